What follows belongs to an exercise in optimizing a design on an open flow for a short achievable clock period and few clock cycles; a production flow would make more cautious choices. Function was checked by simulation only, so behaviour that the tests miss may differ from the original. The runs stand in the order in which they began. Some may have run side by side, so a run need not build on the results above it, and the first need not be the original design. Not every run is shown, and edits may drop behaviour that the tests do not exercise. No activity file was given, so power comes from the tool's default toggle rates.

==> flow/config.mk <==
export PLATFORM = sky130hd
export DESIGN_NAME = simplevm_core
export DESIGN_NICKNAME = simplevm_core
export VERILOG_FILES = /design/flow/design.v
export SDC_FILE = /design/flow/constraint.sdc
export NUM_CORES = 4
export LEC_CHECK = 0
export CAP_MARGIN = 20
export CORE_MARGIN = 2
export CORE_UTILIZATION = 40
export PLACE_DENSITY = 0.6
export SLEW_MARGIN = 20
==> flow/constraint.sdc <==
create_clock -name core_clock -period 10.0 [get_ports {clk}]
set_input_delay 2.0000 -clock core_clock [delete_from_list [all_inputs] [get_ports {clk}]]
set_output_delay 2.0000 -clock core_clock [all_outputs]
set_load 0.01 [all_outputs]
==> flow/design.v <==
module simplevm_core (
    input  wire        clk,
    input  wire        rst,           
    input  wire        start,         
    input  wire [15:0] entry,         
    input  wire        line_valid,    
    input  wire [7:0]  line_len,      
    output wire [7:0]  line_idx,      
    input  wire [15:0] line_char,     
    input  wire        dbg_cont,      
    input  wire        dbg_term,      
    output reg         mem_req,
    output reg         mem_we,
    output reg  [7:0]  mem_addr,
    output reg  [15:0] mem_wdata,
    input  wire        mem_ack,
    input  wire [15:0] mem_rdata,
    output reg         out_valid,
    output reg  [15:0] out_data,
    output wire [2:0]  run_state,
    output wire [3:0]  cause,
    input  wire [3:0]  rd_sel,
    output reg  [15:0] rd_data
);
    localparam RS_READY = 3'd0, RS_RUN = 3'd1, RS_SUSP_IN = 3'd2,
               RS_SUSP_DBG = 3'd3, RS_HALT = 3'd4, RS_FAULT = 3'd5;
    localparam F_EOM = 4'd1, F_INVOP = 4'd2, F_BADREG = 4'd3, F_BADADDR = 4'd4,
               F_OVER = 4'd5, F_UNDER = 4'd6, F_BADINT = 4'd7, F_BADARG = 4'd8,
               F_UNBAL = 4'd9, F_BADCHR = 4'd10;
    localparam OP_BRK = 5'd1, OP_DBG = 5'd2, OP_LOAD = 5'd3, OP_MOV = 5'd4,
               OP_PUSH = 5'd5, OP_POP = 5'd6, OP_ADD = 5'd7, OP_ADDI = 5'd8,
               OP_SUB = 5'd9, OP_SUBI = 5'd10, OP_MUL = 5'd11, OP_MULI = 5'd12,
               OP_INC = 5'd13, OP_DEC = 5'd14, OP_CMP = 5'd15, OP_CLF = 5'd16,
               OP_JMP = 5'd17, OP_JZ = 5'd18, OP_JNZ = 5'd19, OP_JE = 5'd20,
               OP_JNE = 5'd21, OP_CALL = 5'd22, OP_RET = 5'd23, OP_INT = 5'd24;
    localparam REG_AC = 4'd8, REG_SP = 4'd9, REG_FP = 4'd10;
    localparam S_IDLE = 4'd0, S_F0 = 4'd1, S_DEC = 4'd2, S_F1 = 4'd3, S_F2 = 4'd4,
               S_CHK = 4'd5, S_EXEC = 4'd6, S_PUSH = 4'd7, S_POP = 4'd8,
               S_CALL = 4'd9, S_RETN = 4'd10, S_RETR = 4'd11, S_INT0 = 4'd12,
               S_INT1S = 4'd13, S_INT1E = 4'd14, S_INT2W = 4'd15;
    reg [15:0] x [0:10];
    reg [15:0] pc;
    reg        ef, zf, df;
    reg [15:0] fs;
    reg [15:0] cd;
    reg [2:0]  rs;
    reg [3:0]  cause_r;
    reg [15:0] info;
    reg [3:0]  st;
    reg [15:0] ir, w1, w2, npc, fpc;
    reg [15:0] tmp;        
    reg [15:0] ra;         
    reg [15:0] f0;         
    reg [15:0] nargs;      
    reg [7:0]  k;          
    reg [7:0]  cnt;
    assign run_state = rs;
    assign cause     = cause_r;
    assign line_idx  = cnt;
    wire [15:0] sp = x[REG_SP];
    wire [15:0] fp = x[REG_FP];
    wire [4:0] op = ir[4:0];
    wire op_valid = ($signed(ir) >= 1) && ($signed(ir) <= 24);
    reg [1:0] arity;
    reg       r1_is_reg, r2_is_reg;
    always @* begin
        arity = 2'd0; r1_is_reg = 1'b0; r2_is_reg = 1'b0;
        case (op)
            OP_LOAD, OP_ADDI, OP_SUBI, OP_MULI: begin arity = 2'd2; r1_is_reg = 1'b1; end
            OP_MOV, OP_ADD, OP_SUB, OP_MUL, OP_CMP: begin arity = 2'd2; r1_is_reg = 1'b1; r2_is_reg = 1'b1; end
            OP_PUSH, OP_POP, OP_INC, OP_DEC: begin arity = 2'd1; r1_is_reg = 1'b1; end
            OP_JMP, OP_JZ, OP_JNZ, OP_JE, OP_JNE, OP_CALL, OP_INT: arity = 2'd1;
            default: arity = 2'd0;
        endcase
    end
    function bad_reg(input [15:0] w);
        bad_reg = ($signed(w) < 0) || ($signed(w) > 10);
    endfunction
    wire [15:0] xa = x[w1[3:0]];
    wire [15:0] xb = x[w2[3:0]];
    wire        imm_form = (op == OP_ADDI) || (op == OP_SUBI) || (op == OP_MULI);
    wire [15:0] opb = imm_form ? w2 : xb;
    wire signed [17:0] sp_s  = {{2{sp[15]}}, sp};
    wire signed [17:0] f0_s  = {{2{f0[15]}}, f0};
    wire signed [17:0] rdata_s = {{2{mem_rdata[15]}}, mem_rdata};
    wire signed [17:0] ret_sp = f0_s - 18'sd11 - rdata_s;    
    wire [15:0] ap = tmp;
    reg [15:0] call_word;
    always @* begin
        if (cnt < 8)       call_word = x[cnt[3:0]];
        else if (cnt == 8) call_word = npc;
        else               call_word = fs + 16'd9;
    end
    always @* begin
        mem_req = 1'b0; mem_we = 1'b0; mem_addr = 8'd0; mem_wdata = 16'd0;
        case (st)
            S_F0: if ($signed(pc) >= 0 && $signed(pc) < 256) begin
                mem_req = 1'b1; mem_addr = pc[7:0];
            end
            S_F1, S_F2: if ($signed(npc) < 256) begin
                mem_req = 1'b1; mem_addr = npc[7:0];
            end
            S_PUSH: begin
                mem_req = 1'b1; mem_we = 1'b1; mem_addr = sp[7:0]; mem_wdata = xa;
            end
            S_POP: begin
                mem_req = 1'b1; mem_addr = sp[7:0] - 8'd1;
            end
            S_CALL: begin
                mem_req = 1'b1; mem_we = 1'b1; mem_addr = sp[7:0] + cnt; mem_wdata = call_word;
            end
            S_RETN: begin
                mem_req = 1'b1; mem_addr = f0[7:0] - 8'd11;
            end
            S_RETR: begin
                mem_req = 1'b1; mem_addr = f0[7:0] - 8'd1 - cnt;
            end
            S_INT0: begin
                mem_req = 1'b1; mem_addr = sp[7:0];
            end
            S_INT1S, S_INT1E: if ($signed(ap) >= 0 && $signed(ap) < 256) begin
                mem_req = 1'b1; mem_addr = ap[7:0];
            end
            S_INT2W: begin
                mem_req = 1'b1; mem_we = 1'b1; mem_addr = sp[7:0] + cnt;
                mem_wdata = (cnt < k) ? line_char : 16'd0;
            end
            default: ;
        endcase
    end
    always @* begin
        case (rd_sel)
            4'd11:   rd_data = pc;
            4'd12:   rd_data = {13'd0, df, zf, ef};
            4'd13:   rd_data = fs;
            4'd14:   rd_data = cd;
            4'd15:   rd_data = info;
            default: rd_data = x[rd_sel];
        endcase
    end
    integer i;
    always @(posedge clk) begin
        out_valid <= 1'b0;
        if (rst) begin
            for (i = 0; i < 9; i = i + 1) x[i] <= 16'd0;
            x[REG_SP] <= 16'd128;
            x[REG_FP] <= 16'd128;
            pc <= 16'd0;
            ef <= 1'b0; zf <= 1'b0; df <= 1'b0;
            fs <= 16'd0;
            cd <= 16'd0;
            rs <= RS_READY;
            cause_r <= 4'd0;
            info <= 16'd0;
            st <= S_IDLE;
            out_data <= 16'd0;
            cnt <= 8'd0;
        end else begin
            case (st)
                S_IDLE: begin
                    case (rs)
                        RS_READY: if (start) begin
                            pc <= entry;
                            rs <= RS_RUN;
                            st <= S_F0;
                        end
                        RS_SUSP_IN: if (line_valid) begin
                            if ($signed(sp) < 0) begin
                                pc <= fpc;
                                fault(F_BADADDR, sp);
                            end else if (sp_s + $signed({10'd0, line_len}) >= 256) begin
                                pc <= fpc;
                                fault(F_BADADDR, ($signed(sp) > 256) ? sp : 16'd256);
                            end else begin
                                k <= line_len;
                                cnt <= 8'd0;
                                rs <= RS_RUN;
                                st <= S_INT2W;
                            end
                        end
                        RS_SUSP_DBG: begin
                            if (dbg_term) begin
                                rs <= RS_HALT;
                                cause_r <= 4'd1;
                            end else if (dbg_cont) begin
                                rs <= RS_RUN;
                                st <= S_F0;
                            end
                        end
                        default: ;
                    endcase
                end
                S_F0: begin
                    fpc <= pc;
                    if ($signed(pc) >= 256)      fault(F_EOM, pc);
                    else if ($signed(pc) < 0)    fault(F_BADADDR, pc);
                    else if (mem_ack) begin
                        ir  <= mem_rdata;
                        npc <= pc + 16'd1;
                        st  <= S_DEC;
                    end
                end
                S_DEC: begin
                    if (!op_valid)          fault(F_INVOP, ir);
                    else if (arity == 2'd0) st <= S_EXEC;
                    else                    st <= S_F1;
                end
                S_F1: begin
                    if ($signed(npc) >= 256) fault(F_EOM, npc);
                    else if (mem_ack) begin
                        w1  <= mem_rdata;
                        npc <= npc + 16'd1;
                        st  <= (arity == 2'd2) ? S_F2 : S_CHK;
                    end
                end
                S_F2: begin
                    if ($signed(npc) >= 256) fault(F_EOM, npc);
                    else if (mem_ack) begin
                        w2  <= mem_rdata;
                        npc <= npc + 16'd1;
                        st  <= S_CHK;
                    end
                end
                S_CHK: begin
                    if (r1_is_reg && bad_reg(w1))                         fault(F_BADREG, w1);
                    else if (r2_is_reg && bad_reg(w2))                    fault(F_BADREG, w2);
                    else if (op == OP_INT && ($signed(w1) < 0 || $signed(w1) > 2)) fault(F_BADINT, w1);
                    else                                                  st <= S_EXEC;
                end
                S_EXEC: begin
                    case (op)
                        OP_BRK: begin
                            pc <= npc;
                            rs <= RS_HALT;
                            cause_r <= 4'd0;
                            st <= S_IDLE;
                        end
                        OP_DBG: begin
                            pc <= npc;
                            rs <= RS_SUSP_DBG;
                            st <= S_IDLE;
                        end
                        OP_LOAD: begin x[w1[3:0]] <= w2; next_insn(); end
                        OP_MOV:  begin x[w1[3:0]] <= xb; next_insn(); end
                        OP_PUSH: begin
                            if ($signed(sp) >= 256)  fault(F_OVER, sp);
                            else if ($signed(sp) < 0) fault(F_UNDER, sp);
                            else st <= S_PUSH;
                        end
                        OP_POP: begin
                            if (sp_s - 1 < 0)         fault(F_UNDER, sp);
                            else if (sp_s - 1 >= 256) fault(F_OVER, sp);
                            else st <= S_POP;
                        end
                        OP_ADD, OP_ADDI: begin x[REG_AC] <= xa + opb; next_insn(); end
                        OP_SUB, OP_SUBI: begin x[REG_AC] <= xa - opb; next_insn(); end
                        OP_MUL, OP_MULI: begin x[REG_AC] <= xa * opb; next_insn(); end
                        OP_INC: begin x[w1[3:0]] <= xa + 16'd1; next_insn(); end
                        OP_DEC: begin x[w1[3:0]] <= xa - 16'd1; next_insn(); end
                        OP_CMP: begin
                            if (xa == xb)     ef <= 1'b1;
                            if (xb == 16'd0)  zf <= 1'b1;
                            next_insn();
                        end
                        OP_CLF: begin
                            ef <= 1'b0; zf <= 1'b0; df <= 1'b0;
                            next_insn();
                        end
                        OP_JMP: begin pc <= w1; st <= S_F0; end
                        OP_JZ:  begin pc <= zf  ? w1 : npc; st <= S_F0; end
                        OP_JNZ: begin pc <= !zf ? w1 : npc; st <= S_F0; end
                        OP_JE:  begin pc <= ef  ? w1 : npc; st <= S_F0; end
                        OP_JNE: begin pc <= !ef ? w1 : npc; st <= S_F0; end
                        OP_CALL: begin
                            if ($signed(sp) < 0)           fault(F_UNDER, sp);
                            else if ($signed(sp) >= 256)   fault(F_OVER, sp);
                            else if ($signed(sp) > 246)    fault(F_OVER, 16'd256);
                            else begin
                                cnt <= 8'd0;
                                st <= S_CALL;
                            end
                        end
                        OP_RET: begin
                            if (cd == 16'd0)               fault(F_UNBAL, 16'd0);
                            else if ($signed(fp) <= 0)     fault(F_UNDER, fp);
                            else if ($signed(fp) > 256)    fault(F_OVER, fp);
                            else if ($signed(fp) < 11)     fault(F_UNDER, 16'd0);
                            else begin
                                f0 <= fp;
                                st <= S_RETN;
                            end
                        end
                        OP_INT: begin
                            case (w1[1:0])
                                2'd0: begin
                                    if ($signed(sp) < 0 || $signed(sp) >= 256) fault(F_BADADDR, sp);
                                    else st <= S_INT0;
                                end
                                2'd1: begin
                                    tmp <= sp;
                                    st <= S_INT1S;
                                end
                                default: begin
                                    pc <= npc;
                                    rs <= RS_SUSP_IN;
                                    st <= S_IDLE;
                                end
                            endcase
                        end
                        default: fault(F_INVOP, ir);
                    endcase
                end
                S_PUSH: if (mem_ack) begin
                    x[REG_SP] <= sp + 16'd1;
                    fs <= fs + 16'd1;
                    next_insn();
                end
                S_POP: if (mem_ack) begin
                    x[REG_SP] <= sp - 16'd1;
                    fs <= fs - 16'd1;
                    x[w1[3:0]] <= mem_rdata;    
                    next_insn();
                end
                S_CALL: if (mem_ack) begin
                    if (cnt == 8'd9) begin
                        x[REG_SP] <= sp + 16'd10;
                        x[REG_FP] <= sp + 16'd10;
                        fs <= 16'd0;
                        cd <= cd + 16'd1;
                        pc <= w1;
                        st <= S_F0;
                    end else begin
                        cnt <= cnt + 8'd1;
                    end
                end
                S_RETN: if (mem_ack) begin
                    if ($signed(mem_rdata) < 0) fault(F_BADARG, mem_rdata);
                    else if (ret_sp < 0)        fault(F_UNDER, 16'd0);
                    else begin
                        nargs <= mem_rdata;
                        cnt <= 8'd0;
                        st <= S_RETR;
                    end
                end
                S_RETR: if (mem_ack) begin
                    if (cnt == 8'd0)      tmp <= mem_rdata;
                    else if (cnt == 8'd1) ra <= mem_rdata;
                    else                  x[4'd9 - cnt[3:0]] <= mem_rdata;
                    if (cnt == 8'd9) begin
                        fs <= tmp - 16'd10 - nargs;
                        pc <= ra;
                        x[REG_FP] <= f0 - tmp - 16'd1;
                        x[REG_SP] <= f0 - 16'd11 - nargs;
                        cd <= cd - 16'd1;
                        st <= S_F0;
                    end else begin
                        cnt <= cnt + 8'd1;
                    end
                end
                S_INT0: if (mem_ack) begin
                    if ($signed(mem_rdata) < 0) fault(F_BADCHR, mem_rdata);
                    else begin
                        out_valid <= 1'b1;
                        out_data <= mem_rdata;
                        next_insn();
                    end
                end
                S_INT1S: begin
                    if ($signed(ap) < 0 || $signed(ap) >= 256) fault(F_BADADDR, ap);
                    else if (mem_ack) begin
                        if (mem_rdata == 16'd0) begin
                            tmp <= sp;
                            st <= S_INT1E;
                        end else if ($signed(mem_rdata) < 0) begin
                            fault(F_BADCHR, mem_rdata);
                        end else begin
                            tmp <= tmp + 16'd1;
                        end
                    end
                end
                S_INT1E: if (mem_ack) begin
                    out_valid <= 1'b1;
                    if (mem_rdata == 16'd0) begin
                        out_data <= 16'd10;
                        next_insn();
                    end else begin
                        out_data <= mem_rdata;
                        tmp <= tmp + 16'd1;
                    end
                end
                S_INT2W: if (mem_ack) begin
                    if (cnt == k) begin
                        x[REG_SP] <= sp + {8'd0, k} + 16'd1;
                        st <= S_F0;
                    end else begin
                        cnt <= cnt + 8'd1;
                    end
                end
                default: st <= S_IDLE;
            endcase
        end
    end
    task next_insn;
        begin
            pc <= npc;
            st <= S_F0;
        end
    endtask
    task fault(input [3:0] kind, input [15:0] val);
        begin
            rs <= RS_FAULT;
            cause_r <= kind;
            info <= val;
            st <= S_IDLE;
        end
    endtask
endmodule
==> flow/run.sh <==
#!/bin/bash
# synth_recipe.tcl (not shown) runs the flow's synth.tcl, then flattens the netlist and writes it again
# the make line also repeats each setting of config.mk as NAME=value (left out here)
make -C /OpenROAD-flow-scripts/flow DESIGN_CONFIG=/design/flow/config.mk WORK_HOME=/design/flow/orfs CLKGATE_MAP_FILE= SYNTH_SCRIPT=/design/flow/synth_recipe.tcl finish
==> summary.md, run 1 <==
| Metric | Value |
|---|---|
| Top reg by flops | `x` |
| CTS root buf | `clkbuf_16` |
| Xor/xnor cell area share of the yosys netlist | `0.0475` |
| RSZ-0062 raised after global routing | `false` |
| Required @ worst endpoint | `between 10 and 15 ns` |
| Slew HR | `0.166` |
| Core area | `about 110000 µm²` |
| Adder-cell share of the synthesized area | `0.113` |
| Crit Path Class | `flip-flop to flip-flop` |
| Top cell type's share of synthesized area | `0.266` |
| Synthesized flop and latch total | `526` |
| Die area | `approximately 120000 µm²` |
| Largest net degree at the start of global routing | `between 70 and 80` |
| DRT Pass-1 Iters | `9` |
| Worst slew pin tran | `around 1.3 ns` |
| Post-Route Skew | `about 0.074 ns` |
| First-pass GRT wire length | `297000 µm` |
| Cts bufs inserted | `60` |
| HPWL Detailed | `about 150000 µm` |
| Synth area leaders | `edfxtp_1 (27%), mux4_2 (13%), ha_1 (7.3%)` |
| Max-cap violation count | `0` |
| Ratio of cells with drive above 1 in the final layout | `0.131` |
| Number of fill cells | `about 11000` |
| Post_cts resized | `0` |
| Number of global-route vias before repair | `40300` |
| CTS Hold Bufs | `0` |
| Initial antenna violation count | `8` |
| Starting Density | `0.403` |
| CTS sink count | `526` |
| Async set-reset flop share out of synthesis | `0` |
| Clock latency (worst-skew pair) | `0.74 ns` |
| Post-synth net total | `roughly 5200` |
| GRT overflow | `0` |
| Main combinational cell family by area after synthesis | `multiplexers` |
| Max Buffers Root-to-Sink | `3` |
| Library cells used by synthesis | `87` |
| Routed Antenna Nets | `0` |
| Post-synthesis simple-gate area fraction | `0.142` |
| Sequential Area | `approximately 15000 µm²` |
| Hold_ws | `around 0.45 ns` |
| GP Congestion | `between 1 and 1.5` |
| # DRC | `0` |
| Count leader, synth | `nor2_1` |
| Area Growth Syn to Fin | `12.6%` |
| Main synth FF type | `edfxtp_1` |
| H-tree level count | `2` |
| Number of flops mapped to enable cells by yosys | `between 400 and 500` |
| Total GRT Usage | `0.351` |
| Max reg flops | `around 260` |
| PwrDens | `170 nW/µm²` |
| Leak | `between 15 and 20 nW` |
| CP max stage cell | `dfxtp_2` |
| Buf/Inv on CP | `7` |
| Area of the multi-input gates | `a little under 30000 µm²` |
| Synthesis Warnings | `1` |
| Post-CTS Setup Bufs | `0` |
| TritonCTS clock tree | `done` |
| Area leader, netlist | `edfxtp_1` |
| I/O pin count | `between 100 and 150` |
| Hold WC Path Type | `flip-flop to flip-flop` |
| # port buffers | `140` |
| CP max stage delay | `~0.8 ns` |
| Final worst path period need | `roughly 8.7 ns` |
| Mapped Area | `roughly 46000 µm²` |
| Fmax | `~0.11 GHz` |
| Seq/Total Area, Yosys | `0.317` |
| Violation count after the first detailed-routing iteration | `~7300` |
| Vias after detailed routing | `42800` |
| Reg clk slew, reported paths | `roughly 0.070 ns` |
| # setup viols final | `0` |
| CP arrival | `just over 9 ns` |
| Synth Instances | `4800` |
| Die X | `between 300 and 400 µm` |
| Final Hold Fails | `0` |
| Crit path max fanout | `32` |
| Fin Setup TNS | `0 ns` |
| Top cells by count, synth | `nor2_1 (498), nand2_1 (409), edfxtp_1 (408)` |
| CP top delay family | `adder cells` |
| Row count | `around 120` |
| Via-to-Cell Ratio | `~6.7` |
| DR WL/cell | `32.7 µm` |
| CP startpoint kind | `flip-flop` |
| Post-synthesis average cell area | `9.60 µm²` |
| Peak supply drop | `around 190 µV` |
| Total Wirelength | `roughly 210000 µm` |
| Compound-Gate Fraction of Synth Area | `0.158` |
| CP endpoint kind | `flip-flop` |
| Pins Over Slew Limit | `0` |
| Mux cell area share after synthesis | `0.166` |
| Final period utilization | `0.870` |
| Die height | `343 µm` |
| Outcome | `no timing/DRC/antenna violations` |
| Layout net count | `5293` |
## stage by stage
stage,instances,utilization,cell area [µm²],total power (W),setup slack [ns]
final,6433,0.454,51900,0.00880,1.30
after global routing,6430,0.454,51900,0.00915,0.804
after floorplan,4800,-,46100,0.00503,1.95
after detailed placement,6316,0.434,49600,0.00616,1.14
after CTS,6430,0.454,51900,0.00868,1.14
after global placement,6316,0.434,49600,0.00614,1.26
## power breakdown
group	switching, W	internal [W]	total (W)
Clock	0.00103	0.00152	0.00255
Sequential	0.000212	0.00251	0.00272
Combinational	0.00210	0.00142	0.00352
Total	0.00335	0.00545	0.00880
## layout make-up
| type | instances | share of cell area |
|---|---|---|
| Clock buffer | 75 | 0.0314 |
| Clock inverter | 39 | 0.0117 |
| Inverter | 363 | 0.0263 |
| Timing Repair Buffer | 328 | 0.0542 |
| Tap cell | 1512 | 0.0365 |
| Antenna cell | 3 | 0.000145 |
| Multi-Input combinational cell | 3587 | 0.558 |
| Sequential cell | 526 | 0.282 |
## final timing paths
| kind | from | to | slack [ns] | cells past startpoint |
|---|---|---|---|---|
| max | flip-flop | x[8][15] | 1.30 | 28 |
| min | out_data[14] | out_data[14] | 0.45 | 2 |
| max reg2reg | flip-flop | x[8][15] | 1.30 | 28 |
| min reg2reg | out_data[14] | out_data[14] | 0.45 | 2 |
## placed cells by master (no fill, tap or decap), types with 87 or more instances in the layout
| cell type | n |
|---|---|
| clkdlybuf4s50_1 | 136 |
| o21ai_0 | 234 |
| dfxtp_1 | 110 |
| nor2_1 | 489 |
| nand2_1 | 409 |
| inv_1 | 345 |
| xnor2_1 | 180 |
| buf_4 | 189 |
| ha_1 | 269 |
| fa_1 | 91 |
| nor3_1 | 87 |
| edfxtp_1 | 408 |
| nand3_1 | 107 |
| mux4_2 | 256 |
| mux2i_1 | 148 |
| a21oi_1 | 298 |
## cell families after synthesis
| family | count (synthesis) |
|---|---|
| xor gates and xnor gates | 248 |
| and+or+nand+nor | 1430 |
| buffers and inverters | 687 |
| muxes | 438 |
| adders and majority gates | 360 |
| DFF | 526 |
| AOI/OAI and AO/OA | 1111 |
## per-layer routing
metal  GRT usage  routed length [µm]
met5           0                  40
met4       0.207               15600
met3       0.124               31800
met2       0.499               84800
met1       0.458               78100
## worst register-to-register path, delay by kind of cell (launching register included)
family                     cells  cell delay [ns]
DFF                            1             0.80
and+or+nand+nor                1             0.14
adders and majority gates      8             3.60
AOI/OAI and AO/OA              9             1.81
xor gates and xnor gates       1             0.43
muxes                          2             0.57
buffers and inverters          7             1.07
Testbench counts, summed over its fixed seeds: cycles 132,726.
==> inputs of run 2 (changes only) <==
==> flow/design.v (replaced) <==
module simplevm_core (
    input  wire        clk,
    input  wire        rst,           
    input  wire        start,         
    input  wire [15:0] entry,         
    input  wire        line_valid,    
    input  wire [7:0]  line_len,      
    output wire [7:0]  line_idx,      
    input  wire [15:0] line_char,     
    input  wire        dbg_cont,      
    input  wire        dbg_term,      
    output reg         mem_req,
    output reg         mem_we,
    output reg  [7:0]  mem_addr,
    output reg  [15:0] mem_wdata,
    input  wire        mem_ack,
    input  wire [15:0] mem_rdata,
    output reg         out_valid,
    output reg  [15:0] out_data,
    output wire [2:0]  run_state,
    output wire [3:0]  cause,
    input  wire [3:0]  rd_sel,
    output reg  [15:0] rd_data
);
    localparam RS_READY = 3'd0, RS_RUN = 3'd1, RS_SUSP_IN = 3'd2,
               RS_SUSP_DBG = 3'd3, RS_HALT = 3'd4, RS_FAULT = 3'd5;
    localparam F_EOM = 4'd1, F_INVOP = 4'd2, F_BADREG = 4'd3, F_BADADDR = 4'd4,
               F_OVER = 4'd5, F_UNDER = 4'd6, F_BADINT = 4'd7, F_BADARG = 4'd8,
               F_UNBAL = 4'd9, F_BADCHR = 4'd10;
    localparam OP_BRK = 5'd1, OP_DBG = 5'd2, OP_LOAD = 5'd3, OP_MOV = 5'd4,
               OP_PUSH = 5'd5, OP_POP = 5'd6, OP_ADD = 5'd7, OP_ADDI = 5'd8,
               OP_SUB = 5'd9, OP_SUBI = 5'd10, OP_MUL = 5'd11, OP_MULI = 5'd12,
               OP_INC = 5'd13, OP_DEC = 5'd14, OP_CMP = 5'd15, OP_CLF = 5'd16,
               OP_JMP = 5'd17, OP_JZ = 5'd18, OP_JNZ = 5'd19, OP_JE = 5'd20,
               OP_JNE = 5'd21, OP_CALL = 5'd22, OP_RET = 5'd23, OP_INT = 5'd24;
    localparam REG_AC = 4'd8, REG_SP = 4'd9, REG_FP = 4'd10;
    localparam S_IDLE = 3'd0, S_RUN = 3'd1, S_CALL = 3'd2, S_RETR = 3'd3,
               S_INT1S = 3'd4, S_INT1E = 3'd5, S_INT2W = 3'd6;
    localparam EBN = 32;              
    reg [15:0] x [0:10];
    reg [15:0] pc;         
    reg        ef, zf, df;
    reg [15:0] fs;
    reg [15:0] cd;
    reg [2:0]  rs;
    reg [3:0]  cause_r;
    reg [15:0] info;
    reg [2:0]  st;
    reg [15:0] fa;         
    reg [1:0]  wi;         
    reg [15:0] ipc;        
    reg [15:0] ir, w1, w2;
    reg [15:0] tmp;        
    reg [15:0] ra;         
    reg [15:0] nargs;      
    reg [7:0]  k;          
    reg [7:0]  cnt;
    reg [8:0]  scnt;       
    reg [15:0] eb [0:EBN-1];
    reg        ebusy;
    reg [5:0]  epos, elen;
    reg        fcv;
    reg [7:0]  fcb;        
    reg [15:0] fcr [0:7];
    reg [15:0] fcra, fcs;
    reg        icv [0:15];
    reg [3:0]  ictag [0:15];
    reg [4:0]  icop [0:15];
    reg [15:0] icw1 [0:15];
    reg [15:0] icw2 [0:15];
    reg        fromc;      
    reg        pw_v;       
    reg        pend;       
    reg        scv;
    reg [7:0]  scb;        
    reg [5:0]  scl;        
    reg  [7:0] pw_a;       
    assign run_state = (ebusy || out_valid) ? RS_RUN : rs;
    assign cause     = cause_r;
    assign line_idx  = cnt;
    wire [15:0] sp = x[REG_SP];
    wire [15:0] fp = x[REG_FP];
    wire [4:0] op = ir[4:0];
    function [13:0] decode(input [15:0] w);
        reg       v, r1, r2, im, sm;
        reg [1:0] ar;
        reg [4:0] o;
        begin
            o = w[4:0];
            v = (w[15:5] == 11'd0) && (o != 5'd0) && (o <= 5'd24);
            ar = 2'd0; r1 = 1'b0; r2 = 1'b0; im = 1'b0;
            case (o)
                OP_LOAD, OP_ADDI, OP_SUBI, OP_MULI: begin ar = 2'd2; r1 = 1'b1; im = 1'b1; end
                OP_MOV, OP_ADD, OP_SUB, OP_MUL, OP_CMP: begin ar = 2'd2; r1 = 1'b1; r2 = 1'b1; end
                OP_PUSH, OP_POP, OP_INC, OP_DEC: begin ar = 2'd1; r1 = 1'b1; end
                OP_JMP, OP_JZ, OP_JNZ, OP_JE, OP_JNE, OP_CALL, OP_INT: ar = 2'd1;
                default: ar = 2'd0;
            endcase
            sm = (o == OP_LOAD) || (o == OP_MOV) || ((o >= OP_ADD) && (o <= OP_JNE));
            decode = {v, v ? ar : 2'd0, v && r1, v && r2, v && im,
                      v && (o == OP_PUSH), v && (o == OP_POP), v && (o == OP_CALL),
                      v && (o == OP_RET), v && (o == OP_INT),
                      v && ((o == OP_MUL) || (o == OP_MULI)), v && sm,
                      v && ((o == OP_BRK) || (o == OP_DBG))};
        end
    endfunction
    reg  [13:0] dr;
    wire       op_valid  = dr[13];
    wire [1:0] arity     = dr[12:11];
    wire       r1_is_reg = dr[10];
    wire       r2_is_reg = dr[9];
    wire       imm2      = dr[8];
    wire       d_push    = dr[7];
    wire       d_pop     = dr[6];
    wire       d_call    = dr[5];
    wire       d_ret     = dr[4];
    wire       d_int     = dr[3];
    wire       d_mul     = dr[2];
    wire       d_simple  = dr[1];
    function bad_reg(input [15:0] w);
        bad_reg = ($signed(w) < 0) || ($signed(w) > 10);
    endfunction
    wire complete = (st == S_RUN) && (wi != 2'd0) && (wi == arity + 2'd1);
    wire reg_fault = (r1_is_reg && bad_reg(w1)) || (r2_is_reg && bad_reg(w2));
    wire int_bad = ($signed(w1) < 0) || ($signed(w1) > 2);
    wire [15:0] xa = x[w1[3:0]];
    wire [15:0] xb = x[w2[3:0]];
    wire [15:0] opb = imm2 ? w2 : xb;
    reg  [15:0] m0, m1, m2, m3;
    wire [15:0] pp0 = opb[0] ? xa : 16'd0;
    wire [15:0] pp1 = opb[1] ? {xa[14:0], 1'd0} : 16'd0;
    wire [15:0] pp2 = opb[2] ? {xa[13:0], 2'd0} : 16'd0;
    wire [15:0] pp3 = opb[3] ? {xa[12:0], 3'd0} : 16'd0;
    wire [15:0] pp4 = opb[4] ? {xa[11:0], 4'd0} : 16'd0;
    wire [15:0] pp5 = opb[5] ? {xa[10:0], 5'd0} : 16'd0;
    wire [15:0] pp6 = opb[6] ? {xa[9:0], 6'd0} : 16'd0;
    wire [15:0] pp7 = opb[7] ? {xa[8:0], 7'd0} : 16'd0;
    wire [15:0] pp8 = opb[8] ? {xa[7:0], 8'd0} : 16'd0;
    wire [15:0] pp9 = opb[9] ? {xa[6:0], 9'd0} : 16'd0;
    wire [15:0] pp10 = opb[10] ? {xa[5:0], 10'd0} : 16'd0;
    wire [15:0] pp11 = opb[11] ? {xa[4:0], 11'd0} : 16'd0;
    wire [15:0] pp12 = opb[12] ? {xa[3:0], 12'd0} : 16'd0;
    wire [15:0] pp13 = opb[13] ? {xa[2:0], 13'd0} : 16'd0;
    wire [15:0] pp14 = opb[14] ? {xa[1:0], 14'd0} : 16'd0;
    wire [15:0] pp15 = opb[15] ? {xa[0:0], 15'd0} : 16'd0;
    wire [15:0] mas0 = pp0 ^ pp1 ^ pp2;
    wire [15:0] mac0 = {(pp0[14:0] & pp1[14:0]) | (pp0[14:0] & pp2[14:0]) | (pp1[14:0] & pp2[14:0]), 1'b0};
    wire [15:0] mas1 = pp3 ^ pp4 ^ pp5;
    wire [15:0] mac1 = {(pp3[14:0] & pp4[14:0]) | (pp3[14:0] & pp5[14:0]) | (pp4[14:0] & pp5[14:0]), 1'b0};
    wire [15:0] mas2 = pp6 ^ pp7 ^ pp8;
    wire [15:0] mac2 = {(pp6[14:0] & pp7[14:0]) | (pp6[14:0] & pp8[14:0]) | (pp7[14:0] & pp8[14:0]), 1'b0};
    wire [15:0] mas3 = pp9 ^ pp10 ^ pp11;
    wire [15:0] mac3 = {(pp9[14:0] & pp10[14:0]) | (pp9[14:0] & pp11[14:0]) | (pp10[14:0] & pp11[14:0]), 1'b0};
    wire [15:0] mas4 = pp12 ^ pp13 ^ pp14;
    wire [15:0] mac4 = {(pp12[14:0] & pp13[14:0]) | (pp12[14:0] & pp14[14:0]) | (pp13[14:0] & pp14[14:0]), 1'b0};
    wire [15:0] mas5 = mas0 ^ mac0 ^ mas1;
    wire [15:0] mac5 = {(mas0[14:0] & mac0[14:0]) | (mas0[14:0] & mas1[14:0]) | (mac0[14:0] & mas1[14:0]), 1'b0};
    wire [15:0] mas6 = mac1 ^ mas2 ^ mac2;
    wire [15:0] mac6 = {(mac1[14:0] & mas2[14:0]) | (mac1[14:0] & mac2[14:0]) | (mas2[14:0] & mac2[14:0]), 1'b0};
    wire [15:0] mas7 = mas3 ^ mac3 ^ mas4;
    wire [15:0] mac7 = {(mas3[14:0] & mac3[14:0]) | (mas3[14:0] & mas4[14:0]) | (mac3[14:0] & mas4[14:0]), 1'b0};
    wire [15:0] mas8 = mas5 ^ mac5 ^ mas6;
    wire [15:0] mac8 = {(mas5[14:0] & mac5[14:0]) | (mas5[14:0] & mas6[14:0]) | (mac5[14:0] & mas6[14:0]), 1'b0};
    wire [15:0] mas9 = mac6 ^ mas7 ^ mac7;
    wire [15:0] mac9 = {(mac6[14:0] & mas7[14:0]) | (mac6[14:0] & mac7[14:0]) | (mas7[14:0] & mac7[14:0]), 1'b0};
    wire [15:0] mas10 = mas8 ^ mac8 ^ mas9;
    wire [15:0] mac10 = {(mas8[14:0] & mac8[14:0]) | (mas8[14:0] & mas9[14:0]) | (mac8[14:0] & mas9[14:0]), 1'b0};
    wire [15:0] mas11 = mac9 ^ mac4 ^ pp15;
    wire [15:0] mac11 = {(mac9[14:0] & mac4[14:0]) | (mac9[14:0] & pp15[14:0]) | (mac4[14:0] & pp15[14:0]), 1'b0};
    wire [15:0] mul_r0 = mas10, mul_r1 = mac10, mul_r2 = mas11, mul_r3 = mac11;
    wire [15:0] mbs0 = m0 ^ m1 ^ m2;
    wire [15:0] mbc0 = {(m0[14:0] & m1[14:0]) | (m0[14:0] & m2[14:0]) | (m1[14:0] & m2[14:0]), 1'b0};
    wire [15:0] mbs1 = mbs0 ^ mbc0 ^ m3;
    wire [15:0] mbc1 = {(mbs0[14:0] & mbc0[14:0]) | (mbs0[14:0] & m3[14:0]) | (mbc0[14:0] & m3[14:0]), 1'b0};
    wire [15:0] mul_res = mbs1 + mbc1;
    reg         mph;
    wire is_mul = d_mul;
    wire sp_in   = ($signed(sp) >= 0) && ($signed(sp) < 256);
    wire fa_in   = ($signed(fa) >= 0) && ($signed(fa) < 256);
    wire tmp_in  = ($signed(tmp) >= 0) && ($signed(tmp) < 256);
    wire pop_ok  = ($signed(sp) >= 1) && ($signed(sp) <= 256);
    wire call_ok = ($signed(sp) >= 0) && ($signed(sp) <= 246);
    wire ret_ok  = (cd != 16'd0) && ($signed(fp) >= 11) && ($signed(fp) <= 256);
    wire signed [17:0] fp_s    = {{2{fp[15]}}, fp};
    wire signed [17:0] rdata_s = {{2{mem_rdata[15]}}, mem_rdata};
    wire signed [17:0] ret_sp  = fp_s - 18'sd11 - rdata_s;    
    wire sc_hit = scv && (sp[15:8] == 8'd0) && (sp[7:0] == scb);
    wire fc_hit = fcv && (fp == {8'd0, fcb} + 16'd10);
    wire is_int0 = d_int && (w1[1:0] == 2'd0);
    wire is_int1 = d_int && (w1[1:0] == 2'd1);
    wire port_op = complete && (d_push || d_pop || d_call || d_ret || is_int0 || is_int1);
    wire ex_ok   = !reg_fault && !(d_int && int_bad);
    wire ex_stall = (is_int0 || is_int1) && ebusy;
    wire cont = !complete || (d_simple && !reg_fault && !(is_mul && !mph));
    wire boundary = (wi == 2'd0) || complete;
    wire [3:0]  ci   = fa[3:0];
    wire [4:0]  c_op = icop[ci];
    wire [15:0] c_w1 = icw1[ci];
    wire [15:0] c_w2 = icw2[ci];
    wire c_jcc = (c_op >= OP_JZ) && (c_op <= OP_JNE);
    wire flags_busy = complete && ((op == OP_CMP) || (op == OP_CLF));
    wire [7:0] pw_off = pw_a - fa[7:0];
    wire tagm = (fa[15:8] == 8'd0) && icv[ci] && (ictag[ci] == fa[7:4]);
    wire fetch_req = fa_in && (!complete || (d_simple && !reg_fault)) && (pend || !(boundary && tagm));
    wire hit = cont && boundary && tagm && !pend &&
               !(c_jcc && flags_busy) && !(pw_v && pw_off < {6'd0, c_len});
    reg [1:0] c_len;
    reg       c_taken;
    always @* begin
        case (c_op)
            OP_LOAD, OP_ADDI, OP_SUBI, OP_MULI,
            OP_MOV, OP_ADD, OP_SUB, OP_MUL, OP_CMP: c_len = 2'd3;
            OP_PUSH, OP_POP, OP_INC, OP_DEC,
            OP_JMP, OP_JZ, OP_JNZ, OP_JE, OP_JNE, OP_CALL, OP_INT: c_len = 2'd2;
            default: c_len = 2'd1;
        endcase
        case (c_op)
            OP_JMP:  c_taken = 1'b1;
            OP_JZ:   c_taken = zf;
            OP_JNZ:  c_taken = !zf;
            OP_JE:   c_taken = ef;
            OP_JNE:  c_taken = !ef;
            default: c_taken = 1'b0;
        endcase
    end
    reg [15:0] call_word;
    always @* begin
        if (cnt < 8)       call_word = x[cnt[2:0]];
        else if (cnt == 8) call_word = fa;
        else               call_word = fs + 16'd9;
    end
    always @* begin
        mem_req = 1'b0; mem_we = 1'b0; mem_addr = fa[7:0]; mem_wdata = xa;
        case (st)
            S_RUN: begin
                if (port_op) begin
                    mem_we = d_push || d_call;
                    if (d_call) mem_wdata = x[0];
                    if (d_pop)      mem_addr = sp[7:0] - 8'd1;
                    else if (d_ret) mem_addr = fp[7:0] - 8'd11;
                    else            mem_addr = sp[7:0];
                    mem_req = ex_ok && !ex_stall && !(is_int1 && sc_hit) &&
                              (d_pop ? pop_ok : d_call ? call_ok : d_ret ? ret_ok : sp_in);
                end else begin
                    mem_req = fetch_req;
                end
            end
            S_CALL: begin
                mem_req = 1'b1; mem_we = 1'b1; mem_addr = sp[7:0] + cnt; mem_wdata = call_word;
            end
            S_RETR: begin
                mem_req = 1'b1; mem_addr = fp[7:0] - 8'd1 - cnt;
            end
            S_INT1S, S_INT1E: begin
                mem_req = tmp_in; mem_addr = tmp[7:0];
            end
            S_INT2W: begin
                mem_req = 1'b1; mem_we = 1'b1; mem_addr = sp[7:0] + cnt;
                mem_wdata = (cnt < k) ? line_char : 16'd0;
            end
            default: ;
        endcase
    end
    always @* begin
        case (rd_sel)
            4'd11:   rd_data = pc;
            4'd12:   rd_data = {13'd0, df, zf, ef};
            4'd13:   rd_data = fs;
            4'd14:   rd_data = cd;
            4'd15:   rd_data = info;
            default: rd_data = x[rd_sel];
        endcase
    end
    wire wr_ack = mem_req && mem_we && mem_ack;
    wire [7:0] inv_p0 = pw_a, inv_p1 = pw_a - 8'd1, inv_p2 = pw_a - 8'd2;
    wire [3:0] inv_a [0:2];
    wire [3:0] inv_t [0:2];
    assign inv_a[0] = inv_p0[3:0]; assign inv_t[0] = inv_p0[7:4];
    assign inv_a[1] = inv_p1[3:0]; assign inv_t[1] = inv_p1[7:4];
    assign inv_a[2] = inv_p2[3:0]; assign inv_t[2] = inv_p2[7:4];
    wire [7:0] fc_off = mem_addr - fcb;
    reg taken;
    always @* begin
        case (op)
            OP_JMP:  taken = 1'b1;
            OP_JZ:   taken = zf;
            OP_JNZ:  taken = !zf;
            OP_JE:   taken = ef;
            OP_JNE:  taken = !ef;
            default: taken = 1'b0;
        endcase
    end
    integer i;
    always @(posedge clk) begin
        out_valid <= 1'b0;
        if (rst) begin
            for (i = 0; i < 9; i = i + 1) x[i] <= 16'd0;
            x[REG_SP] <= 16'd128;
            x[REG_FP] <= 16'd128;
            pc <= 16'd0;
            ef <= 1'b0; zf <= 1'b0; df <= 1'b0;
            fs <= 16'd0;
            cd <= 16'd0;
            rs <= RS_READY;
            cause_r <= 4'd0;
            info <= 16'd0;
            st <= S_IDLE;
            out_data <= 16'd0;
            cnt <= 8'd0;
            wi <= 2'd0;
            ebusy <= 1'b0;
            fcv <= 1'b0;
            mph <= 1'b0;
            pw_v <= 1'b0;
            pend <= 1'b0;
            scv <= 1'b0;
            for (i = 0; i < 16; i = i + 1) icv[i] <= 1'b0;
        end else begin
            pw_v <= wr_ack;
            pend <= mem_req && !mem_ack;
            if (wr_ack && (mem_addr - scb) <= {2'd0, scl}) scv <= 1'b0;
            pw_a <= mem_addr;
            if (complete && !fromc && op_valid) begin
                icv[ipc[3:0]]   <= 1'b1;
                ictag[ipc[3:0]] <= ipc[7:4];
                icop[ipc[3:0]]  <= op;
                icw1[ipc[3:0]]  <= w1;
                icw2[ipc[3:0]]  <= w2;
            end
            if (pw_v)
                for (i = 0; i < 3; i = i + 1)
                    if (ictag[inv_a[i]] == inv_t[i]) icv[inv_a[i]] <= 1'b0;
            if (wr_ack && fc_off < 8'd10) fcv <= 1'b0;
            if (ebusy) begin
                out_valid <= 1'b1;
                if (epos == elen) begin
                    out_data <= 16'd10;
                    ebusy <= 1'b0;
                end else begin
                    out_data <= eb[epos[4:0]];
                    epos <= epos + 6'd1;
                end
            end
            case (st)
                S_IDLE: begin
                    case (rs)
                        RS_READY: if (start) begin
                            pc <= entry;
                            fa <= entry;
                            wi <= 2'd0;
                            fcv <= 1'b0;
                            scv <= 1'b0;
                            for (i = 0; i < 16; i = i + 1) icv[i] <= 1'b0;
                            rs <= RS_RUN;
                            st <= S_RUN;
                        end
                        RS_SUSP_IN: if (line_valid) begin
                            if ($signed(sp) < 0) begin
                                pc <= ipc;
                                fault(F_BADADDR, sp);
                            end else if ($signed({sp[15], sp}) + $signed({9'd0, line_len}) >= 256) begin
                                pc <= ipc;
                                fault(F_BADADDR, ($signed(sp) > 256) ? sp : 16'd256);
                            end else begin
                                k <= line_len;
                                cnt <= 8'd0;
                                scv <= 1'b0;
                                rs <= RS_RUN;
                                st <= S_INT2W;
                            end
                        end
                        RS_SUSP_DBG: begin
                            if (dbg_term) begin
                                rs <= RS_HALT;
                                cause_r <= 4'd1;
                            end else if (dbg_cont) begin
                                rs <= RS_RUN;
                                wi <= 2'd0;
                                st <= S_RUN;
                            end
                        end
                        default: ;
                    endcase
                end
                S_RUN: begin
                    if (complete && !op_valid) begin
                        pc <= ipc; fault(F_INVOP, ir);
                    end else if (complete && r1_is_reg && bad_reg(w1)) begin
                        pc <= ipc; fault(F_BADREG, w1);
                    end else if (complete && r2_is_reg && bad_reg(w2)) begin
                        pc <= ipc; fault(F_BADREG, w2);
                    end else if (complete && op == OP_INT && int_bad) begin
                        pc <= ipc; fault(F_BADINT, w1);
                    end else if (complete && (op == OP_BRK || op == OP_DBG ||
                                              (op == OP_INT && w1[1:0] == 2'd2))) begin
                        pc <= fa;
                        rs <= (op == OP_BRK) ? RS_HALT : (op == OP_DBG) ? RS_SUSP_DBG : RS_SUSP_IN;
                        cause_r <= 4'd0;
                        wi <= 2'd0;
                        st <= S_IDLE;
                    end else if (complete && is_mul && !mph) begin
                        m0 <= mul_r0;
                        m1 <= mul_r1;
                        m2 <= mul_r2;
                        m3 <= mul_r3;
                        mph <= 1'b1;
                    end else if (port_op) begin
                        if (!ex_stall)
                        case (op)
                            OP_PUSH: begin
                                if ($signed(sp) >= 256)   begin pc <= ipc; fault(F_OVER, sp); end
                                else if ($signed(sp) < 0) begin pc <= ipc; fault(F_UNDER, sp); end
                                else if (mem_ack) begin
                                    x[REG_SP] <= sp + 16'd1;
                                    fs <= fs + 16'd1;
                                    wi <= 2'd0;
                                end
                            end
                            OP_POP: begin
                                if ($signed(sp) < 1)        begin pc <= ipc; fault(F_UNDER, sp); end
                                else if ($signed(sp) > 256) begin pc <= ipc; fault(F_OVER, sp); end
                                else if (mem_ack) begin
                                    x[REG_SP] <= sp - 16'd1;
                                    fs <= fs - 16'd1;
                                    x[w1[3:0]] <= mem_rdata;    
                                    wi <= 2'd0;
                                end
                            end
                            OP_CALL: begin
                                if ($signed(sp) < 0)           begin pc <= ipc; fault(F_UNDER, sp); end
                                else if ($signed(sp) >= 256)   begin pc <= ipc; fault(F_OVER, sp); end
                                else if ($signed(sp) > 246)    begin pc <= ipc; fault(F_OVER, 16'd256); end
                                else if (mem_ack) begin
                                    cnt <= 8'd1;
                                    wi <= 2'd0;
                                    st <= S_CALL;
                                end
                            end
                            OP_RET: begin
                                if (cd == 16'd0)               begin pc <= ipc; fault(F_UNBAL, 16'd0); end
                                else if ($signed(fp) <= 0)     begin pc <= ipc; fault(F_UNDER, fp); end
                                else if ($signed(fp) > 256)    begin pc <= ipc; fault(F_OVER, fp); end
                                else if ($signed(fp) < 11)     begin pc <= ipc; fault(F_UNDER, 16'd0); end
                                else if (mem_ack) begin
                                    if ($signed(mem_rdata) < 0) begin pc <= ipc; fault(F_BADARG, mem_rdata); end
                                    else if (ret_sp < 0)        begin pc <= ipc; fault(F_UNDER, 16'd0); end
                                    else begin
                                        nargs <= mem_rdata;
                                        wi <= 2'd0;
                                        if (fc_hit) begin
                                            for (i = 0; i < 8; i = i + 1) x[i] <= fcr[i];
                                            fs <= fcs - 16'd10 - mem_rdata;
                                            fa <= fcra;
                                            x[REG_FP] <= fp - fcs - 16'd1;
                                            x[REG_SP] <= fp - 16'd11 - mem_rdata;
                                            cd <= cd - 16'd1;
                                        end else begin
                                            cnt <= 8'd0;
                                            st <= S_RETR;
                                        end
                                    end
                                end
                            end
                            default: begin    
                                if (!sp_in) begin pc <= ipc; fault(F_BADADDR, sp); end
                                else if (is_int1 && sc_hit) begin
                                    elen <= scl;
                                    epos <= 6'd0;
                                    ebusy <= 1'b1;
                                    wi <= 2'd0;
                                end else if (mem_ack) begin
                                    if ($signed(mem_rdata) < 0) begin
                                        pc <= ipc; fault(F_BADCHR, mem_rdata);
                                    end else if (is_int0) begin
                                        out_valid <= 1'b1;
                                        out_data <= mem_rdata;
                                        wi <= 2'd0;
                                    end else if (mem_rdata == 16'd0) begin
                                        elen <= 6'd0;
                                        epos <= 6'd0;
                                        ebusy <= 1'b1;
                                        wi <= 2'd0;
                                        scv <= 1'b1;
                                        scb <= sp[7:0];
                                        scl <= 6'd0;
                                    end else begin
                                        scv <= 1'b0;
                                        eb[0] <= mem_rdata;
                                        tmp <= sp + 16'd1;
                                        scnt <= 9'd1;
                                        wi <= 2'd0;
                                        st <= S_INT1S;
                                    end
                                end
                            end
                        endcase
                    end else begin
                        if (complete) begin
                            case (op)
                                OP_LOAD: x[w1[3:0]] <= w2;
                                OP_MOV:  x[w1[3:0]] <= xb;
                                OP_ADD, OP_ADDI: x[REG_AC] <= xa + opb;
                                OP_SUB, OP_SUBI: x[REG_AC] <= xa - opb;
                                OP_MUL, OP_MULI: begin x[REG_AC] <= mul_res; mph <= 1'b0; end
                                OP_INC: x[w1[3:0]] <= xa + 16'd1;
                                OP_DEC: x[w1[3:0]] <= xa - 16'd1;
                                OP_CMP: begin
                                    if (xa == xb)     ef <= 1'b1;
                                    if (xb == 16'd0)  zf <= 1'b1;
                                end
                                OP_CLF: begin
                                    ef <= 1'b0; zf <= 1'b0; df <= 1'b0;
                                end
                                default: ;    
                            endcase
                        end
                        if (hit) begin
                            ir  <= {11'd0, c_op};
                            dr  <= decode({11'd0, c_op});
                            w1  <= c_w1;
                            w2  <= c_w2;
                            ipc <= fa;
                            fa  <= c_taken ? c_w1 : fa + {14'd0, c_len};
                            wi  <= c_len;
                            fromc <= 1'b1;
                        end else if (wi == 2'd0 || complete) begin
                            fromc <= 1'b0;
                            if ($signed(fa) < 0)        begin pc <= fa; fault(F_BADADDR, fa); end
                            else if ($signed(fa) >= 256) begin pc <= fa; fault(F_EOM, fa); end
                            else if (fetch_req && mem_ack) begin
                                ir  <= mem_rdata;
                                dr  <= decode(mem_rdata);
                                ipc <= fa;
                                fa  <= fa + 16'd1;
                                wi  <= 2'd1;
                            end else begin
                                wi  <= 2'd0;
                            end
                        end else begin
                            if ($signed(fa) >= 256) begin pc <= ipc; fault(F_EOM, fa); end
                            else if (fetch_req && mem_ack) begin
                                if (wi == 2'd1) begin
                                    w1 <= mem_rdata;
                                    fa <= taken ? mem_rdata : fa + 16'd1;
                                end else begin
                                    w2 <= mem_rdata;
                                    fa <= fa + 16'd1;
                                end
                                wi <= wi + 2'd1;
                            end
                        end
                    end
                end
                S_CALL: if (mem_ack) begin
                    if (cnt == 8'd9) begin
                        x[REG_SP] <= sp + 16'd10;
                        x[REG_FP] <= sp + 16'd10;
                        fs <= 16'd0;
                        cd <= cd + 16'd1;
                        fa <= w1;
                        cnt <= 8'd0;
                        st <= S_RUN;
                        fcv <= 1'b1;
                        fcb <= sp[7:0];
                        for (i = 0; i < 8; i = i + 1) fcr[i] <= x[i];
                        fcra <= fa;
                        fcs <= fs + 16'd9;
                    end else begin
                        cnt <= cnt + 8'd1;
                    end
                end
                S_RETR: if (mem_ack) begin
                    if (cnt == 8'd0)      tmp <= mem_rdata;
                    else if (cnt == 8'd1) ra <= mem_rdata;
                    else                  x[4'd9 - cnt[3:0]] <= mem_rdata;
                    if (cnt == 8'd9) begin
                        fs <= tmp - 16'd10 - nargs;
                        fa <= ra;
                        x[REG_FP] <= fp - tmp - 16'd1;
                        x[REG_SP] <= fp - 16'd11 - nargs;
                        cd <= cd - 16'd1;
                        cnt <= 8'd0;
                        st <= S_RUN;
                    end else begin
                        cnt <= cnt + 8'd1;
                    end
                end
                S_INT1S: begin
                    if (!tmp_in) begin pc <= ipc; fault(F_BADADDR, tmp); end
                    else if (mem_ack) begin
                        if (mem_rdata == 16'd0) begin
                            if (scnt <= EBN) begin
                                elen <= scnt[5:0];
                                epos <= 6'd0;
                                ebusy <= 1'b1;
                                scv <= 1'b1;
                                scb <= sp[7:0];
                                scl <= scnt[5:0];
                                st <= S_RUN;
                            end else begin
                                tmp <= sp;
                                st <= S_INT1E;
                            end
                        end else if ($signed(mem_rdata) < 0) begin
                            pc <= ipc; fault(F_BADCHR, mem_rdata);
                        end else begin
                            if (scnt < EBN) eb[scnt[4:0]] <= mem_rdata;
                            scnt <= scnt + 9'd1;
                            tmp <= tmp + 16'd1;
                        end
                    end
                end
                S_INT1E: if (mem_ack) begin
                    out_valid <= 1'b1;
                    if (mem_rdata == 16'd0) begin
                        out_data <= 16'd10;
                        st <= S_RUN;
                    end else begin
                        out_data <= mem_rdata;
                        tmp <= tmp + 16'd1;
                    end
                end
                S_INT2W: if (mem_ack) begin
                    if (cnt < EBN) eb[cnt[4:0]] <= line_char;
                    if (cnt == k) begin
                        if (k <= EBN) begin
                            scv <= 1'b1;
                            scb <= sp[7:0];
                            scl <= k[5:0];
                        end
                        x[REG_SP] <= sp + {8'd0, k} + 16'd1;
                        cnt <= 8'd0;
                        st <= S_RUN;
                    end else begin
                        cnt <= cnt + 8'd1;
                    end
                end
                default: st <= S_IDLE;
            endcase
        end
    end
    task fault(input [3:0] kind, input [15:0] val);
        begin
            rs <= RS_FAULT;
            cause_r <= kind;
            info <= val;
            wi <= 2'd0;
            st <= S_IDLE;
        end
    endtask
endmodule
--- a/flow/config.mk
+++ b/flow/config.mk
@@ -5,8 +5,10 @@
 export SDC_FILE = /design/flow/constraint.sdc
 export NUM_CORES = 4
 export LEC_CHECK = 0
+export ABC_CLOCK_PERIOD_IN_PS = 3500
 export CAP_MARGIN = 20
 export CORE_MARGIN = 2
 export CORE_UTILIZATION = 40
 export PLACE_DENSITY = 0.6
+export SETUP_SLACK_MARGIN = 4.5
 export SLEW_MARGIN = 20
==> run 2 against run 1 <==
Compared with the run above: critical path type is now flip-flop to output port; sequential power grew to 3.6 times the previous value; worst hold slack improved by 0.066 ns; still clean; wire length grew 140%; highest routed layer unchanged.
==> summary.md, run 2 <==
| Metric | Value |
|---|---|
| Async set-reset flop share out of synthesis | `0 (unchanged)` |
| Max reg flops | `512 (was 256)` |
| Final Non-Filler Cells | `12900 (was 6433)` |
| # setup viols final | `0 (unchanged)` |
| First-pass GRT wire length | `671000 µm (was 297000 µm)` |
| I/O pin count | `141 (unchanged)` |
| Main synth FF type | `edfxtp_1 (unchanged)` |
| Post-placement cell count | `12100 (was 6316)` |
| Vias after detailed routing | `85500 (was 42800)` |
| Hold EP | `fs[1] (was out_data[14])` |
| Crit Path Class | `flip-flop to output port (was flip-flop to flip-flop)` |
| DR WL/cell | `38.7 µm (was 32.7 µm)` |
| Violation count after the first detailed-routing iteration | `13300 (was 7294)` |
| Slew HR | `0.160 (was 0.166)` |
| Leak | `45.1 nW (was 19.6 nW)` |
| Met3 global-route usage | `0.105 (was 0.124)` |
| Fraction of met1 tracks used by global routing | `0.470 (was 0.458)` |
| Total GRT Usage | `0.349 (was 0.351)` |
| Core area | `271000 µm² (was 114000 µm²)` |
| Peak supply drop | `170 µV (was 187 µV)` |
| CTS Hold Bufs | `0 (unchanged)` |
| Ratio of cells with drive above 1 in the final layout | `0.237 (was 0.131)` |
| Final period utilization | `0.612 (was 0.870)` |
| Area leader, netlist | `edfxtp_1 (unchanged)` |
| Reg clk slew, reported paths | `0.06 ns (was 0.07 ns)` |
| Worst slew pin tran | `1.26 ns (was 1.25 ns)` |
| Max Buffers Root-to-Sink | `4 (was 3)` |
| # port buffers | `140 (unchanged)` |
| Number of fill cells | `23700 (was 10900)` |
| Synth Instances | `8537 (was 4800)` |
| Post-synthesis average cell area | `12.8 µm² (was 9.60 µm²)` |
| Die height | `527 µm (was 343 µm)` |
| Outcome | `no timing/DRC/antenna violations (unchanged)` |
| Clock latency (worst-skew pair) | `0.93 ns (was 0.74 ns)` |
| CP startpoint kind | `flip-flop (unchanged)` |
| H-tree level count | `4 (was 2)` |
| Required @ worst endpoint | `8.00 ns (was 10.45 ns)` |
| Total Power | `0.0262 W (was 0.00880 W)` |
| Most frequent cells in the layout | `edfxtp_1 (1819), nand2_1 (624), mux4_2 (601) (was nor2_1 (489), nand2_1 (409), edfxtp_1 (408))` |
| Seq/Total Area, Yosys | `0.527 (was 0.317)` |
| CTS sink count | `1968 (was 526)` |
| Number of global-route vias before repair | `80300 (was 40300)` |
| Synthesized flop and latch total | `1968 (was 526)` |
| RSZ-0062 raised after global routing | `true (was false)` |
| Post-Route Skew | `0.0630 ns (was 0.0743 ns)` |
| Largest net degree at the start of global routing | `144 (was 72)` |
| Hold wc startpoint | `fs[1] (was out_data[14])` |
| GR peak layer | `met2 (unchanged)` |
| GRT overflow | `0 (unchanged)` |
| Initial antenna violation count | `53 (was 8)` |
| Number of flops mapped to enable cells by yosys | `1819 (was 408)` |
| Pins Over Slew Limit | `0 (unchanged)` |
| Die X | `527 µm (was 343 µm)` |
| Final worst path period need | `6.12 ns (was 8.70 ns)` |
| Most common cell after layout, fill and taps aside | `edfxtp_1 (was nor2_1)` |
| CP endpoint kind | `output port (was flip-flop)` |
| Starting Density | `0.403 (about the same)` |
| CTS root buf | `clkbuf_16 (unchanged)` |
| Worst Reg-to-Reg Cells | `21 (was 28)` |
| Worst R2R Setup Slack | `4.52 ns (was 1.30 ns)` |
| Via-to-Cell Ratio | `6.65 (about the same)` |
| Layout net count | `9583 (was 5293)` |
| Library cells used by synthesis | `121 (was 87)` |
| PwrDens | `203 nW/µm² (was 170 nW/µm²)` |
| Total Wirelength | `498000 µm (was 210000 µm)` |
| Synthesis Warnings | `2 (was 1)` |
| Mapped Area | `109000 µm² (was 46100 µm²)` |
| CP arrival | `4.12 ns (was 9.15 ns)` |
| Crit path max fanout | `9 (was 32)` |
| Synth area leaders | `edfxtp_1 (50%), mux4_2 (12%), ha_1 (3.9%) (was edfxtp_1 (27%), mux4_2 (13%), ha_1 (7.3%))` |
| Area Growth Syn to Fin | `18.3% (was 12.6%)` |
| Post-synth net total | `9047 (was 5227)` |
| Top cells by count, synth | `edfxtp_1 (1819), nand2_1 (645), nor2_1 (606) (was nor2_1 (498), nand2_1 (409), edfxtp_1 (408))` |
| DRT Pass-1 Iters | `8 (was 9)` |
| HPWL Detailed | `343000 µm (was 153000 µm)` |
| GP Congestion | `1.07 (was 1.08)` |
| Top cell type's share of synthesized area | `0.500 (was 0.266)` |
| GR Util met2 | `0.493 (was 0.499)` |
| # DRC | `0 (unchanged)` |
| Final Core Density | `0.477 (was 0.454)` |
| Row count | `191 (was 124)` |
| Die area | `277000 µm² (was 118000 µm²)` |
| Final Hold Fails | `0 (unchanged)` |
| TritonCTS clock tree | `done (unchanged)` |
| Max-cap violation count | `0 (unchanged)` |
| Hold WC Path Type | `flip-flop to flip-flop (unchanged)` |
| Top reg by flops | `eb (was x)` |
| Hold Path Cell Cnt | `2 (unchanged)` |
| Count leader, synth | `edfxtp_1 (was nor2_1)` |
| Fmax | `0.163 GHz (was 0.115 GHz)` |
| Worst R2R End | `info[15] (was x[8][15])` |
| Fin Setup TNS | `0 ns (unchanged)` |
| Routed Antenna Nets | `0 (unchanged)` |
| Cts bufs inserted | `217 (was 60)` |
[run 2: metrics by stage]
step | worst slack (ns) | hold WS (ns) | instance area, µm²
detailed placement | 2.56 | 0.506 | 116000
finish | 3.88 | 0.515 | 129000
floorplan | 4.52 | 0.425 | 109000
global route | 4.00 | 0.524 | 129000
global placement | 2.57 | 0.500 | 116000
CTS | 3.84 | 0.518 | 127000
[run 2: critical path, stage by stage, from the launching register on]
cell and delay (ns):
edfxtp_1 0.63, buf_4 0.35, nor3_2 0.41, nand3_2 0.35, o21ai_4 0.38, nor4_4 0.08
nor3_2 0.29, o31a_1 0.26, o31ai_2 0.10, buf_4 0.19, buf_6 0.13
[run 2: logic make-up (layout without fill, tap and decap cells)]
family / Yosys count / in the layout / synth area share
compound gates: 1879 / 1882 / 0.114
xor+xnor: 384 / 384 / 0.0308
fa+ha+maj: 443 / 443 / 0.0576
buf+inv: 967 / 1680 / 0.0353
flops: 1968 / 1968 / 0.527
mux: 836 / 836 / 0.148
other cells: 1 / 28 / 0.0000343
simple gates: 2059 / 2061 / 0.0874
[run 2: what timing repair did]
item | CTS | global route
setup endpoints to repair | 915 | 884
pin swaps | 68 | 76
setup buffers | 216 | 107
resized for setup | 610 | 181
cloned | 19 | 9
[run 2: cell type report]
| type | instances | area (µm²) | area share |
|---|---|---|---|
| Sequential cell | 1968 | 57700 | 0.446 |
| Multi-Input combinational cell | 5607 | 50100 | 0.387 |
| Timing Repair Buffer | 847 | 8160 | 0.0632 |
| Clock buffer | 267 | 5650 | 0.0437 |
| Tap cell | 3570 | 4470 | 0.0346 |
| Inverter | 432 | 1700 | 0.0132 |
| Clock inverter | 134 | 1470 | 0.0113 |
| Antenna cell | 27 | 67.6 | 0.000523 |
[run 2: worst max path at each step]
stage | from | end | slack (ns) | cells past startpoint
6_report | x[10][7] | mem_req | 3.88 | 10
5_1_grt | x[9][1] | mem_req | 4.00 | 11
4_1_cts | x[9][1] | mem_req | 3.84 | 11
3_5_place_dp | mem_rdata[15] | x[6][14] | 2.56 | 14
3_3_place_gp | rd_sel[2] | rd_data[7] | 2.57 | 8
2_1_floorplan | rd_sel[0] | rd_data[1] | 4.52 | 4
[run 2: layer usage]
| layer | vias up | part of all wire |
|---|---|---|
| met4 | 32 | 0.074 |
| li1 | 34300 | - |
| met2 | 6193 | 0.41 |
| met1 | 43700 | 0.38 |
| met3 | 1302 | 0.13 |
| met5 | - | 0.00044 |
[run 2: power by group]
group	internal (W)	leakage, nW	switching (W)
Clock	0.00466	3.43	0.00349
Sequential	0.00919	17.8	0.000614
Combinational	0.00329	23.9	0.00495
Testbench counts for the RTL of run 2, summed over its fixed seeds: cycles 52,499.
==> inputs of run 3 (changes only) <==
--- a/flow/design.v
+++ b/flow/design.v
@@ -71,6 +71,9 @@
     reg        fromc;      
     reg        pw_v;       
     reg        pend;       
+    reg        lwv;
+    reg [7:0]  lwa;
+    reg [15:0] lwd;
     reg        scv;
     reg [7:0]  scb;        
     reg [5:0]  scl;        
@@ -173,7 +176,8 @@
     wire [15:0] mbs1 = mbs0 ^ mbc0 ^ m3;
     wire [15:0] mbc1 = {(mbs0[14:0] & mbc0[14:0]) | (mbs0[14:0] & m3[14:0]) | (mbc0[14:0] & m3[14:0]), 1'b0};
     wire [15:0] mul_res = mbs1 + mbc1;
-    reg         mph;
+    reg         mwb;       
+    wire hz = mwb && complete && ((r1_is_reg && w1 == 16'd8) || (r2_is_reg && w2 == 16'd8));
     wire is_mul = d_mul;
     wire sp_in   = ($signed(sp) >= 0) && ($signed(sp) < 256);
     wire fa_in   = ($signed(fa) >= 0) && ($signed(fa) < 256);
@@ -188,10 +192,15 @@
     wire fc_hit = fcv && (fp == {8'd0, fcb} + 16'd10);
     wire is_int0 = d_int && (w1[1:0] == 2'd0);
     wire is_int1 = d_int && (w1[1:0] == 2'd1);
-    wire port_op = complete && (d_push || d_pop || d_call || d_ret || is_int0 || is_int1);
+    wire [7:0] spm1 = sp[7:0] - 8'd1;
+    wire pop_fwd = lwv && pop_ok && (spm1 == lwa);
+    wire i0_fwd  = lwv && sp_in && (sp[7:0] == lwa) && !lwd[15] && !ebusy;
+    wire fwd_op  = (d_pop && pop_fwd) || (is_int0 && i0_fwd);
+    wire port_op = complete && (d_push || (d_pop && !pop_fwd) || d_call || d_ret ||
+                                (is_int0 && !i0_fwd) || is_int1);
     wire ex_ok   = !reg_fault && !(d_int && int_bad);
     wire ex_stall = (is_int0 || is_int1) && ebusy;
-    wire cont = !complete || (d_simple && !reg_fault && !(is_mul && !mph));
+    wire cont = !complete || ((d_simple || fwd_op) && ex_ok && !hz);
     wire boundary = (wi == 2'd0) || complete;
     wire [3:0]  ci   = fa[3:0];
     wire [4:0]  c_op = icop[ci];
@@ -201,9 +210,11 @@
     wire flags_busy = complete && ((op == OP_CMP) || (op == OP_CLF));
     wire [7:0] pw_off = pw_a - fa[7:0];
     wire tagm = (fa[15:8] == 8'd0) && icv[ci] && (ictag[ci] == fa[7:4]);
-    wire fetch_req = fa_in && (!complete || (d_simple && !reg_fault)) && (pend || !(boundary && tagm));
+    wire fetch_req = fa_in && (!complete || ((d_simple || fwd_op) && ex_ok)) && (pend || !(boundary && tagm && !(pw_v && pw_off < {6'd0, c_len})));
     wire hit = cont && boundary && tagm && !pend &&
-               !(c_jcc && flags_busy) && !(pw_v && pw_off < {6'd0, c_len});
+               !(pw_v && pw_off < {6'd0, c_len});
+    wire zf_n = (complete && op == OP_CLF) ? 1'b0 : (zf || (complete && op == OP_CMP && xb == 16'd0));
+    wire ef_n = (complete && op == OP_CLF) ? 1'b0 : (ef || (complete && op == OP_CMP && xa == xb));
     reg [1:0] c_len;
     reg       c_taken;
     always @* begin
@@ -216,10 +227,10 @@
         endcase
         case (c_op)
             OP_JMP:  c_taken = 1'b1;
-            OP_JZ:   c_taken = zf;
-            OP_JNZ:  c_taken = !zf;
-            OP_JE:   c_taken = ef;
-            OP_JNE:  c_taken = !ef;
+            OP_JZ:   c_taken = zf_n;
+            OP_JNZ:  c_taken = !zf_n;
+            OP_JE:   c_taken = ef_n;
+            OP_JNE:  c_taken = !ef_n;
             default: c_taken = 1'b0;
         endcase
     end
@@ -239,7 +250,7 @@
                     if (d_pop)      mem_addr = sp[7:0] - 8'd1;
                     else if (d_ret) mem_addr = fp[7:0] - 8'd11;
                     else            mem_addr = sp[7:0];
-                    mem_req = ex_ok && !ex_stall && !(is_int1 && sc_hit) &&
+                    mem_req = ex_ok && !ex_stall && !hz && !(is_int1 && sc_hit) &&
                               (d_pop ? pop_ok : d_call ? call_ok : d_ret ? ret_ok : sp_in);
                 end else begin
                     mem_req = fetch_req;
@@ -310,13 +321,19 @@
             wi <= 2'd0;
             ebusy <= 1'b0;
             fcv <= 1'b0;
-            mph <= 1'b0;
+            mwb <= 1'b0;
             pw_v <= 1'b0;
             pend <= 1'b0;
             scv <= 1'b0;
+            lwv <= 1'b0;
             for (i = 0; i < 16; i = i + 1) icv[i] <= 1'b0;
         end else begin
             pw_v <= wr_ack;
+            if (wr_ack) begin
+                lwv <= 1'b1;
+                lwa <= mem_addr;
+                lwd <= mem_wdata;
+            end
             pend <= mem_req && !mem_ack;
             if (wr_ack && (mem_addr - scb) <= {2'd0, scl}) scv <= 1'b0;
             pw_a <= mem_addr;
@@ -331,6 +348,10 @@
                 for (i = 0; i < 3; i = i + 1)
                     if (ictag[inv_a[i]] == inv_t[i]) icv[inv_a[i]] <= 1'b0;
             if (wr_ack && fc_off < 8'd10) fcv <= 1'b0;
+            if (mwb) begin
+                x[REG_AC] <= mul_res;
+                mwb <= 1'b0;
+            end
             if (ebusy) begin
                 out_valid <= 1'b1;
                 if (epos == elen) begin
@@ -350,6 +371,7 @@
                             wi <= 2'd0;
                             fcv <= 1'b0;
                             scv <= 1'b0;
+                            lwv <= 1'b0;
                             for (i = 0; i < 16; i = i + 1) icv[i] <= 1'b0;
                             rs <= RS_RUN;
                             st <= S_RUN;
@@ -383,7 +405,8 @@
                     endcase
                 end
                 S_RUN: begin
-                    if (complete && !op_valid) begin
+                    if (hz) begin
+                    end else if (complete && !op_valid) begin
                         pc <= ipc; fault(F_INVOP, ir);
                     end else if (complete && r1_is_reg && bad_reg(w1)) begin
                         pc <= ipc; fault(F_BADREG, w1);
@@ -398,12 +421,6 @@
                         cause_r <= 4'd0;
                         wi <= 2'd0;
                         st <= S_IDLE;
-                    end else if (complete && is_mul && !mph) begin
-                        m0 <= mul_r0;
-                        m1 <= mul_r1;
-                        m2 <= mul_r2;
-                        m3 <= mul_r3;
-                        mph <= 1'b1;
                     end else if (port_op) begin
                         if (!ex_stall)
                         case (op)
@@ -501,7 +518,13 @@
                                 OP_MOV:  x[w1[3:0]] <= xb;
                                 OP_ADD, OP_ADDI: x[REG_AC] <= xa + opb;
                                 OP_SUB, OP_SUBI: x[REG_AC] <= xa - opb;
-                                OP_MUL, OP_MULI: begin x[REG_AC] <= mul_res; mph <= 1'b0; end
+                                OP_MUL, OP_MULI: begin
+                                    m0 <= mul_r0;
+                                    m1 <= mul_r1;
+                                    m2 <= mul_r2;
+                                    m3 <= mul_r3;
+                                    mwb <= 1'b1;
+                                end
                                 OP_INC: x[w1[3:0]] <= xa + 16'd1;
                                 OP_DEC: x[w1[3:0]] <= xa - 16'd1;
                                 OP_CMP: begin
@@ -511,6 +534,15 @@
                                 OP_CLF: begin
                                     ef <= 1'b0; zf <= 1'b0; df <= 1'b0;
                                 end
+                                OP_POP: begin
+                                    x[REG_SP] <= sp - 16'd1;
+                                    fs <= fs - 16'd1;
+                                    x[w1[3:0]] <= lwd;    
+                                end
+                                OP_INT: begin             
+                                    out_valid <= 1'b1;
+                                    out_data <= lwd;
+                                end
                                 default: ;    
                             endcase
                         end
@@ -525,7 +557,8 @@
                             fromc <= 1'b1;
                         end else if (wi == 2'd0 || complete) begin
                             fromc <= 1'b0;
-                            if ($signed(fa) < 0)        begin pc <= fa; fault(F_BADADDR, fa); end
+                            if (!fa_in && complete && d_mul) wi <= 2'd0;    
+                            else if ($signed(fa) < 0)        begin pc <= fa; fault(F_BADADDR, fa); end
                             else if ($signed(fa) >= 256) begin pc <= fa; fault(F_EOM, fa); end
                             else if (fetch_req && mem_ack) begin
                                 ir  <= mem_rdata;
==> run 3 against run 2 <==
Compared with the run above: still clean on timing, DRC and antenna; die area grew 1.6%; via count increased by 4.0%; maximum frequency is 12% lower; synthesized cell count increased by 3.8%; setup slack got worse by 0.80 ns; critical path depth grew 1; sequential power rose by 8%; register-to-register slack got worse by 0.57 ns; critical path type unchanged; critical endpoint unchanged; largest power group is now combinational cells; highest routed layer unchanged.
==> summary.md, run 3 <==
| Metric | Value |
|---|---|
| Final period utilization | `0.691 (was 0.612)` |
| Max Buffers Root-to-Sink | `4 (unchanged)` |
| Leak | `45.2 nW (was 45.1 nW)` |
| Worst slew pin tran | `1.26 ns (about the same)` |
| Sw frac | `0.387 (was 0.346)` |
| Most common cell after layout, fill and taps aside | `edfxtp_1 (unchanged)` |
| Initial antenna violation count | `46 (was 53)` |
| Ratio of cells with drive above 1 in the final layout | `0.228 (was 0.237)` |
| CP startpoint kind | `flip-flop (unchanged)` |
| Top cells by count, synth | `edfxtp_1 (1843), nand2_1 (723), nor2_1 (616) (was edfxtp_1 (1819), nand2_1 (645), nor2_1 (606))` |
| Number of global-route vias before repair | `83300 (was 80300)` |
| Total Wirelength | `539000 µm (was 498000 µm)` |
| Library cells used by synthesis | `111 (was 121)` |
| Crit Path Class | `flip-flop to output port (unchanged)` |
| Hold wc startpoint | `lwv (was fs[1])` |
| Int Power | `0.0194 W (was 0.0171 W)` |
| CP max stage cell | `edfxtp_1 (unchanged)` |
| # DRC | `0 (unchanged)` |
| Largest net degree at the start of global routing | `102 (was 144)` |
| GRT overflow | `0 (unchanged)` |
| Top cell type's share of synthesized area | `0.498 (was 0.500)` |
| Synth area leaders | `edfxtp_1 (50%), mux4_2 (12%), ha_1 (3.9%) (unchanged)` |
| Slew HR | `0.158 (was 0.160)` |
| Post-Route Skew | `0.0826 ns (was 0.0630 ns)` |
| Final Hold Fails | `0 (unchanged)` |
| Via-to-Cell Ratio | `6.73 (was 6.65)` |
| Synthesized flop and latch total | `1993 (was 1968)` |
| Number of flops mapped to enable cells by yosys | `1843 (was 1819)` |
| Die area | `282000 µm² (was 277000 µm²)` |
| Die height | `531 µm (was 527 µm)` |
| Fin Setup TNS | `0 ns (unchanged)` |
| Die X | `531 µm (was 527 µm)` |
| Reg clk slew, reported paths | `0.06 ns (about the same)` |
| Seq/Total Area, Yosys | `0.525 (was 0.527)` |
| CTS sink count | `1993 (was 1968)` |
| Area Growth Syn to Fin | `18.2% (was 18.3%)` |
| Max reg flops | `512 (unchanged)` |
| # port buffers | `140 (unchanged)` |
| Peak supply drop | `238 µV (was 170 µV)` |
| Hold EP | `lwv (was fs[1])` |
| Top reg by flops | `eb (unchanged)` |
| Clock Power Share | `0.262 (was 0.311)` |
| Design area | `131000 µm² (was 129000 µm²)` |
| Placed inst area | `119000 µm² (was 116000 µm²)` |
| RSZ-0062 raised after global routing | `true (unchanged)` |
| # setup viols final | `0 (unchanged)` |
| Layout net count | `9821 (was 9583)` |
| Required @ worst endpoint | `8.00 ns (about the same)` |
| Reg-to-Reg Start | `x[9][1]` |
| CTS root buf | `clkbuf_16 (unchanged)` |
| Area leader, netlist | `edfxtp_1 (unchanged)` |
| Most frequent cells in the layout | `edfxtp_1 (1843), nand2_1 (697), mux4_2 (612) (was edfxtp_1 (1819), nand2_1 (624), mux4_2 (601))` |
| Hold WC Path Type | `flip-flop to flip-flop (unchanged)` |
| Cts bufs inserted | `219 (was 217)` |
| Worst R2R End | `scv (was info[15])` |
| Fmax | `0.145 GHz (was 0.163 GHz)` |
| CP max stage delay | `0.60 ns (was 0.63 ns)` |
| Final worst path period need | `6.91 ns (was 6.12 ns)` |
| Synth Instances | `8862 (was 8537)` |
| CP endpoint kind | `output port (unchanged)` |
| GP Congestion | `1.10 (was 1.07)` |
| Crit path max fanout | `9 (unchanged)` |
| NetSw | `0.0122 W (was 0.00905 W)` |
| PwrDens | `241 nW/µm² (was 203 nW/µm²)` |
| Post-synthesis average cell area | `12.5 µm² (was 12.8 µm²)` |
| I/O pin count | `141 (unchanged)` |
| Total GRT Usage | `0.374 (was 0.349)` |
| Clock latency (worst-skew pair) | `0.96 ns (was 0.93 ns)` |
| Mapped Area | `111000 µm² (was 109000 µm²)` |
| Worst path cell trace | `buf_4 -> or4_1 -> nor4_4 -> a21oi_1 -> nor2_1 -> a31oi_1 -> o22ai_1 -> o21ai_0 -> o22a_1 -> o21ai_4 -> buf_6 (was buf_4 -> nor3_2 -> nand3_2 -> o21ai_4 -> nor4_4 -> nor3_2 -> o31a_1 -> o31ai_2 -> buf_4 -> buf_6)` |
| HPWL Detailed | `378000 µm (was 343000 µm)` |
| Outcome | `no timing/DRC/antenna violations (unchanged)` |
| Post-synth net total | `9375 (was 9047)` |
| Pins Over Slew Limit | `0 (unchanged)` |
| Async set-reset flop share out of synthesis | `0 (unchanged)` |
| Synthesis Warnings | `2 (unchanged)` |
| TritonCTS clock tree | `done (unchanged)` |
| Violation count after the first detailed-routing iteration | `13700 (was 13300)` |
| Core area | `276000 µm² (was 271000 µm²)` |
| Number of fill cells | `24600 (was 23700)` |
| DR WL/cell | `40.7 µm (was 38.7 µm)` |
| Count leader, synth | `edfxtp_1 (unchanged)` |
| Max-cap violation count | `0 (unchanged)` |
| Comb pwr share | `0.401 (was 0.315)` |
| First-pass GRT wire length | `719000 µm (was 671000 µm)` |
| Starting Density | `0.402 (was 0.403)` |
| Row count | `193 (was 191)` |
| DRT Pass-1 Iters | `10 (was 8)` |
| Worst Reg-to-Reg Cells | `30 (was 21)` |
| Main synth FF type | `edfxtp_1 (unchanged)` |
| Routed Antenna Nets | `0 (unchanged)` |
| CP arrival | `4.91 ns (was 4.12 ns)` |
| Hold Path Cell Cnt | `2 (unchanged)` |
| Sequential Power Share | `0.337 (was 0.374)` |
| H-tree level count | `4 (unchanged)` |
| Vias after detailed routing | `88900 (was 85500)` |
| Worst R2R Setup Slack | `3.95 ns (was 4.52 ns)` |
[run 3: cell count changes after synthesis, moves of 27 or more]
cell,before,now
a211oi_1,70,100
a21oi_1,446,498
a22o_1,92,21
clkbuf_1,367,430
inv_1,419,447
mux2_2,47,20
nand2_1,645,723
o21ai_0,424,356
o21ai_1,26,161
o221ai_1,33,62
o22ai_1,81,125
[run 3: cell families (layout without fill, tap and decap cells)]
group,Yosys count,after routing,synth area share
muxes,833,833,0.144
adders and majority gates,446,446,0.0571
other,1,31,0.0000338
DFF,1993,1993,0.525
buffers and inverters,1043,1663,0.0363
and+or+nand+nor,2136,2142,0.0884
AOI/OAI and AO/OA,2033,2034,0.119
xor gates and xnor gates,377,377,0.0297
[run 3: area by class of cell]
cell class	count	area, µm²	area share
Inverter	455	1760	0.0134
Clock buffer	284	5930	0.0452
Tap cell	3705	4640	0.0353
Timing Repair Buffer	806	7850	0.0598
Multi-Input combinational cell	5833	51300	0.391
Clock inverter	118	1290	0.00982
Sequential cell	1993	58400	0.445
Antenna cell	30	75.1	0.000572
[run 3: critical path, delay by kind of cell, from the launching register on]
family / cells / cell delay (ns)
and+or+nand+nor: 3 / 1.49
AOI/OAI and AO/OA: 6 / 1.39
DFF: 1 / 0.60
buffers and inverters: 2 / 0.50
[run 3: worst max-delay path by stage]
stage / start / endpoint / slack, ns / depth (start not counted)
2_1_floorplan: x[9][1] / mem_addr[4] / 4.22 / 18
3_3_place_gp: rd_sel[3] / rd_data[1] / 2.32 / 8
3_5_place_dp: x[9][4] / mem_addr[7] / 2.09 / 9
4_1_cts: flip-flop / mem_req / 3.09 / 15
5_1_grt: flip-flop / mem_req / 3.15 / 15
6_report: x[10][15] / mem_req / 3.09 / 11
[run 3: power groups by stage]
stage          combinational (W)  sequential, W  clock, W
2_1_floorplan            0.00763        0.00988         0
3_3_place_gp              0.0113         0.0108         0
3_5_place_dp              0.0114         0.0108         0
4_1_cts                   0.0121         0.0105   0.00835
5_1_grt                   0.0132         0.0106   0.00865
6_report                  0.0127         0.0106   0.00828
[run 3: metal layers]
| metal | wire (µm) | global-route usage | vias to the layer above |
|---|---|---|---|
| met5 | 364 | 0.00444 | - |
| met1 | 205000 | 0.494 | 45600 |
| met4 | 42900 | 0.244 | 28 |
| met2 | 221000 | 0.521 | 6730 |
| li1 | - | - | 35200 |
| met3 | 69300 | 0.126 | 1425 |
[run 3: repair_timing]
action / 4_1_cts / 5_1_grt
pin swaps: 84 / 89
hold buffers: 0 / 0
setup buffers: 184 / 72
setup endpoints to repair: 1046 / 717
hold endpoints to repair: 0 / 0
resized for setup: 558 / 206
cloned: 17 / 2
[run 3: metrics by stage]
| step | power [W] | hold slack (ns) | utilization | cells | setup WS [ns] |
|---|---|---|---|---|---|
| 5_1_grt | 0.0324 | 0.527 | 0.475 | 13200 | 3.15 |
| 2_1_floorplan | 0.0175 | 0.443 | - | 8862 | 4.22 |
| 3_3_place_gp | 0.0221 | 0.484 | 0.430 | 12500 | 2.32 |
| 6_report | 0.0316 | 0.500 | 0.475 | 13200 | 3.09 |
| 4_1_cts | 0.0310 | 0.496 | 0.469 | 13100 | 3.09 |
| 3_5_place_dp | 0.0222 | 0.477 | 0.430 | 12500 | 2.09 |
Testbench counts for the RTL of run 3, summed over its fixed seeds: cycles 49,138.
==> inputs of run 4 (changes only) <==
--- a/flow/design.v
+++ b/flow/design.v
@@ -34,8 +34,9 @@
                OP_JMP = 5'd17, OP_JZ = 5'd18, OP_JNZ = 5'd19, OP_JE = 5'd20,
                OP_JNE = 5'd21, OP_CALL = 5'd22, OP_RET = 5'd23, OP_INT = 5'd24;
     localparam REG_AC = 4'd8, REG_SP = 4'd9, REG_FP = 4'd10;
-    localparam S_IDLE = 3'd0, S_RUN = 3'd1, S_CALL = 3'd2, S_RETR = 3'd3,
-               S_INT1S = 3'd4, S_INT1E = 3'd5, S_INT2W = 3'd6;
+    localparam S_IDLE = 4'd0, S_RUN = 4'd1, S_CALL = 4'd2, S_RETR = 4'd3,
+               S_INT1S = 4'd4, S_INT1E = 4'd5, S_INT2W = 4'd6, S_POPR = 4'd7,
+               S_RETN = 4'd8;
     localparam EBN = 32;              
     reg [15:0] x [0:10];
     reg [15:0] pc;         
@@ -45,7 +46,12 @@
     reg [2:0]  rs;
     reg [3:0]  cause_r;
     reg [15:0] info;
-    reg [2:0]  st;
+    reg [3:0]  st;
+    reg [7:0]  ptr;        
+    reg [15:0] cw;         
+    reg        lcm;        
+    reg [15:0] cn_t;       
+    reg        cnv_t;
     reg [15:0] fa;         
     reg [1:0]  wi;         
     reg [15:0] ipc;        
@@ -63,16 +69,22 @@
     reg [7:0]  fcb;        
     reg [15:0] fcr [0:7];
     reg [15:0] fcra, fcs;
+    reg [15:0] fcn;        
+    reg        fcnv;
     reg        icv [0:15];
     reg [3:0]  ictag [0:15];
     reg [4:0]  icop [0:15];
     reg [15:0] icw1 [0:15];
     reg [15:0] icw2 [0:15];
+    reg        icclf [0:15];   
+    reg        pclf;       
+    reg [7:0]  pclfa;      
     reg        fromc;      
     reg        pw_v;       
     reg        pend;       
     reg        lwv;
     reg [7:0]  lwa;
+    reg [7:0]  lwa1;       
     reg [15:0] lwd;
     reg        scv;
     reg [7:0]  scb;        
@@ -124,8 +136,25 @@
         bad_reg = ($signed(w) < 0) || ($signed(w) > 10);
     endfunction
     wire complete = (st == S_RUN) && (wi != 2'd0) && (wi == arity + 2'd1);
-    wire reg_fault = (r1_is_reg && bad_reg(w1)) || (r2_is_reg && bad_reg(w2));
-    wire int_bad = ($signed(w1) < 0) || ($signed(w1) > 2);
+    reg  b1, b2, bi;       
+    reg  [10:0] w1oh;      
+    function [10:0] onehot(input [15:0] w);
+        integer j;
+        begin
+            for (j = 0; j < 11; j = j + 1) onehot[j] = (w == j);
+        end
+    endfunction
+    reg  [15:0] xa_oh;
+    integer q;
+    always @* begin
+        xa_oh = 16'd0;
+        for (q = 0; q < 11; q = q + 1) xa_oh = xa_oh | ({16{w1oh[q]}} & x[q]);
+    end
+    function bad_int(input [15:0] w);
+        bad_int = ($signed(w) < 0) || ($signed(w) > 2);
+    endfunction
+    wire reg_fault = (r1_is_reg && b1) || (r2_is_reg && b2);
+    wire int_bad = bi;
     wire [15:0] xa = x[w1[3:0]];
     wire [15:0] xb = x[w2[3:0]];
     wire [15:0] opb = imm2 ? w2 : xb;
@@ -188,16 +217,16 @@
     wire signed [17:0] fp_s    = {{2{fp[15]}}, fp};
     wire signed [17:0] rdata_s = {{2{mem_rdata[15]}}, mem_rdata};
     wire signed [17:0] ret_sp  = fp_s - 18'sd11 - rdata_s;    
+    wire signed [17:0] ret_spk = fp_s - 18'sd11 - {{2{fcn[15]}}, fcn};    
     wire sc_hit = scv && (sp[15:8] == 8'd0) && (sp[7:0] == scb);
     wire fc_hit = fcv && (fp == {8'd0, fcb} + 16'd10);
     wire is_int0 = d_int && (w1[1:0] == 2'd0);
     wire is_int1 = d_int && (w1[1:0] == 2'd1);
     wire [7:0] spm1 = sp[7:0] - 8'd1;
-    wire pop_fwd = lwv && pop_ok && (spm1 == lwa);
-    wire i0_fwd  = lwv && sp_in && (sp[7:0] == lwa) && !lwd[15] && !ebusy;
-    wire fwd_op  = (d_pop && pop_fwd) || (is_int0 && i0_fwd);
-    wire port_op = complete && (d_push || (d_pop && !pop_fwd) || d_call || d_ret ||
-                                (is_int0 && !i0_fwd) || is_int1);
+    wire pop_fwd = lwv && pop_ok && (sp[7:0] == lwa1);
+    wire fwd_op  = d_pop && pop_fwd;
+    wire port_op = complete && (d_push || (d_pop && !pop_fwd) || d_call || d_ret || is_int0 || is_int1);
+    wire pk = complete && (d_push || d_call || d_int);
     wire ex_ok   = !reg_fault && !(d_int && int_bad);
     wire ex_stall = (is_int0 || is_int1) && ebusy;
     wire cont = !complete || ((d_simple || fwd_op) && ex_ok && !hz);
@@ -206,13 +235,15 @@
     wire [4:0]  c_op = icop[ci];
     wire [15:0] c_w1 = icw1[ci];
     wire [15:0] c_w2 = icw2[ci];
+    wire        c_clf = icclf[ci];
     wire c_jcc = (c_op >= OP_JZ) && (c_op <= OP_JNE);
     wire flags_busy = complete && ((op == OP_CMP) || (op == OP_CLF));
     wire [7:0] pw_off = pw_a - fa[7:0];
     wire tagm = (fa[15:8] == 8'd0) && icv[ci] && (ictag[ci] == fa[7:4]);
-    wire fetch_req = fa_in && (!complete || ((d_simple || fwd_op) && ex_ok)) && (pend || !(boundary && tagm && !(pw_v && pw_off < {6'd0, c_len})));
-    wire hit = cont && boundary && tagm && !pend &&
-               !(pw_v && pw_off < {6'd0, c_len});
+    wire fetch_req = fa_in && (!complete || ((d_simple || fwd_op) && ex_ok));
+    wire [2:0] c_tot = {1'b0, c_len} + {2'd0, c_clf};    
+    wire hit = cont && boundary && tagm &&
+               !(pw_v && pw_off < {5'd0, c_tot});
     wire zf_n = (complete && op == OP_CLF) ? 1'b0 : (zf || (complete && op == OP_CMP && xb == 16'd0));
     wire ef_n = (complete && op == OP_CLF) ? 1'b0 : (ef || (complete && op == OP_CMP && xa == xb));
     reg [1:0] c_len;
@@ -227,51 +258,62 @@
         endcase
         case (c_op)
             OP_JMP:  c_taken = 1'b1;
-            OP_JZ:   c_taken = zf_n;
-            OP_JNZ:  c_taken = !zf_n;
-            OP_JE:   c_taken = ef_n;
-            OP_JNE:  c_taken = !ef_n;
+            OP_JZ:   c_taken = zf_n && !c_clf;
+            OP_JNZ:  c_taken = !zf_n || c_clf;
+            OP_JE:   c_taken = ef_n && !c_clf;
+            OP_JNE:  c_taken = !ef_n || c_clf;
             default: c_taken = 1'b0;
         endcase
     end
-    reg [15:0] call_word;
+    reg [15:0] call_next;
     always @* begin
-        if (cnt < 8)       call_word = x[cnt[2:0]];
-        else if (cnt == 8) call_word = fa;
-        else               call_word = fs + 16'd9;
+        if (cnt < 8'd7)       call_next = x[cnt[2:0] + 3'd1];
+        else if (cnt == 8'd7) call_next = fa;
+        else                  call_next = fs + 16'd9;
     end
+    reg        rq_c, we_c;
+    reg [7:0]  ad_c;
+    reg [15:0] wd_c;
     always @* begin
-        mem_req = 1'b0; mem_we = 1'b0; mem_addr = fa[7:0]; mem_wdata = xa;
+        rq_c = 1'b0; we_c = 1'b0; ad_c = fa[7:0]; wd_c = d_call ? x[0] : xa_oh;
         case (st)
             S_RUN: begin
-                if (port_op) begin
-                    mem_we = d_push || d_call;
-                    if (d_call) mem_wdata = x[0];
-                    if (d_pop)      mem_addr = sp[7:0] - 8'd1;
-                    else if (d_ret) mem_addr = fp[7:0] - 8'd11;
-                    else            mem_addr = sp[7:0];
-                    mem_req = ex_ok && !ex_stall && !hz && !(is_int1 && sc_hit) &&
-                              (d_pop ? pop_ok : d_call ? call_ok : d_ret ? ret_ok : sp_in);
+                if (pk) begin
+                    we_c = d_push || d_call;
+                    ad_c = sp[7:0];
+                    rq_c = ex_ok && !ex_stall && !hz && !(is_int1 && sc_hit) &&
+                              (d_call ? call_ok : (d_push || is_int0 || is_int1) && sp_in);
                 end else begin
-                    mem_req = fetch_req;
+                    rq_c = fetch_req;
                 end
             end
             S_CALL: begin
-                mem_req = 1'b1; mem_we = 1'b1; mem_addr = sp[7:0] + cnt; mem_wdata = call_word;
+                rq_c = 1'b1; we_c = 1'b1; ad_c = ptr; wd_c = cw;
             end
-            S_RETR: begin
-                mem_req = 1'b1; mem_addr = fp[7:0] - 8'd1 - cnt;
+            S_RETN, S_RETR, S_POPR: begin
+                rq_c = 1'b1; ad_c = ptr;
             end
             S_INT1S, S_INT1E: begin
-                mem_req = tmp_in; mem_addr = tmp[7:0];
+                rq_c = tmp_in; ad_c = tmp[7:0];
             end
             S_INT2W: begin
-                mem_req = 1'b1; mem_we = 1'b1; mem_addr = sp[7:0] + cnt;
-                mem_wdata = (cnt < k) ? line_char : 16'd0;
+                rq_c = 1'b1; we_c = 1'b1; ad_c = ptr;
+                wd_c = lcm ? line_char : 16'd0;
             end
             default: ;
         endcase
     end
+    reg        hwe;
+    reg [7:0]  ha;
+    always @* begin
+        mem_req   = pend || rq_c;
+        mem_we    = pend ? hwe : we_c;
+        mem_addr  = pend ? ha : ad_c;
+        mem_wdata = wd_c;    
+    end
+    wire held_own = rq_c && (we_c == hwe) && (ad_c == ha);
+    wire gnt = mem_ack && (!pend || held_own);
+    wire foreign = pend && !held_own;
     always @* begin
         case (rd_sel)
             4'd11:   rd_data = pc;
@@ -283,9 +325,12 @@
         endcase
     end
     wire wr_ack = mem_req && mem_we && mem_ack;
-    wire [7:0] inv_p0 = pw_a, inv_p1 = pw_a - 8'd1, inv_p2 = pw_a - 8'd2;
-    wire [3:0] inv_a [0:2];
-    wire [3:0] inv_t [0:2];
+    wire [7:0] inv_p0 = pw_a, inv_p1 = pw_a - 8'd1, inv_p2 = pw_a - 8'd2, inv_p3 = pw_a - 8'd3;
+    wire [3:0] inv_a [0:3];
+    wire [3:0] inv_t [0:3];
+    assign inv_a[3] = inv_p3[3:0]; assign inv_t[3] = inv_p3[7:4];
+    wire       fill_clf = pclf && (pclfa + 8'd1 == ipc[7:0]) && (ipc[7:0] != 8'd0);
+    wire [7:0] fill_a   = fill_clf ? pclfa : ipc[7:0];
     assign inv_a[0] = inv_p0[3:0]; assign inv_t[0] = inv_p0[7:4];
     assign inv_a[1] = inv_p1[3:0]; assign inv_t[1] = inv_p1[7:4];
     assign inv_a[2] = inv_p2[3:0]; assign inv_t[2] = inv_p2[7:4];
@@ -324,6 +369,7 @@
             mwb <= 1'b0;
             pw_v <= 1'b0;
             pend <= 1'b0;
+            pclf <= 1'b0;
             scv <= 1'b0;
             lwv <= 1'b0;
             for (i = 0; i < 16; i = i + 1) icv[i] <= 1'b0;
@@ -332,22 +378,31 @@
             if (wr_ack) begin
                 lwv <= 1'b1;
                 lwa <= mem_addr;
+                lwa1 <= mem_addr + 8'd1;
                 lwd <= mem_wdata;
             end
             pend <= mem_req && !mem_ack;
+            ha   <= mem_addr;
+            hwe  <= mem_we;
             if (wr_ack && (mem_addr - scb) <= {2'd0, scl}) scv <= 1'b0;
             pw_a <= mem_addr;
             if (complete && !fromc && op_valid) begin
-                icv[ipc[3:0]]   <= 1'b1;
-                ictag[ipc[3:0]] <= ipc[7:4];
-                icop[ipc[3:0]]  <= op;
-                icw1[ipc[3:0]]  <= w1;
-                icw2[ipc[3:0]]  <= w2;
+                icv[fill_a[3:0]]   <= 1'b1;
+                ictag[fill_a[3:0]] <= fill_a[7:4];
+                icop[fill_a[3:0]]  <= op;
+                icw1[fill_a[3:0]]  <= w1;
+                icw2[fill_a[3:0]]  <= w2;
+                icclf[fill_a[3:0]] <= fill_clf;
+            end
+            if (complete) begin
+                pclf  <= op_valid && (op == OP_CLF);
+                pclfa <= ipc[7:0];
             end
             if (pw_v)
-                for (i = 0; i < 3; i = i + 1)
+                for (i = 0; i < 4; i = i + 1)
                     if (ictag[inv_a[i]] == inv_t[i]) icv[inv_a[i]] <= 1'b0;
             if (wr_ack && fc_off < 8'd10) fcv <= 1'b0;
+            if (wr_ack && fc_off == 8'hff) fcnv <= 1'b0;
             if (mwb) begin
                 x[REG_AC] <= mul_res;
                 mwb <= 1'b0;
@@ -386,6 +441,8 @@
                             end else begin
                                 k <= line_len;
                                 cnt <= 8'd0;
+                                ptr <= sp[7:0];
+                                lcm <= (line_len != 8'd0);
                                 scv <= 1'b0;
                                 rs <= RS_RUN;
                                 st <= S_INT2W;
@@ -405,12 +462,12 @@
                     endcase
                 end
                 S_RUN: begin
-                    if (hz) begin
+                    if (foreign || hz) begin
                     end else if (complete && !op_valid) begin
                         pc <= ipc; fault(F_INVOP, ir);
-                    end else if (complete && r1_is_reg && bad_reg(w1)) begin
+                    end else if (complete && r1_is_reg && b1) begin
                         pc <= ipc; fault(F_BADREG, w1);
-                    end else if (complete && r2_is_reg && bad_reg(w2)) begin
+                    end else if (complete && r2_is_reg && b2) begin
                         pc <= ipc; fault(F_BADREG, w2);
                     end else if (complete && op == OP_INT && int_bad) begin
                         pc <= ipc; fault(F_BADINT, w1);
@@ -427,7 +484,7 @@
                             OP_PUSH: begin
                                 if ($signed(sp) >= 256)   begin pc <= ipc; fault(F_OVER, sp); end
                                 else if ($signed(sp) < 0) begin pc <= ipc; fault(F_UNDER, sp); end
-                                else if (mem_ack) begin
+                                else if (gnt) begin
                                     x[REG_SP] <= sp + 16'd1;
                                     fs <= fs + 16'd1;
                                     wi <= 2'd0;
@@ -436,18 +493,21 @@
                             OP_POP: begin
                                 if ($signed(sp) < 1)        begin pc <= ipc; fault(F_UNDER, sp); end
                                 else if ($signed(sp) > 256) begin pc <= ipc; fault(F_OVER, sp); end
-                                else if (mem_ack) begin
-                                    x[REG_SP] <= sp - 16'd1;
-                                    fs <= fs - 16'd1;
-                                    x[w1[3:0]] <= mem_rdata;    
+                                else begin
+                                    ptr <= sp[7:0] - 8'd1;
                                     wi <= 2'd0;
+                                    st <= S_POPR;
                                 end
                             end
                             OP_CALL: begin
                                 if ($signed(sp) < 0)           begin pc <= ipc; fault(F_UNDER, sp); end
                                 else if ($signed(sp) >= 256)   begin pc <= ipc; fault(F_OVER, sp); end
                                 else if ($signed(sp) > 246)    begin pc <= ipc; fault(F_OVER, 16'd256); end
-                                else if (mem_ack) begin
+                                else if (gnt) begin
+                                    ptr <= sp[7:0] + 8'd1;
+                                    cw <= x[1];
+                                    cn_t <= lwd;
+                                    cnv_t <= lwv && (lwa1 == sp[7:0]) && (sp[7:0] != 8'd0);
                                     cnt <= 8'd1;
                                     wi <= 2'd0;
                                     st <= S_CALL;
@@ -458,24 +518,22 @@
                                 else if ($signed(fp) <= 0)     begin pc <= ipc; fault(F_UNDER, fp); end
                                 else if ($signed(fp) > 256)    begin pc <= ipc; fault(F_OVER, fp); end
                                 else if ($signed(fp) < 11)     begin pc <= ipc; fault(F_UNDER, 16'd0); end
-                                else if (mem_ack) begin
-                                    if ($signed(mem_rdata) < 0) begin pc <= ipc; fault(F_BADARG, mem_rdata); end
-                                    else if (ret_sp < 0)        begin pc <= ipc; fault(F_UNDER, 16'd0); end
+                                else if (fc_hit && fcnv) begin
+                                    if ($signed(fcn) < 0)        begin pc <= ipc; fault(F_BADARG, fcn); end
+                                    else if (ret_spk < 0)        begin pc <= ipc; fault(F_UNDER, 16'd0); end
                                     else begin
-                                        nargs <= mem_rdata;
                                         wi <= 2'd0;
-                                        if (fc_hit) begin
-                                            for (i = 0; i < 8; i = i + 1) x[i] <= fcr[i];
-                                            fs <= fcs - 16'd10 - mem_rdata;
-                                            fa <= fcra;
-                                            x[REG_FP] <= fp - fcs - 16'd1;
-                                            x[REG_SP] <= fp - 16'd11 - mem_rdata;
-                                            cd <= cd - 16'd1;
-                                        end else begin
-                                            cnt <= 8'd0;
-                                            st <= S_RETR;
-                                        end
+                                        for (i = 0; i < 8; i = i + 1) x[i] <= fcr[i];
+                                        fs <= fcs - 16'd10 - fcn;
+                                        fa <= fcra;
+                                        x[REG_FP] <= fp - fcs - 16'd1;
+                                        x[REG_SP] <= fp - 16'd11 - fcn;
+                                        cd <= cd - 16'd1;
                                     end
+                                end else begin
+                                    ptr <= fp[7:0] - 8'd11;
+                                    wi <= 2'd0;
+                                    st <= S_RETN;
                                 end
                             end
                             default: begin    
@@ -485,7 +543,7 @@
                                     epos <= 6'd0;
                                     ebusy <= 1'b1;
                                     wi <= 2'd0;
-                                end else if (mem_ack) begin
+                                end else if (gnt) begin
                                     if ($signed(mem_rdata) < 0) begin
                                         pc <= ipc; fault(F_BADCHR, mem_rdata);
                                     end else if (is_int0) begin
@@ -539,10 +597,6 @@
                                     fs <= fs - 16'd1;
                                     x[w1[3:0]] <= lwd;    
                                 end
-                                OP_INT: begin             
-                                    out_valid <= 1'b1;
-                                    out_data <= lwd;
-                                end
                                 default: ;    
                             endcase
                         end
@@ -551,16 +605,31 @@
                             dr  <= decode({11'd0, c_op});
                             w1  <= c_w1;
                             w2  <= c_w2;
-                            ipc <= fa;
-                            fa  <= c_taken ? c_w1 : fa + {14'd0, c_len};
+                            b1  <= bad_reg(c_w1);
+                            w1oh <= onehot(c_w1);
+                            b2  <= bad_reg(c_w2);
+                            bi  <= bad_int(c_w1);
+                            ipc <= fa + {15'd0, c_clf};
+                            fa  <= c_taken ? c_w1 : fa + {13'd0, c_tot};
                             wi  <= c_len;
                             fromc <= 1'b1;
+                            if (c_clf) begin      
+                                ef <= 1'b0; zf <= 1'b0; df <= 1'b0;
+                            end
                         end else if (wi == 2'd0 || complete) begin
                             fromc <= 1'b0;
                             if (!fa_in && complete && d_mul) wi <= 2'd0;    
                             else if ($signed(fa) < 0)        begin pc <= fa; fault(F_BADADDR, fa); end
                             else if ($signed(fa) >= 256) begin pc <= fa; fault(F_EOM, fa); end
-                            else if (fetch_req && mem_ack) begin
+                            else if (fetch_req && gnt && (mem_rdata[15:2] == 14'd0) &&
+                                     (mem_rdata[1] ^ mem_rdata[0]) && !(complete && d_mul)) begin
+                                pc  <= fa + 16'd1;
+                                fa  <= fa + 16'd1;
+                                rs  <= mem_rdata[0] ? RS_HALT : RS_SUSP_DBG;
+                                cause_r <= 4'd0;
+                                wi  <= 2'd0;
+                                st  <= S_IDLE;
+                            end else if (fetch_req && gnt) begin
                                 ir  <= mem_rdata;
                                 dr  <= decode(mem_rdata);
                                 ipc <= fa;
@@ -571,12 +640,16 @@
                             end
                         end else begin
                             if ($signed(fa) >= 256) begin pc <= ipc; fault(F_EOM, fa); end
-                            else if (fetch_req && mem_ack) begin
+                            else if (fetch_req && gnt) begin
                                 if (wi == 2'd1) begin
                                     w1 <= mem_rdata;
+                                    b1 <= bad_reg(mem_rdata);
+                                    w1oh <= onehot(mem_rdata);
+                                    bi <= bad_int(mem_rdata);
                                     fa <= taken ? mem_rdata : fa + 16'd1;
                                 end else begin
                                     w2 <= mem_rdata;
+                                    b2 <= bad_reg(mem_rdata);
                                     fa <= fa + 16'd1;
                                 end
                                 wi <= wi + 2'd1;
@@ -584,8 +657,12 @@
                         end
                     end
                 end
-                S_CALL: if (mem_ack) begin
+                S_CALL: if (gnt) begin
+                    ptr <= ptr + 8'd1;
+                    cw <= call_next;
                     if (cnt == 8'd9) begin
+                        fcn <= cn_t;
+                        fcnv <= cnv_t;
                         x[REG_SP] <= sp + 16'd10;
                         x[REG_FP] <= sp + 16'd10;
                         fs <= 16'd0;
@@ -602,7 +679,34 @@
                         cnt <= cnt + 8'd1;
                     end
                 end
-                S_RETR: if (mem_ack) begin
+                S_POPR: if (gnt) begin
+                    x[REG_SP] <= sp - 16'd1;
+                    fs <= fs - 16'd1;
+                    x[w1[3:0]] <= mem_rdata;    
+                    st <= S_RUN;
+                end
+                S_RETN: if (gnt) begin
+                    if ($signed(mem_rdata) < 0) begin pc <= ipc; fault(F_BADARG, mem_rdata); end
+                    else if (ret_sp < 0)        begin pc <= ipc; fault(F_UNDER, 16'd0); end
+                    else begin
+                        nargs <= mem_rdata;
+                        if (fc_hit) begin
+                            for (i = 0; i < 8; i = i + 1) x[i] <= fcr[i];
+                            fs <= fcs - 16'd10 - mem_rdata;
+                            fa <= fcra;
+                            x[REG_FP] <= fp - fcs - 16'd1;
+                            x[REG_SP] <= fp - 16'd11 - mem_rdata;
+                            cd <= cd - 16'd1;
+                            st <= S_RUN;
+                        end else begin
+                            ptr <= fp[7:0] - 8'd1;
+                            cnt <= 8'd0;
+                            st <= S_RETR;
+                        end
+                    end
+                end
+                S_RETR: if (gnt) begin
+                    ptr <= ptr - 8'd1;
                     if (cnt == 8'd0)      tmp <= mem_rdata;
                     else if (cnt == 8'd1) ra <= mem_rdata;
                     else                  x[4'd9 - cnt[3:0]] <= mem_rdata;
@@ -620,7 +724,7 @@
                 end
                 S_INT1S: begin
                     if (!tmp_in) begin pc <= ipc; fault(F_BADADDR, tmp); end
-                    else if (mem_ack) begin
+                    else if (gnt) begin
                         if (mem_rdata == 16'd0) begin
                             if (scnt <= EBN) begin
                                 elen <= scnt[5:0];
@@ -643,7 +747,7 @@
                         end
                     end
                 end
-                S_INT1E: if (mem_ack) begin
+                S_INT1E: if (gnt) begin
                     out_valid <= 1'b1;
                     if (mem_rdata == 16'd0) begin
                         out_data <= 16'd10;
@@ -653,7 +757,9 @@
                         tmp <= tmp + 16'd1;
                     end
                 end
-                S_INT2W: if (mem_ack) begin
+                S_INT2W: if (gnt) begin
+                    ptr <= ptr + 8'd1;
+                    lcm <= ({1'b0, cnt} + 9'd1 < {1'b0, k});
                     if (cnt < EBN) eb[cnt[4:0]] <= line_char;
                     if (cnt == k) begin
                         if (k <= EBN) begin
==> run 4 against run 3 <==
Compared with the run above: total power shrank 9.9%; critical path depth shrank 5; wire length rose by 11%; first-iteration DRC count rose by 23%; non-clock buffer count up 230; sequential share of layout area fell by 2.0 points; register-to-register slack better by 0.37 ns.
==> summary.md, run 4 <==
| Metric | Value |
|---|---|
| Outcome | `no timing/DRC/antenna violations (unchanged)` |
| Max-cap violation count | `0 (unchanged)` |
| Final Hold Fails | `0 (unchanged)` |
| # setup viols final | `0 (unchanged)` |
| Peak supply drop | `174 µV (was 238 µV)` |
| CP startpoint kind | `input port (was flip-flop)` |
| Total GRT Usage | `0.380 (was 0.374)` |
| Largest net degree at the start of global routing | `136 (was 102)` |
| Pins Over Slew Limit | `0 (unchanged)` |
| Hold_ws | `0.412 ns (was 0.500 ns)` |
| Main synth FF type | `edfxtp_1 (unchanged)` |
| First-pass GRT wire length | `797000 µm (was 719000 µm)` |
| Die area | `305000 µm² (was 282000 µm²)` |
| Synthesis Warnings | `2 (unchanged)` |
| HPWL Detailed | `418000 µm (was 378000 µm)` |
| Fmax | `0.169 GHz (was 0.145 GHz)` |
| Crit path max fanout | `6 (was 9)` |
| Die height | `552 µm (was 531 µm)` |
| Violation count after the first detailed-routing iteration | `16800 (was 13700)` |
| Area Growth Syn to Fin | `20.1% (was 18.2%)` |
| Number of global-route vias before repair | `91500 (was 83300)` |
| Crit Path Class | `input port to output port (was flip-flop to output port)` |
| Post-synthesis average cell area | `12.4 µm² (was 12.5 µm²)` |
| CTS root buf | `clkbuf_16 (unchanged)` |
| Die X | `552 µm (was 531 µm)` |
| Total Wirelength | `600000 µm (was 539000 µm)` |
| Reg clk slew, reported paths | `0.08 ns (was 0.06 ns)` |
| Leak | `50.8 nW (was 45.2 nW)` |
| Count leader, synth | `edfxtp_1 (unchanged)` |
| PwrDens | `197 nW/µm² (was 241 nW/µm²)` |
| Routed Antenna Nets | `0 (unchanged)` |
| DR WL/cell | `41.2 µm (was 40.7 µm)` |
| # port buffers | `140 (unchanged)` |
| Via-to-Cell Ratio | `6.80 (was 6.73)` |
| I/O pin count | `141 (unchanged)` |
| Top cell type's share of synthesized area | `0.484 (was 0.498)` |
| Synthesized flop and latch total | `2091 (was 1993)` |
| Library cells used by synthesis | `111 (unchanged)` |
| Slew HR | `0.103 (was 0.158)` |
| Synth Instances | `9729 (was 8862)` |
| CP arrival | `3.91 ns (was 4.91 ns)` |
| TritonCTS clock tree | `done (unchanged)` |
| RSZ-0062 raised after global routing | `true (unchanged)` |
| Hold WC Path Type | `flip-flop to flip-flop (unchanged)` |
| Placed inst area | `128000 µm² (was 119000 µm²)` |
| Most frequent cells in the layout | `edfxtp_1 (1941), nand2_1 (702), mux4_2 (664) (was edfxtp_1 (1843), nand2_1 (697), mux4_2 (612))` |
| Required @ worst endpoint | `8.00 ns (about the same)` |
| Seq/Total Area, Yosys | `0.509 (was 0.525)` |
| CP endpoint kind | `output port (unchanged)` |
| DRT Pass-1 Iters | `10 (unchanged)` |
| Initial antenna violation count | `81 (was 46)` |
| Clock latency (worst-skew pair) | `0.97 ns (was 0.96 ns)` |
| Fin Setup TNS | `0 ns (unchanged)` |
| CTS sink count | `2091 (was 1993)` |
| Async set-reset flop share out of synthesis | `0 (unchanged)` |
| Worst slew pin tran | `1.34 ns (was 1.26 ns)` |
| Starting Density | `0.402 (about the same)` |
| GRT overflow | `0 (unchanged)` |
| # DRC | `0 (unchanged)` |
| Max Buffers Root-to-Sink | `4 (unchanged)` |
| Core area | `300000 µm² (was 276000 µm²)` |
| Vias after detailed routing | `98900 (was 88900)` |
| Top reg by flops | `eb (unchanged)` |
| Mapped Area | `120000 µm² (was 111000 µm²)` |
| H-tree level count | `4 (unchanged)` |
| Design area | `145000 µm² (was 131000 µm²)` |
| Post-synth net total | `10300 (was 9375)` |
| Area leader, netlist | `edfxtp_1 (unchanged)` |
| Post-Route Skew | `0.0891 ns (was 0.0826 ns)` |
| Final worst path period need | `5.91 ns (was 6.91 ns)` |
| Cts bufs inserted | `235 (was 219)` |
| Synth area leaders | `edfxtp_1 (48%), mux4_2 (12%), ha_1 (4.2%) (was edfxtp_1 (50%), mux4_2 (12%), ha_1 (3.9%))` |
| Final period utilization | `0.591 (was 0.691)` |
| Row count | `201 (was 193)` |
| Number of flops mapped to enable cells by yosys | `1941 (was 1843)` |
| CTS Hold Bufs | `0 (unchanged)` |
| Layout net count | `10900 (was 9821)` |
| Number of fill cells | `26200 (was 24600)` |
| Ratio of cells with drive above 1 in the final layout | `0.248 (was 0.228)` |
| GP Congestion | `1.05 (was 1.10)` |
| Top cells by count, synth | `edfxtp_1 (1941), nand2_1 (743), mux4_2 (664) (was edfxtp_1 (1843), nand2_1 (723), nor2_1 (616))` |
| Max reg flops | `512 (unchanged)` |
| Most common cell after layout, fill and taps aside | `edfxtp_1 (unchanged)` |
==> run 4: worst max-delay path: stages <==
cell and delay (ns):
buf_12 0.10, buf_16 0.12, mux4_2 0.55, mux4_2 0.73
a21o_1 0.26, buf_2 0.14
==> run 4: repair_timing <==
item,CTS,global route
endpoints found under the setup margin,2125,1239
pin swaps,122,101
cloned,20,21
setup buffers,319,138
gates resized for setup,568,352
==> run 4: report_power, final <==
part	switching, W	total, W	internal [W]
combinational	0.00532	0.00906	0.00374
sequential	0.000734	0.0105	0.00973
clock	0.00387	0.00896	0.00508
total	0.00992	0.0285	0.0186
==> run 4: cells by family after synthesis <==
logic type / share of synthesized area
simple gates: 0.0948
compound gates: 0.121
flops: 0.509
buf+inv: 0.0376
mux: 0.142
fa+ha+maj: 0.0592
xor+xnor: 0.0360
other cells: 0.0000312
==> run 4: worst paths after layout <==
path,startpoint,endpoint,slack (ns),depth (start not counted)
max,rd_sel[1],rd_data[0],4.09,6
min reg2reg,cn_t[0],fcn[0],0.41,0
min,cn_t[0],fcn[0],0.41,0
max reg2reg,flip-flop,cause_r[0],4.32,26
==> run 4: final cells by class <==
class / count / area, µm² / area share
Sequential cell: 2091 / 61300 / 0.424
Multi-Input combinational cell: 6495 / 57600 / 0.399
Timing Repair Buffer: 1036 / 10700 / 0.0743
Clock buffer: 277 / 6220 / 0.0431
Tap cell: 3958 / 4950 / 0.0343
Inverter: 479 / 1890 / 0.0131
Clock inverter: 162 / 1630 / 0.0113
Antenna cell: 57 / 143 / 0.000987
==> run 4: metrics by stage <==
| stage | power (W) | std cells | util | setup slack [ns] |
|---|---|---|---|---|
| after floorplan | 0.0154 | 9729 | - | 2.67 |
| after global placement | 0.0185 | 13600 | 0.427 | 1.57 |
| after detailed placement | 0.0186 | 13600 | 0.427 | 1.49 |
| after CTS | 0.0279 | 14300 | 0.471 | 4.19 |
| after global routing | 0.0292 | 14500 | 0.482 | 4.11 |
| final | 0.0285 | 14600 | 0.482 | 4.09 |
==> run 4: per-layer routing <==
layer  part of all wire  wire length, µm  GRT usage
met4              0.070            41800      0.216
met3               0.13            79800      0.129
met2               0.42           249000      0.538
met5             0.0010              618          0
met1               0.38           229000      0.505
Testbench counts for the RTL of run 4, summed over its fixed seeds: cycles 47,237.
==> inputs of run 5 (changes only) <==
--- a/flow/design.v
+++ b/flow/design.v
@@ -36,7 +36,7 @@
     localparam REG_AC = 4'd8, REG_SP = 4'd9, REG_FP = 4'd10;
     localparam S_IDLE = 4'd0, S_RUN = 4'd1, S_CALL = 4'd2, S_RETR = 4'd3,
                S_INT1S = 4'd4, S_INT1E = 4'd5, S_INT2W = 4'd6, S_POPR = 4'd7,
-               S_RETN = 4'd8;
+               S_RETN = 4'd8, S_INT2L = 4'd9;
     localparam EBN = 32;              
     reg [15:0] x [0:10];
     reg [15:0] pc;         
@@ -50,6 +50,8 @@
     reg [7:0]  ptr;        
     reg [15:0] cw;         
     reg        lcm;        
+    reg [15:0] lcr;        
+    reg [7:0]  wn;         
     reg [15:0] cn_t;       
     reg        cnv_t;
     reg [15:0] fa;         
@@ -298,7 +300,7 @@
             end
             S_INT2W: begin
                 rq_c = 1'b1; we_c = 1'b1; ad_c = ptr;
-                wd_c = lcm ? line_char : 16'd0;
+                wd_c = lcm ? lcr : 16'd0;
             end
             default: ;
         endcase
@@ -442,10 +444,11 @@
                                 k <= line_len;
                                 cnt <= 8'd0;
                                 ptr <= sp[7:0];
+                                wn  <= 8'd0;
                                 lcm <= (line_len != 8'd0);
                                 scv <= 1'b0;
                                 rs <= RS_RUN;
-                                st <= S_INT2W;
+                                st <= (line_len != 8'd0) ? S_INT2L : S_INT2W;
                             end
                         end
                         RS_SUSP_DBG: begin
@@ -640,7 +643,14 @@
                             end
                         end else begin
                             if ($signed(fa) >= 256) begin pc <= ipc; fault(F_EOM, fa); end
-                            else if (fetch_req && gnt) begin
+                            else if (fetch_req && gnt && d_int && (mem_rdata == 16'd2)) begin
+                                pc  <= fa + 16'd1;
+                                fa  <= fa + 16'd1;
+                                rs  <= RS_SUSP_IN;
+                                cause_r <= 4'd0;
+                                wi  <= 2'd0;
+                                st  <= S_IDLE;
+                            end else if (fetch_req && gnt) begin
                                 if (wi == 2'd1) begin
                                     w1 <= mem_rdata;
                                     b1 <= bad_reg(mem_rdata);
@@ -757,11 +767,17 @@
                         tmp <= tmp + 16'd1;
                     end
                 end
+                S_INT2L: begin
+                    lcr <= line_char;
+                    cnt <= cnt + 8'd1;
+                    st <= S_INT2W;
+                end
                 S_INT2W: if (gnt) begin
                     ptr <= ptr + 8'd1;
-                    lcm <= ({1'b0, cnt} + 9'd1 < {1'b0, k});
-                    if (cnt < EBN) eb[cnt[4:0]] <= line_char;
-                    if (cnt == k) begin
+                    lcm <= ({1'b0, wn} + 9'd1 < {1'b0, k});
+                    lcr <= line_char;
+                    if (wn < EBN) eb[wn[4:0]] <= lcr;
+                    if (wn == k) begin
                         if (k <= EBN) begin
                             scv <= 1'b1;
                             scb <= sp[7:0];
@@ -772,6 +788,7 @@
                         st <= S_RUN;
                     end else begin
                         cnt <= cnt + 8'd1;
+                        wn <= wn + 8'd1;
                     end
                 end
                 default: st <= S_IDLE;
==> run 5 against run 4 <==
Compared with the run above: design area increased by 0.38%; via count up 1.3%; synthesized cell count increased by 1.4%; final cell count up 0.61%; register-to-register slack is essentially flat; utilization is 0.26 points lower; highest routed layer unchanged; critical endpoint is now mem_req; the layout now fails its checks (capacitance limit, slew limit).
==> summary.md, run 5 <==
| Metric | Value |
|---|---|
| Int Power | `0.0183 W (was 0.0186 W)` |
| Number of flops mapped to enable cells by yosys | `1965 (was 1941)` |
| Post-Route Skew | `0.108 ns (was 0.0891 ns)` |
| Top reg by flops | `eb (unchanged)` |
| H-tree level count | `4 (unchanged)` |
| Max reg flops | `512 (unchanged)` |
| Peak supply drop | `155 µV (was 174 µV)` |
| Mux cell area share after synthesis | `0.139 (was 0.142)` |
| CP startpoint kind | `flip-flop (was input port)` |
| Final worst path period need | `5.81 ns (was 5.91 ns)` |
| RSZ-0062 raised after global routing | `true (unchanged)` |
| GP Congestion | `1.11 (was 1.05)` |
| Min setup slack post-route | `4.19 ns (was 4.09 ns)` |
| Worst slew pin tran | `1.56 ns (was 1.34 ns)` |
| CP endpoint kind | `output port (unchanged)` |
| Outcome | `complete, but fails checks (was no timing/DRC/antenna violations)` |
| Core area | `302000 µm² (was 300000 µm²)` |
| Hold Path Cell Cnt | `0 (unchanged)` |
| Area Growth Syn to Fin | `19.5% (was 20.1%)` |
| Final period utilization | `0.581 (was 0.591)` |
| Main synth FF type | `edfxtp_1 (unchanged)` |
| Most frequent cells in the layout | `edfxtp_1 (1965), nand2_1 (709), mux4_2 (651) (was edfxtp_1 (1941), nand2_1 (702), mux4_2 (664))` |
| # setup viols final | `0 (unchanged)` |
| Die X | `555 µm (was 552 µm)` |
| Violation count after the first detailed-routing iteration | `17700 (was 16800)` |
| Max Buffers Root-to-Sink | `4 (unchanged)` |
| Count leader, synth | `edfxtp_1 (unchanged)` |
| Total Wirelength | `605000 µm (was 600000 µm)` |
| Fin Setup TNS | `0 ns (unchanged)` |
| Area leader, netlist | `edfxtp_1 (unchanged)` |
| CTS sink count | `2115 (was 2091)` |
| # DRC | `0 (unchanged)` |
| Post-synth net total | `10400 (was 10300)` |
| Synthesis Warnings | `2 (unchanged)` |
| Slew HR | `-0.0471 (was 0.103)` |
| Required @ worst endpoint | `8.00 ns (about the same)` |
| Pins Over Slew Limit | `4 (was 0)` |
| Die area | `308000 µm² (was 305000 µm²)` |
| PwrDens | `191 nW/µm² (was 197 nW/µm²)` |
| CP arrival | `3.81 ns (was 3.91 ns)` |
| Violated Checks | `capacitance limit, slew limit` |
| Post-synthesis simple-gate area fraction | `0.0953 (was 0.0948)` |
| NetSw | `0.00941 W (was 0.00992 W)` |
| GRT overflow | `0 (unchanged)` |
| Leak | `50.3 nW (was 50.8 nW)` |
| Synthesized flop and latch total | `2115 (was 2091)` |
| Post-synthesis average cell area | `12.3 µm² (was 12.4 µm²)` |
| Top cells by count, synth | `edfxtp_1 (1965), nand2_1 (756), nor2_1 (712) (was edfxtp_1 (1941), nand2_1 (743), mux4_2 (664))` |
| Starting Density | `0.402 (about the same)` |
| Vias after detailed routing | `100000 (was 98900)` |
| Seq/Total Area, Yosys | `0.511 (was 0.509)` |
| Final Hold Fails | `0 (unchanged)` |
| Fmax | `0.172 GHz (was 0.169 GHz)` |
| Total GRT Usage | `0.380 (about the same)` |
| Sequential Power Share | `0.371 (was 0.367)` |
| Reg clk slew, reported paths | `0.06 ns (was 0.08 ns)` |
| Worst Reg-to-Reg Cells | `14 (was 26)` |
| Synth area leaders | `edfxtp_1 (49%), mux4_2 (12%), ha_1 (4.2%) (was edfxtp_1 (48%), mux4_2 (12%), ha_1 (4.2%))` |
| Async set-reset flop share out of synthesis | `0 (unchanged)` |
| DRT Pass-1 Iters | `14 (was 10)` |
| Crit path max fanout | `5 (was 6)` |
| Hold WC Path Type | `flip-flop to flip-flop (unchanged)` |
| Layout net count | `11000 (was 10900)` |
| CTS root buf | `clkbuf_16 (unchanged)` |
| Crit Path Class | `flip-flop to output port (was input port to output port)` |
| Library cells used by synthesis | `109 (was 111)` |
| Setup slack after placement | `1.79 ns (was 1.49 ns)` |
| Hold_ws | `0.342 ns (was 0.412 ns)` |
| Via-to-Cell Ratio | `6.84 (was 6.80)` |
| Synth Instances | `9866 (was 9729)` |
| Most common cell after layout, fill and taps aside | `edfxtp_1 (unchanged)` |
| First-pass GRT wire length | `804000 µm (was 797000 µm)` |
| Row count | `202 (was 201)` |
| Cts bufs inserted | `235 (unchanged)` |
| HPWL Detailed | `427000 µm (was 418000 µm)` |
| I/O pin count | `141 (unchanged)` |
| Compound-Gate Fraction of Synth Area | `0.126 (was 0.121)` |
| Mapped Area | `121000 µm² (was 120000 µm²)` |
| Die height | `555 µm (was 552 µm)` |
| # port buffers | `140 (unchanged)` |
| Sw frac | `0.339 (was 0.348)` |
| Clock latency (worst-skew pair) | `1.00 ns (was 0.97 ns)` |
| Max-cap violation count | `1 (was 0)` |
| Ratio of cells with drive above 1 in the final layout | `0.242 (was 0.248)` |
| Clock Power Share | `0.326 (was 0.314)` |
| DR WL/cell | `41.3 µm (was 41.2 µm)` |
| Routed Antenna Nets | `0 (unchanged)` |
| Xor/xnor cell area share of the yosys netlist | `0.0346 (was 0.0360)` |
| TritonCTS clock tree | `done (unchanged)` |
| Comb pwr share | `0.303 (was 0.318)` |
| Initial antenna violation count | `69 (was 81)` |
| Largest net degree at the start of global routing | `77 (was 136)` |
| Adder-cell share of the synthesized area | `0.0587 (was 0.0592)` |
| Number of global-route vias before repair | `92400 (was 91500)` |
| Main combinational cell family by area after synthesis | `multiplexers (unchanged)` |
| Top cell type's share of synthesized area | `0.486 (was 0.484)` |
run 5: metal layers:
metal | GRT usage | vias up | wire length, µm
met1 | 0.503 | 50900 | 227000
li1 | - | 39400 | -
met4 | 0.235 | 38 | 45700
met2 | 0.526 | 8003 | 246000
met5 | 0 | - | 273
met3 | 0.139 | 1846 | 86700
run 5: cell type report:
type                    instances  area, µm²
diodes                         50        125
clock buffers                 271       6100
clock inverters               160       1790
fillers                     26700     157000
inverters                     492       1930
multi-input cells            6624      58500
flip-flops and latches       2115      62100
well taps                    3978       4980
repair buffers                954       9560
run 5: critical path: stages (launching register included):
cell	delay (ns)
edfxtp_1	0.63
a222oi_1	0.88
nand2_1	0.22
nor4b_4	0.31
a21oi_2	0.10
a21o_1	0.20
a32o_2	0.30
nand2b_4	0.14
buf_6	0.12
run 5: what timing repair did:
| item | 4_1_cts | 5_1_grt |
|---|---|---|
| setup buffers | 225 | 122 |
| resized for setup | 562 | 337 |
| gates cloned | 19 | 9 |
| endpoints found under the setup margin | 2386 | 1148 |
| hold buffers | 0 | 0 |
| pin swaps | 102 | 123 |
run 5: logic make-up after synthesis:
group | after synthesis
simple gates | 2467
xor+xnor | 479
buf+inv | 1136
other cells | 1
fa+ha+maj | 508
flops | 2115
compound gates | 2300
mux | 860
run 5: through the flow:
step	std cells	util	instance area, µm²	power, W
floorplan	9866	-	122000	0.0150
global placement	13800	0.429	130000	0.0177
detailed placement	13800	0.429	130000	0.0177
CTS	14500	0.470	142000	0.0271
global route	14600	0.480	145000	0.0285
finish	14600	0.480	145000	0.0278
run 5: worst paths after layout:
| kind | from | end | slack [ns] |
|---|---|---|---|
| hold / removal | cn_t[14] | fcn[14] | 0.34 |
| setup / recovery | dr[10] | mem_req | 4.19 |
| hold reg to reg | cn_t[14] | fcn[14] | 0.34 |
| setup reg to reg | dr[10] | ir[8] | 4.31 |
run 5: power by group through the flow:
stage / clock (W) / sequential [W] / combinational [W]
floorplan: 0 / 0.0101 / 0.00485
global placement: 0 / 0.0106 / 0.00714
detailed placement: 0 / 0.0106 / 0.00717
CTS: 0.00909 / 0.0103 / 0.00777
global route: 0.00941 / 0.0103 / 0.00876
finish: 0.00904 / 0.0103 / 0.00841
Testbench counts for the RTL of run 5, summed over its fixed seeds: cycles 47,250.
==> inputs of run 6 (changes only) <==
--- a/flow/config.mk
+++ b/flow/config.mk
@@ -6,9 +6,9 @@
 export NUM_CORES = 4
 export LEC_CHECK = 0
 export ABC_CLOCK_PERIOD_IN_PS = 3500
-export CAP_MARGIN = 20
+export CAP_MARGIN = 30
 export CORE_MARGIN = 2
 export CORE_UTILIZATION = 40
 export PLACE_DENSITY = 0.6
 export SETUP_SLACK_MARGIN = 4.5
-export SLEW_MARGIN = 20
+export SLEW_MARGIN = 30
==> run 6 against run 5 <==
Compared with the run above: still fails the layout checks on capacitance limit, slew limit; utilization grew 0.27 points; clock skew shrank 0.021 ns; total power grew 0.33%; synthesized cell count is the same; clock-buffer cell count grew 14; final cell count grew 0.46%; worst hold slack gained 0.0098 ns; sequential power is essentially flat; first-iteration DRC count grew 1.0%; global-route usage is essentially flat; setup slack lost 0.13 ns; maximum frequency shrank 2.3%; critical path type is now flip-flop to flip-flop; largest cell class unchanged; highest routed layer unchanged.
==> summary.md, run 6 <==
| Metric | Value |
|---|---|
| Layout net count | `11000 (about the same)` |
| Area leader, netlist | `edfxtp_1 (unchanged)` |
| CTS root buf | `clkbuf_16 (unchanged)` |
| Violation count after the first detailed-routing iteration | `17900 (was 17700)` |
| DR top layer | `met5 (unchanged)` |
| Final worst path period need | `5.95 ns (was 5.81 ns)` |
| Final Hold Fails | `0 (unchanged)` |
| Top cells by count, synth | `edfxtp_1 (1965), nand2_1 (756), nor2_1 (712) (unchanged)` |
| Row count | `202 (unchanged)` |
| Cts bufs inserted | `236 (was 235)` |
| PwrDens | `191 nW/µm² (about the same)` |
| Final period utilization | `0.595 (was 0.581)` |
| Via-to-Cell Ratio | `6.84 (about the same)` |
| Total GRT Usage | `0.380 (about the same)` |
| Outcome | `complete, but fails checks (unchanged)` |
| Async set-reset flop share out of synthesis | `0 (unchanged)` |
| HPWL Detailed | `428000 µm (was 427000 µm)` |
| Max reg flops | `512 (unchanged)` |
| Routed Antenna Nets | `0 (unchanged)` |
| Hold WC Path Type | `flip-flop to flip-flop (unchanged)` |
| Met2 routed WL | `245000 µm (was 246000 µm)` |
| Reg-to-Reg Start | `x[9][8] (was dr[10])` |
| Top cell type's share of synthesized area | `0.486 (unchanged)` |
| Die height | `555 µm (unchanged)` |
| Mapped Area | `121000 µm² (unchanged)` |
| Required @ worst endpoint | `10.85 ns (was 8.00 ns)` |
| Initial antenna violation count | `88 (was 69)` |
| GP Congestion | `1.11 (unchanged)` |
| Die area | `308000 µm² (unchanged)` |
| Final Non-Filler Cells | `14700 (was 14600)` |
| Max-cap violation count | `1 (unchanged)` |
| Core area | `302000 µm² (unchanged)` |
| Area Growth Syn to Fin | `20.2% (was 19.5%)` |
| # setup viols final | `0 (unchanged)` |
| Synthesized flop and latch total | `2115 (unchanged)` |
| Top reg by flops | `eb (unchanged)` |
| Peak supply drop | `162 µV (was 155 µV)` |
| DRT Pass-1 Iters | `13 (was 14)` |
| Number of global-route vias before repair | `93000 (was 92400)` |
| Die X | `555 µm (unchanged)` |
| Post-Route Skew | `0.0873 ns (was 0.108 ns)` |
| Count leader, synth | `edfxtp_1 (unchanged)` |
| Largest net degree at the start of global routing | `77 (unchanged)` |
| Routed wl met3 | `85800 µm (was 86700 µm)` |
| Synthesis Warnings | `2 (unchanged)` |
| Post-synth net total | `10400 (unchanged)` |
| DR WL/cell | `41.1 µm (was 41.3 µm)` |
| Reg clk slew, reported paths | `0.07 ns (was 0.06 ns)` |
| Starting Density | `0.402 (unchanged)` |
| Violated Checks | `capacitance limit, slew limit (unchanged)` |
| Seq/Total Area, Yosys | `0.511 (unchanged)` |
| Library cells used by synthesis | `109 (unchanged)` |
| CP startpoint kind | `flip-flop (unchanged)` |
| Ratio of cells with drive above 1 in the final layout | `0.246 (was 0.242)` |
| Pins Over Slew Limit | `4 (unchanged)` |
| Vias after detailed routing | `101000 (was 100000)` |
| RSZ-0062 raised after global routing | `true (unchanged)` |
| Crit path max fanout | `25 (was 5)` |
| Number of flops mapped to enable cells by yosys | `1965 (unchanged)` |
| # port buffers | `140 (unchanged)` |
| Max Buffers Root-to-Sink | `4 (unchanged)` |
| Clock latency (worst-skew pair) | `1.01 ns (was 1.00 ns)` |
| Post-placement cell count | `13800 (about the same)` |
| Main synth FF type | `edfxtp_1 (unchanged)` |
| CP arrival | `6.80 ns (was 3.81 ns)` |
| # DRC | `0 (unchanged)` |
| Crit Path Class | `flip-flop to flip-flop (was flip-flop to output port)` |
| Synth area leaders | `edfxtp_1 (49%), mux4_2 (12%), ha_1 (4.2%) (unchanged)` |
| Fin Setup TNS | `0 ns (unchanged)` |
| Leak | `50.8 nW (was 50.3 nW)` |
| Total Wirelength | `604000 µm (was 605000 µm)` |
| Post-synthesis average cell area | `12.3 µm² (unchanged)` |
| CTS sink count | `2115 (unchanged)` |
| CTS Hold Bufs | `0 (unchanged)` |
| WL met1 | `227000 µm (about the same)` |
| Setup slack after placement | `1.79 ns (about the same)` |
| Most common cell after layout, fill and taps aside | `edfxtp_1 (unchanged)` |
| Most frequent cells in the layout | `edfxtp_1 (1965), nand2_1 (703), mux4_2 (651) (was edfxtp_1 (1965), nand2_1 (709), mux4_2 (651))` |
| CP startpoint | `x[9][8] (was dr[10])` |
| Fmax | `0.168 GHz (was 0.172 GHz)` |
| H-tree level count | `4 (unchanged)` |
| Number of fill cells | `26600 (was 26700)` |
| Synth Instances | `9866 (unchanged)` |
| Hold wc startpoint | `cn_t[14] (unchanged)` |
| Slew HR | `-0.680 (was -0.0471)` |
| GRT overflow | `0 (unchanged)` |
| I/O pin count | `141 (unchanged)` |
| Min setup slack post-route | `4.05 ns (was 4.19 ns)` |
| CP endpoint kind | `flip-flop (was output port)` |
| First-pass GRT wire length | `805000 µm (was 804000 µm)` |
| Worst slew pin tran | `2.49 ns (was 1.56 ns)` |
| TritonCTS clock tree | `done (unchanged)` |
==> run 6: changes by cell type in the layout (fill, tap and decap cells not counted), sizes merged <==
cell,previous run,this run
dlygate4sd2,13,12
clkdlybuf4s50,92,91
clkinv,100,105
clkdlybuf4s15,4,3
clkbuf,280,299
clkinvlp,35,28
diode,50,61
a21oi,519,518
buf,821,867
bufinv,28,31
and4,18,17
inv,489,484
==> run 6: area by class of cell <==
class | instances | area, µm² | area share
timing repair buffer | 1002 | 10200 | 0.0701
clock inverter | 156 | 1830 | 0.0125
multi-input combinational | 6622 | 58500 | 0.401
inverter | 492 | 1920 | 0.0132
antenna | 61 | 153 | 0.00105
clock buffer | 285 | 6210 | 0.0426
sequential | 2115 | 62100 | 0.426
tap | 3978 | 4980 | 0.0341
==> run 6: worst max-delay path, cell delays in order (launching register included) <==
cell and delay, ns:
edfxtp_1 0.37, buf_4 0.50, clkinv_2 0.42, a31oi_1 0.64
nor2_1 0.38, a31o_2 0.31, nand2_1 0.14, nor2_1 0.06
o21ai_0 1.86, and4_4 0.81, nor2_1 0.07, a311oi_1 0.28
==> run 6: final timing paths <==
path	end	cells past startpoint	slack, ns
setup / recovery	fs[11]	11	4.05
hold / removal	fcn[14]	0	0.35
setup reg to reg	fs[11]	11	4.05
hold reg to reg	fcn[14]	0	0.35
==> run 6: cell families after synthesis <==
family,after synthesis,share of synthesized area
adder cells (fa/ha/maj),508,0.0587
buffers and inverters,1136,0.0361
AND/OR/NAND/NOR,2467,0.0953
AO/OA/AOI/OAI,2300,0.126
flip-flops,2115,0.511
multiplexers,860,0.139
XOR/XNOR,479,0.0346
other,1,0.0000309
==> run 6: metrics by stage <==
step | area [µm²] | hold slack, ns | utilization | power [W]
finish | 146000 | 0.352 | 0.483 | 0.0278
global route | 146000 | 0.349 | 0.482 | 0.0286
CTS | 143000 | 0.347 | 0.473 | 0.0273
detailed placement | 130000 | 0.405 | 0.430 | 0.0177
global placement | 130000 | 0.401 | 0.429 | 0.0177
floorplan | 122000 | 0.400 | - | 0.0150
==> run 6: metal layers <==
layer  up-vias  GRT usage
li1      39500          -
met1     51100      0.501
met2      8083      0.528
met3      1919      0.141
met4        48      0.234
met5         -          0
==> run 6: where the power goes <==
group	total, W	switching, W	internal, W
registers	0.0103	0.000495	0.00981
logic	0.00837	0.00497	0.00340
clock network	0.00916	0.00391	0.00525
total	0.0278	0.00938	0.0185
==> run 6: repair_timing <==
item,CTS,global route
endpoints found under the setup margin,2378,1120
hold endpoints to repair,0,0
resized for setup,548,339
setup buffers,250,132
pin swaps,110,109
gates cloned,20,10

[what the ideal ports hide]
Ports are ideal in the flow. The routed layouts listed here were re-timed in OpenROAD. Step 1 (the two cells are an assumption about what drives the block):
set clk [get_ports {clk}]
set_driving_cell -lib_cell sky130_fd_sc_hd__clkbuf_16 $clk
set_driving_cell -lib_cell sky130_fd_sc_hd__buf_2 [delete_from_list [all_inputs] $clk]
Step 2 also shifts input and output timing later by t, the mid clock arrival at the registers, as if the neighbouring blocks saw the same clock. Slacks: no drivers / after step 1 / after step 2; pairs: no drivers / after step 1.
run | shift t [ns] | slack for setup (ns) | latest minus earliest clock arrival (ns) | pins driven straight from the clock port
run 1 | 0.779 | 1.302 / 1.302 / 1.302 | 0.075 / 0.076 | 1
run 2 | 1.016 | 3.883 / 3.768 / 3.503 | 0.074 / 0.074 | 1
run 3 | 1.028 | 3.086 / 2.969 / 3.571 | 0.087 / 0.087 | 1
run 4 | 1.044 | 4.088 / 3.875 / 3.368 | 0.089 / 0.089 | 1
run 5 | 1.056 | 4.188 / 4.074 / 3.456 | 0.108 / 0.108 | 1
run 6 | 1.058 | 4.053 / 4.002 / 3.451 | 0.093 / 0.093 | 1
The setup slack of run 5, which loses most, moves by -0.114 ns with the drivers and by -0.732 ns with both steps.
